Source: an optimization exercise on an open RTL-to-GDS flow (aim: small area, a short achievable clock period and few clock cycles). Production flows keep margins and buffers that such runs may drop.
Function was checked by simulation only, so behaviour that the tests miss may differ from the original.
Runs are listed by start time; runs that overlapped did not see each other's results, and the first one shown may already differ from the original design.
Some runs may be left out. An edit can pass the tests and still lose a function that they never use.
Power and IR drop assume default switching activity.

`flow/run.sh`:
```
#!/bin/bash
# synth_recipe.tcl (not shown) runs the flow's synth.tcl, then flattens the netlist and writes it again
# the make line also repeats each setting of config.mk as NAME=value (left out here)
make -C /OpenROAD-flow-scripts/flow DESIGN_CONFIG=/design/flow/config.mk WORK_HOME=/design/flow/orfs CLKGATE_MAP_FILE= SYNTH_SCRIPT=/design/flow/synth_recipe.tcl finish
```
`flow/config.mk`:
```
export PLATFORM = sky130hd
export DESIGN_NAME = bvm_encoder
export DESIGN_NICKNAME = bvm_encoder
export VERILOG_FILES = /design/flow/design.v
export SDC_FILE = /design/flow/constraint.sdc
export NUM_CORES = 4
export LEC_CHECK = 0
export CAP_MARGIN = 20
export CORE_MARGIN = 2
export CORE_UTILIZATION = 40
export SLEW_MARGIN = 20
```
`flow/constraint.sdc`:
```
create_clock -name core_clock -period 20.0 [get_ports {clk}]
set_input_delay 4.0000 -clock core_clock [delete_from_list [all_inputs] [get_ports {clk}]]
set_output_delay 4.0000 -clock core_clock [all_outputs]
set_load 0.01 [all_outputs]
```
`flow/design.v`:
```
module fp_round_pack (
    input  wire              sign,
    input  wire signed [11:0] exp,
    input  wire [26:0]       sig,
    output wire [31:0]       result
);
    wire [11:0] rshift = 12'sd1 - exp;
    reg  [26:0] den;
    always @* begin
        if (exp >= 1) begin
            den = sig;
        end else if (rshift >= 27) begin
            den = {26'd0, |sig};
        end else begin
            den = sig >> rshift;
            den[0] = den[0] | (|(sig & ((27'd1 << rshift) - 27'd1)));
        end
    end
    wire [7:0]  exp_field = (exp >= 1) ? exp[7:0] : 8'd0;
    wire [30:0] base      = {exp_field, den[25:3]};
    wire        round_up  = den[2] & (den[1] | den[0] | den[3]);
    wire [30:0] rounded   = base + {30'd0, round_up};
    wire        overflow  = (exp >= 255) || (rounded[30:23] == 8'hFF);
    assign result = overflow ? {sign, 8'hFF, 23'd0} : {sign, rounded};
endmodule
module fp_add (
    input  wire [31:0] a,
    input  wire [31:0] b,
    output reg  [31:0] y
);
    wire       sa = a[31], sb = b[31];
    wire [7:0] ea = a[30:23], eb = b[30:23];
    wire [22:0] fa = a[22:0], fb = b[22:0];
    wire a_nan = (ea == 8'hFF) && (fa != 0);
    wire b_nan = (eb == 8'hFF) && (fb != 0);
    wire a_inf = (ea == 8'hFF) && (fa == 0);
    wire b_inf = (eb == 8'hFF) && (fb == 0);
    wire swap = (b[30:0] > a[30:0]);
    wire [31:0] x = swap ? b : a;
    wire [31:0] z = swap ? a : b;
    wire [7:0]  ex  = (x[30:23] == 0) ? 8'd1 : x[30:23];
    wire [7:0]  ez  = (z[30:23] == 0) ? 8'd1 : z[30:23];
    wire [23:0] mx  = {(x[30:23] != 0), x[22:0]};
    wire [23:0] mz  = {(z[30:23] != 0), z[22:0]};
    wire [7:0]  d   = ex - ez;
    reg [26:0] mz_al;
    always @* begin
        if (d >= 27) begin
            mz_al = {26'd0, |mz};
        end else begin
            mz_al = {mz, 3'b000} >> d;
            mz_al[0] = mz_al[0] | (|({mz, 3'b000} & ((27'd1 << d) - 27'd1)));
        end
    end
    wire [26:0] mx_ext = {mx, 3'b000};
    wire        same   = (x[31] == z[31]);
    wire [27:0] sum    = same ? ({1'b0, mx_ext} + {1'b0, mz_al})
                              : ({1'b0, mx_ext} - {1'b0, mz_al});
    reg  [26:0] norm;
    reg  signed [11:0] en;
    reg  [4:0]  lz;
    reg         found;
    integer k;
    always @* begin
        lz = 5'd0;
        found = 1'b0;
        for (k = 26; k >= 0; k = k - 1)
            if (!found && sum[k]) begin
                lz = 5'd26 - k[4:0];
                found = 1'b1;
            end
        if (sum[27]) begin
            norm = {sum[27:2], sum[1] | sum[0]};
            en   = $signed({4'd0, ex}) + 12'sd1;
        end else begin
            norm = sum[26:0] << lz;
            en   = $signed({4'd0, ex}) - $signed({7'd0, lz});
        end
    end
    wire [31:0] packed_y;
    fp_round_pack u_pack (.sign(x[31]), .exp(en), .sig(norm), .result(packed_y));
    always @* begin
        if (a_nan || b_nan || (a_inf && b_inf && (sa != sb)))
            y = 32'h7FC00000;
        else if (a_inf)
            y = a;
        else if (b_inf)
            y = b;
        else if (sum == 0)
            y = {sa & sb, 31'd0};
        else
            y = packed_y;
    end
endmodule
module fp_mul (
    input  wire [31:0] a,
    input  wire [31:0] b,
    output reg  [31:0] y
);
    wire       s  = a[31] ^ b[31];
    wire [7:0] ea = a[30:23], eb = b[30:23];
    wire a_nan  = (ea == 8'hFF) && (a[22:0] != 0);
    wire b_nan  = (eb == 8'hFF) && (b[22:0] != 0);
    wire a_inf  = (ea == 8'hFF) && (a[22:0] == 0);
    wire b_inf  = (eb == 8'hFF) && (b[22:0] == 0);
    wire a_zero = (a[30:0] == 0);
    wire b_zero = (b[30:0] == 0);
    wire [23:0] ma = {(ea != 0), a[22:0]};
    wire [23:0] mb = {(eb != 0), b[22:0]};
    wire [47:0] p = ma * mb;
    wire signed [11:0] ep = $signed({4'd0, (ea == 0) ? 8'd1 : ea})
                          + $signed({4'd0, (eb == 0) ? 8'd1 : eb}) - 12'sd126;
    reg  [5:0]  lz;
    reg         found;
    reg  [47:0] pn;
    integer k;
    always @* begin
        lz = 6'd0;
        found = 1'b0;
        for (k = 47; k >= 0; k = k - 1)
            if (!found && p[k]) begin
                lz = 6'd47 - k[5:0];
                found = 1'b1;
            end
        pn = p << lz;
    end
    wire signed [11:0] en  = ep - $signed({6'd0, lz});
    wire [26:0]        sig = {pn[47:22], |pn[21:0]};
    wire [31:0] packed_y;
    fp_round_pack u_pack (.sign(s), .exp(en), .sig(sig), .result(packed_y));
    always @* begin
        if (a_nan || b_nan || (a_inf && b_zero) || (b_inf && a_zero))
            y = 32'h7FC00000;
        else if (a_inf || b_inf)
            y = {s, 8'hFF, 23'd0};
        else if (a_zero || b_zero)
            y = {s, 31'd0};
        else
            y = packed_y;
    end
endmodule
module fp_div (
    input  wire        clk,
    input  wire        rst,
    input  wire        start,
    input  wire [31:0] a,
    input  wire [31:0] b,
    output reg         done,
    output reg  [31:0] y
);
    wire       s  = a[31] ^ b[31];
    wire [7:0] ea = a[30:23], eb = b[30:23];
    wire a_nan  = (ea == 8'hFF) && (a[22:0] != 0);
    wire b_nan  = (eb == 8'hFF) && (b[22:0] != 0);
    wire a_inf  = (ea == 8'hFF) && (a[22:0] == 0);
    wire b_inf  = (eb == 8'hFF) && (b[22:0] == 0);
    wire a_zero = (a[30:0] == 0);
    wire b_zero = (b[30:0] == 0);
    reg [23:0] ma, mb;
    reg [4:0]  lza, lzb;
    reg        fa, fb;
    integer k;
    always @* begin
        lza = 5'd0; fa = 1'b0;
        lzb = 5'd0; fb = 1'b0;
        for (k = 23; k >= 0; k = k - 1) begin
            if (!fa && (k == 23 ? (ea != 0) : a[k])) begin lza = 5'd23 - k[4:0]; fa = 1'b1; end
            if (!fb && (k == 23 ? (eb != 0) : b[k])) begin lzb = 5'd23 - k[4:0]; fb = 1'b1; end
        end
        ma = {(ea != 0), a[22:0]} << lza;
        mb = {(eb != 0), b[22:0]} << lzb;
    end
    wire signed [11:0] e0 = $signed({4'd0, (ea == 0) ? 8'd1 : ea}) - $signed({7'd0, lza})
                          - $signed({4'd0, (eb == 0) ? 8'd1 : eb}) + $signed({7'd0, lzb})
                          + 12'sd127;
    localparam IDLE = 2'd0, RUN = 2'd1, PACK = 2'd2;
    reg [1:0]  state;
    reg [4:0]  count;
    reg [24:0] rem;
    reg [23:0] divisor;
    reg [25:0] q;
    reg        sign_r;
    reg signed [11:0] exp_r;
    reg        special;
    reg [31:0] special_y;
    wire [24:0] diff  = rem - {1'b0, divisor};
    wire        q_bit = (rem >= {1'b0, divisor});
    wire [31:0] packed_y;
    fp_round_pack u_pack (.sign(sign_r), .exp(exp_r), .sig({q, (rem != 0)}),
                          .result(packed_y));
    always @(posedge clk) begin
        if (rst) begin
            state <= IDLE;
            done  <= 1'b0;
        end else begin
            done <= 1'b0;
            case (state)
                IDLE: if (start) begin
                    sign_r  <= s;
                    divisor <= mb;
                    q       <= 26'd0;
                    count   <= 5'd0;
                    special <= 1'b1;
                    if (a_nan || b_nan || (a_inf && b_inf) || (a_zero && b_zero))
                        special_y <= 32'h7FC00000;
                    else if (a_inf || b_zero)
                        special_y <= {s, 8'hFF, 23'd0};
                    else if (a_zero || b_inf)
                        special_y <= {s, 31'd0};
                    else
                        special <= 1'b0;
                    if (ma < mb) begin
                        rem   <= {ma, 1'b0};
                        exp_r <= e0 - 12'sd1;
                    end else begin
                        rem   <= {1'b0, ma};
                        exp_r <= e0;
                    end
                    state <= RUN;
                end
                RUN: begin
                    q   <= {q[24:0], q_bit};
                    rem <= (q_bit ? diff : rem) << 1;
                    count <= count + 5'd1;
                    if (count == 5'd25) state <= PACK;
                end
                PACK: begin
                    y     <= special ? special_y : packed_y;
                    done  <= 1'b1;
                    state <= IDLE;
                end
                default: state <= IDLE;
            endcase
        end
    end
endmodule
module bvm_encoder (
    input  wire        clk,
    input  wire        rst,
    input  wire        cmd_valid,
    output wire        cmd_ready,
    input  wire [71:0] cmd_word,
    output reg         rsp_valid,
    output reg  [35:0] rsp_word,
    input  wire [31:0] cur_l,
    input  wire [31:0] cur_r,
    input  wire [1:0]  rdy,
    output reg         out_valid,
    output reg  [7:0]  out_byte
);
    localparam [3:0] OP_NOP = 4'h0, OP_INIT = 4'h1, OP_ADVANCE = 4'h2,
                     OP_UPDATE = 4'h3, OP_GETCUR = 4'h4, OP_SAMPLE = 4'h5,
                     OP_SETLEVELS = 4'h6, OP_ENCODE = 4'h7, OP_GETDISP = 4'h8,
                     OP_GETSTAT = 4'h9;
    localparam [31:0] FLOOR_DB = 32'hC2C80000;   
    localparam [31:0] CLAMP_LO = 32'hC1F00000;   
    localparam [31:0] CLAMP_HI = 32'h40A00000;   
    localparam [31:0] NEG_CLAMP_LO = 32'h41F00000;   
    localparam [31:0] RANGE    = 32'h420C0000;   
    localparam [31:0] SCALE    = 32'h437E0000;   
    localparam [31:0] ONE      = 32'h3F800000;   
    localparam [31:0] TWO      = 32'h40000000;   
    localparam [31:0] QNAN     = 32'h7FC00000;
    localparam [3:0] S_IDLE = 4'd0, S_CLAMP = 4'd1, S_SUB = 4'd2,
                     S_DIV = 4'd3, S_DIVW = 4'd4, S_MUL = 4'd5, S_ADD = 4'd6,
                     S_TRUNC = 4'd7, S_EMIT = 4'd8, S_DADD = 4'd9,
                     S_DDIV = 4'd10, S_DDIVW = 4'd11, S_RESP = 4'd12;
    reg [3:0]  state;
    reg [31:0] lvl_l, lvl_r;         
    reg        e_ill, e_port;        
    reg [3:0]  first;                
    reg        chan;                 
    reg [31:0] x;                    
    reg [7:0]  byte_l, byte_r;
    reg [1:0]  emit_cnt;
    reg [31:0] rsp_data;
    reg [3:0]  rsp_code;
    assign cmd_ready = (state == S_IDLE);
    function f32_lt;
        input [31:0] a, b;
        reg a_nan, b_nan;
        begin
            a_nan = (a[30:23] == 8'hFF) && (a[22:0] != 0);
            b_nan = (b[30:23] == 8'hFF) && (b[22:0] != 0);
            if (a_nan || b_nan)
                f32_lt = 1'b0;
            else if (a[30:0] == 0 && b[30:0] == 0)
                f32_lt = 1'b0;
            else if (a[31] != b[31])
                f32_lt = a[31];
            else if (a[31])
                f32_lt = (a[30:0] > b[30:0]);
            else
                f32_lt = (a[30:0] < b[30:0]);
        end
    endfunction
    wire [3:0] op  = cmd_word[3:0];
    wire       ch  = cmd_word[4];
    wire [2:0] rsv = cmd_word[7:5];
    wire [31:0] opa = cmd_word[39:8];
    wire [31:0] opb = cmd_word[71:40];
    wire illegal = (op >= 4'hA) || (rsv != 3'd0) ||
                   (ch && !(op == OP_INIT || op == OP_ADVANCE ||
                            op == OP_UPDATE || op == OP_GETCUR));
    wire port_violation = !illegal &&
                   (op == OP_INIT || op == OP_ADVANCE || op == OP_UPDATE);
    reg  [31:0] add_a, add_b;
    wire [31:0] add_y;
    fp_add u_add (.a(add_a), .b(add_b), .y(add_y));
    wire [31:0] mul_y;
    fp_mul u_mul (.a(x), .b(SCALE), .y(mul_y));
    reg         div_start;
    reg  [31:0] div_b;
    wire        div_done;
    wire [31:0] div_y;
    fp_div u_div (.clk(clk), .rst(rst), .start(div_start), .a(x), .b(div_b),
                  .done(div_done), .y(div_y));
    always @* begin
        case (state)
            S_SUB:   begin add_a = x;     add_b = NEG_CLAMP_LO; end   
            S_ADD:   begin add_a = ONE;   add_b = x;            end   
            default: begin add_a = lvl_l; add_b = lvl_r;        end   
        endcase
    end
    wire x_nan = (x[30:23] == 8'hFF) && (x[22:0] != 0);
    wire [7:0]  o_exp  = x[30:23] - 8'd127;
    wire [31:0] o_int  = {8'd0, 1'b1, x[22:0]} >> (5'd23 - o_exp[4:0]);
    always @(posedge clk) begin
        if (rst) begin
            state     <= S_IDLE;
            lvl_l     <= FLOOR_DB;
            lvl_r     <= FLOOR_DB;
            e_ill     <= 1'b0;
            e_port    <= 1'b0;
            first     <= 4'd0;
            rsp_valid <= 1'b0;
            rsp_word  <= 36'd0;
            out_valid <= 1'b0;
            out_byte  <= 8'd0;
            div_start <= 1'b0;
        end else begin
            rsp_valid <= 1'b0;
            out_valid <= 1'b0;
            div_start <= 1'b0;
            case (state)
                S_IDLE: if (cmd_valid) begin
                    rsp_code <= 4'd0;
                    rsp_data <= 32'd0;
                    state    <= S_RESP;
                    if (illegal) begin
                        rsp_code <= 4'd1;
                        e_ill    <= 1'b1;
                        if (first == 4'd0) first <= 4'd1;
                    end else if (port_violation) begin
                        rsp_code <= 4'd2;
                        e_port   <= 1'b1;
                        if (first == 4'd0) first <= 4'd2;
                    end else begin
                        case (op)
                            OP_GETCUR:    rsp_data <= ch ? cur_r : cur_l;
                            OP_SAMPLE:    begin lvl_l <= cur_l; lvl_r <= cur_r; end
                            OP_SETLEVELS: begin lvl_l <= opa; lvl_r <= opb; end
                            OP_ENCODE: begin
                                chan  <= 1'b0;
                                x     <= lvl_l;
                                state <= S_CLAMP;
                            end
                            OP_GETDISP:   state <= S_DADD;
                            OP_GETSTAT:   rsp_data <= {20'd0, first, 2'b00, rdy,
                                                       2'b00, e_port, e_ill};
                            default: ;   
                        endcase
                    end
                end
                S_CLAMP: begin
                    if (x_nan || f32_lt(x, CLAMP_LO))
                        x <= CLAMP_LO;
                    else if (f32_lt(CLAMP_HI, x))
                        x <= CLAMP_HI;
                    state <= S_SUB;
                end
                S_SUB: begin
                    x     <= add_y;
                    state <= S_DIV;
                end
                S_DIV: begin
                    div_b     <= RANGE;
                    div_start <= 1'b1;
                    state     <= S_DIVW;
                end
                S_DIVW: if (div_done) begin
                    x     <= div_y;
                    state <= S_MUL;
                end
                S_MUL: begin
                    x     <= mul_y;
                    state <= S_ADD;
                end
                S_ADD: begin
                    x     <= add_y;
                    state <= S_TRUNC;
                end
                S_TRUNC: begin
                    if (chan == 1'b0) begin
                        byte_l <= o_int[7:0];
                        chan   <= 1'b1;
                        x      <= lvl_r;
                        state  <= S_CLAMP;
                    end else begin
                        byte_r   <= o_int[7:0];
                        emit_cnt <= 2'd0;
                        state    <= S_EMIT;
                    end
                end
                S_EMIT: begin
                    out_valid <= 1'b1;
                    case (emit_cnt)
                        2'd0:    out_byte <= byte_l;
                        2'd1:    out_byte <= byte_r;
                        default: out_byte <= 8'h00;
                    endcase
                    emit_cnt <= emit_cnt + 2'd1;
                    if (emit_cnt == 2'd2) state <= S_RESP;
                end
                S_DADD: begin
                    x     <= add_y;
                    state <= S_DDIV;
                end
                S_DDIV: begin
                    div_b     <= TWO;
                    div_start <= 1'b1;
                    state     <= S_DDIVW;
                end
                S_DDIVW: if (div_done) begin
                    if (div_y[30:23] == 8'hFF && div_y[22:0] != 0)
                        rsp_data <= QNAN;
                    else
                        rsp_data <= div_y;
                    state <= S_RESP;
                end
                S_RESP: begin
                    rsp_valid <= 1'b1;
                    rsp_word  <= {rsp_data, rsp_code};
                    state     <= S_IDLE;
                end
                default: state <= S_IDLE;
            endcase
        end
    end
endmodule
```
==> results of run 1 <==
## layout make-up
cell class	count	area share, %
timing repair buffer	487	7.89
multi-input combinational	5538	68.9
clock buffer	40	1.67
inverter	332	2.33
tap	1536	3.60
antenna	2	0.00937
clock inverter	14	0.270
sequential	312	15.3
## stage by stage
step | cell area [µm²] | util (%) | worst slack (ns) | TNS [ns]
CTS | 53100 | 45.0 | 0.665 | 0
detailed placement | 52100 | 44.1 | 0.759 | 0
floorplan | 47600 | - | 0.0904 | 0
global placement | 52100 | 44.1 | 0.733 | 0
global route | 53400 | 45.2 | -0.0108 | -0.0135
finish | 53400 | 45.2 | 0.994 | 0
## metal layers
layer	global-route usage (%)	vias to the layer above	wire length (µm)
met5	0	-	24
met4	11.4	4	9160
met3	7.22	575	27100
met2	56.0	3581	99100
met1	55.0	26634	105000
li1	-	24724	-
## synthesized netlist by cell type, types with 62 or more instances
cell	n	share of area, %
nand4_1	73	0.96
mux2i_1	250	5.3
a21oi_1	506	5.3
and2_1	73	0.96
inv_1	315	2.5
edfxtp_1	192	12
a211oi_1	128	2.0
fa_1	94	4.0
o21ai_0	386	4.1
o22ai_1	81	1.1
xor2_1	86	1.6
xnor2_1	156	2.9
or3_1	72	0.95
o211ai_1	114	1.8
nor3_1	229	2.4
a31oi_1	109	1.4
nor4_1	71	0.93
dfxtp_1	120	5.0
ha_1	215	5.7
nor2_1	751	5.9
nand2_1	760	6.0
a22oi_1	62	0.98
clkbuf_1	331	2.6
nand3_1	228	2.4
## worst paths after layout
kind	cells past startpoint	slack, ns	endpoint	from
max	81	0.99	x[5]	state[1]
min	2	0.45	rsp_word[15]	rsp_word[15]
max reg2reg	81	0.99	x[5]	state[1]
min reg2reg	2	0.45	rsp_word[15]	rsp_word[15]
## cells in the final DEF (no fill, tap or decap), types with 108 or more instances in the layout
cell	n
a211oi_1	127
a21oi_1	504
a31oi_1	108
buf_4	295
clkdlybuf4s50_1	183
dfxtp_1	119
edfxtp_1	192
ha_1	215
inv_1	315
mux2i_1	250
nand2_1	759
nand3_1	227
nor2_1	746
nor3_1	225
o211ai_1	114
o21ai_0	380
xnor2_1	151
## flip-flops by register name, indices dropped and copies added (netlist names), 2 cells and up
register,count
byte_l,8
byte_r,8
emit_cnt,2
first,2
lvl_l,32
lvl_r,32
out_byte,8
rsp_code,2
rsp_data,32
rsp_word,34
state,4
u_div.count,5
u_div.exp_r,12
u_div.q,26
u_div.rem,25
u_div.special_y,3
u_div.state,2
u_div.y,32
x,32
## cells by family after synthesis
family | count (synthesis) | share of synthesized area, %
buffers and inverters | 760 | 6.24
adders and majority gates | 310 | 9.63
AOI/OAI and AO/OA | 2087 | 29.4
other | 1 | 0.00788
and+or+nand+nor | 2560 | 25.1
DFF | 312 | 17.2
xor gates and xnor gates | 243 | 4.50
muxes | 335 | 7.94
## worst max-delay path, delay by kind of cell (launching register included)
family                   cells  cell delay, ns
flip-flops                   1            0.47
AND/OR/NAND/NOR             27            6.22
XOR/XNOR                     3            0.56
AO/OA/AOI/OAI               33            7.17
multiplexers                 4            0.97
adder cells (fa/ha/maj)      7            2.11
buffers and inverters        7            1.21
## timing repair
item                                    CTS  global route
gates resized for setup                   0            21
endpoints found under the setup margin    0            31
setup buffers                             0             9
hold buffers                              0             0
==> flow_summary.json, run 1 <==
{
  "synth.ff_latch_count": 312,
  "clkLatencyLatePin_ns": 0.60,
  "drv_slew": 0,
  "synth_cells": 6608,
  "numClockSinks": 312,
  "period_share_pct": 95.0,
  "area.sequential_um2": 8170,
  "synth_top_flop_cell": "edfxtp_1",
  "place.gp.congestion": 1.07,
  "min_path_type": "reg -> reg",
  "start_util_pct": 40.3,
  "drt-total-wl_mm": 240,
  "vias": 55518,
  "syn_avg_cell_area_um2": 7.20,
  "setup_viol": 0,
  "drv_cap": 0,
  "fp.dieH_um": 349,
  "hpwl_mm": 191,
  "startpoint_type": "register",
  "async_flop_share_pct": 0,
  "grt_pass1_vias": 51258,
  "skew_ns": 0.0161,
  "crit_type": "reg -> reg",
  "cpMostUsedCell": "a21oi_1",
  "synth_area_um2": 47600,
  "fin_hold_ws_ns": 0.455,
  "chipWidth_um": 349,
  "grt_usage_pct": 37.8,
  "drtIter0Drc": 8019,
  "multi_input_area_um2": 36800,
  "antenna_found_initial": 5,
  "area_delta_synth_final_pct": 12.2,
  "viasPerCell": 6.72,
  "crit_required_ns": 20.33,
  "cts-htree-levels": 1,
  "routedWlPerCell_um": 29.1,
  "yosys_warnings": 5,
  "overflow": 0,
  "firstDrtPassIters": 7,
  "fill_cells": 12374,
  "cp_slowest_cell": "or4_1",
  "clock.fmax_mhz": 52.6,
  "fin_crit_ns": 19.01,
  "final_cells": 8261,
  "numPortBuffers": 185,
  "core_area_um2": 118000,
  "clock_path_buffers": 3,
  "ys_seq_area_share_pct": 17.2,
  "cts_made_buffers": 29,
  "nets": 7150,
  "io_pins": 188,
  "yosysUniqueCellTypes": 125,
  "cts-root-buf": "clkbuf_16",
  "drive_gt1_share_pct": 8.97,
  "drcViolationCount": 0,
  "status": "complete, no violations",
  "cp_slowest_stage_delay_ns": 0.58,
  "num_rows": 126,
  "end_kind": "register",
  "synth_edf_count": 192,
  "cts_tree": "built",
  "antenna_left": 0,
  "grt_pass1_wl_mm": 350,
  "tightestPinTransition_ns": 1.36,
  "dpl.cell_count": 8192,
  "crit_fanout": 25,
  "cp.arrival_ns": 19.34,
  "dieArea_um2": 122000,
  "finalHoldViolCount": 0,
  "clk_pin_slew_worst_paths_ns": 0.07,
  "grt_max_degree": 105,
  "relSlewSlack_pct": 9.03
}
Testbench counts, summed over its fixed seeds: cycles 211,285.
Power of run 1 is not shown: default switching activity piles up to over one toggle a cycle in this logic, so the estimate is an artifact.
==> run 2: changes to the inputs <==
==> flow/design.v (replaced) <==
module q_s1 (
    input  wire [31:0] x,
    output wire [13:0] mi,       
    output wire [18:0] ml        
);
    wire        s = x[31];
    wire [7:0]  e = x[30:23];
    wire [22:0] f = x[22:0];
    wire        nan = (&e) && (|f);
    wire lo = nan || (s && ((e > 8'd131) || (e == 8'd131 && (&f[22:20]) && (|f[19:0]))));
    wire hi = !nan && !s && ((e > 8'd129) || (e == 8'd129 && (f[22] || (f[21] && |f[20:0]))));
    wire g4 = !s && (e >= 8'd128);
    wire g2 = !g4 && !(s && ((e > 8'd130) || (e == 8'd130 && f[22] && f[21] && |f[20:0])));
    wire        tiny = (e < 8'd122);
    wire [24:0] m1 = {1'b1, f, 1'b0};
    reg  [24:0] xs;
    reg         stk;
    always @* begin
        case (e[3:0])
            4'd3: begin xs = m1 >> 0; stk = 1'b0; end
            4'd2: begin xs = m1 >> 1; stk = 1'b0; end
            4'd1: begin xs = m1 >> 2; stk = x[0]; end
            4'd0: begin xs = m1 >> 3; stk = |x[1:0]; end
            4'd15: begin xs = m1 >> 4; stk = |x[2:0]; end
            4'd14: begin xs = m1 >> 5; stk = |x[3:0]; end
            4'd13: begin xs = m1 >> 6; stk = |x[4:0]; end
            4'd12: begin xs = m1 >> 7; stk = |x[5:0]; end
            4'd11: begin xs = m1 >> 8; stk = |x[6:0]; end
            4'd10: begin xs = m1 >> 9; stk = |x[7:0]; end
            default: begin xs = 25'd0; stk = 1'b1; end
        endcase
    end
    wire [24:0] xf = tiny ? 25'd0 : xs;
    wire        st = tiny | stk;
    reg [11:0] k127;
    always @* begin
        case ({s, st, g4, g2, xf[2:0]})
            7'd0: k127 = 12'h000;
            7'd1: k127 = 12'h000;
            7'd2: k127 = 12'h000;
            7'd3: k127 = 12'h000;
            7'd4: k127 = 12'h000;
            7'd5: k127 = 12'h000;
            7'd6: k127 = 12'h000;
            7'd7: k127 = 12'h000;
            7'd8: k127 = 12'h000;
            7'd9: k127 = 12'hf81;
            7'd10: k127 = 12'h000;
            7'd11: k127 = 12'h07f;
            7'd12: k127 = 12'h000;
            7'd13: k127 = 12'hf81;
            7'd14: k127 = 12'h000;
            7'd15: k127 = 12'h07f;
            7'd16: k127 = 12'h000;
            7'd17: k127 = 12'hf81;
            7'd18: k127 = 12'hf02;
            7'd19: k127 = 12'h07f;
            7'd20: k127 = 12'h000;
            7'd21: k127 = 12'hf81;
            7'd22: k127 = 12'h0fe;
            7'd23: k127 = 12'h07f;
            7'd24: k127 = 12'h000;
            7'd25: k127 = 12'hf81;
            7'd26: k127 = 12'hf02;
            7'd27: k127 = 12'h07f;
            7'd28: k127 = 12'h000;
            7'd29: k127 = 12'hf81;
            7'd30: k127 = 12'h0fe;
            7'd31: k127 = 12'h07f;
            7'd32: k127 = 12'h000;
            7'd33: k127 = 12'h000;
            7'd34: k127 = 12'h000;
            7'd35: k127 = 12'h000;
            7'd36: k127 = 12'h000;
            7'd37: k127 = 12'h000;
            7'd38: k127 = 12'h000;
            7'd39: k127 = 12'h000;
            7'd40: k127 = 12'h000;
            7'd41: k127 = 12'h07f;
            7'd42: k127 = 12'h000;
            7'd43: k127 = 12'h07f;
            7'd44: k127 = 12'h000;
            7'd45: k127 = 12'h07f;
            7'd46: k127 = 12'h000;
            7'd47: k127 = 12'h07f;
            7'd48: k127 = 12'h000;
            7'd49: k127 = 12'hf81;
            7'd50: k127 = 12'h0fe;
            7'd51: k127 = 12'h07f;
            7'd52: k127 = 12'h000;
            7'd53: k127 = 12'hf81;
            7'd54: k127 = 12'h0fe;
            7'd55: k127 = 12'h07f;
            7'd56: k127 = 12'h000;
            7'd57: k127 = 12'hf81;
            7'd58: k127 = 12'h0fe;
            7'd59: k127 = 12'h07f;
            7'd60: k127 = 12'h000;
            7'd61: k127 = 12'hf81;
            7'd62: k127 = 12'h0fe;
            7'd63: k127 = 12'h07f;
            7'd64: k127 = 12'h000;
            7'd65: k127 = 12'h000;
            7'd66: k127 = 12'h000;
            7'd67: k127 = 12'h000;
            7'd68: k127 = 12'h000;
            7'd69: k127 = 12'h000;
            7'd70: k127 = 12'h000;
            7'd71: k127 = 12'h000;
            7'd72: k127 = 12'h000;
            7'd73: k127 = 12'h07f;
            7'd74: k127 = 12'h000;
            7'd75: k127 = 12'hf81;
            7'd76: k127 = 12'h000;
            7'd77: k127 = 12'h07f;
            7'd78: k127 = 12'h000;
            7'd79: k127 = 12'hf81;
            7'd80: k127 = 12'h000;
            7'd81: k127 = 12'h07f;
            7'd82: k127 = 12'h0fe;
            7'd83: k127 = 12'hf81;
            7'd84: k127 = 12'h000;
            7'd85: k127 = 12'h07f;
            7'd86: k127 = 12'hf02;
            7'd87: k127 = 12'hf81;
            7'd88: k127 = 12'h000;
            7'd89: k127 = 12'h07f;
            7'd90: k127 = 12'h0fe;
            7'd91: k127 = 12'hf81;
            7'd92: k127 = 12'h000;
            7'd93: k127 = 12'h07f;
            7'd94: k127 = 12'hf02;
            7'd95: k127 = 12'hf81;
            7'd96: k127 = 12'hf81;
            7'd97: k127 = 12'hf81;
            7'd98: k127 = 12'hf81;
            7'd99: k127 = 12'hf81;
            7'd100: k127 = 12'hf81;
            7'd101: k127 = 12'hf81;
            7'd102: k127 = 12'hf81;
            7'd103: k127 = 12'hf81;
            7'd104: k127 = 12'h000;
            7'd105: k127 = 12'hf81;
            7'd106: k127 = 12'h000;
            7'd107: k127 = 12'hf81;
            7'd108: k127 = 12'h000;
            7'd109: k127 = 12'hf81;
            7'd110: k127 = 12'h000;
            7'd111: k127 = 12'hf81;
            7'd112: k127 = 12'h000;
            7'd113: k127 = 12'h07f;
            7'd114: k127 = 12'hf02;
            7'd115: k127 = 12'hf81;
            7'd116: k127 = 12'h000;
            7'd117: k127 = 12'h07f;
            7'd118: k127 = 12'hf02;
            7'd119: k127 = 12'hf81;
            7'd120: k127 = 12'h000;
            7'd121: k127 = 12'h07f;
            7'd122: k127 = 12'hf02;
            7'd123: k127 = 12'hf81;
            7'd124: k127 = 12'h000;
            7'd125: k127 = 12'h07f;
            7'd126: k127 = 12'hf02;
            7'd127: k127 = 12'hf81;
            default: k127 = 12'h000;
        endcase
    end
    wire [32:0] xf7 = {1'b0, xf, 7'd0};
    wire [32:0] xf0 = {8'd0, xf};
    wire [32:0] p1  = s ? ~xf7 : xf7;
    wire [32:0] p2  = s ? xf0 : ~xf0;
    wire [32:0] wb  = 33'd3995074561;
    wire [32:0] kw  = {{21{k127[11]}}, k127};
    wire [32:0] s1  = p1 ^ p2 ^ wb;
    wire [32:0] c1  = {(p1[31:0] & p2[31:0]) | (p1[31:0] & wb[31:0]) | (p2[31:0] & wb[31:0]), 1'b0};
    wire [32:0] s2  = s1 ^ c1 ^ kw;
    wire [32:0] c2  = {(s1[31:0] & c1[31:0]) | (s1[31:0] & kw[31:0]) | (c1[31:0] & kw[31:0]), 1'b0};
    wire [32:0] m   = s2 + c2;
    assign mi = lo ? 14'd0 : (hi ? 14'd8890 : m[32:19]);
    assign ml = (lo || hi) ? 19'd0 : m[18:0];
endmodule
module q_s2 (
    input  wire [13:0] mi,
    input  wire [18:0] ml,
    output wire [7:0]  q
);
    wire [24:0] pr = {mi, 12'd0} - {3'd0, mi, 8'd0} - {5'd0, mi, 6'd0}
                   - {6'd0, mi, 5'd0} + {11'd0, mi} + 25'h20000;
    wire [7:0]  j1  = pr[24:17];         
    wire        r0  = (pr[16:11] == 6'd0);
    wire        r34 = (pr[16:12] == 5'h1F);
    reg [1:0] dp;    
    reg [2:0] dn;    
    always @* begin
        case (j1)
            8'd124, 8'd148, 8'd177, 8'd178, 8'd212, 8'd217, 8'd241, 8'd247: dp = 2'd1;
            8'd246: dp = 2'd2;
            default: dp = 2'd0;
        endcase
    end
    always @* begin
        case (j1)
            8'd138, 8'd139, 8'd143, 8'd168, 8'd173, 8'd197, 8'd202, 8'd226, 8'd231, 8'd235: dn = 3'd3;
            8'd237: dn = 3'd5;
            8'd118, 8'd128, 8'd131, 8'd132, 8'd133, 8'd136, 8'd137, 8'd141, 8'd142, 8'd152, 8'd157, 8'd160, 8'd162, 8'd165, 8'd167, 8'd170, 8'd171, 8'd172, 8'd181, 8'd186, 8'd191, 8'd196, 8'd201, 8'd204, 8'd205, 8'd206, 8'd215, 8'd220, 8'd221, 8'd225, 8'd229, 8'd230, 8'd234, 8'd244, 8'd250, 8'd253, 8'd254: dn = 3'd2;
            8'd16, 8'd21, 8'd32, 8'd33, 8'd38, 8'd42, 8'd43, 8'd49, 8'd55, 8'd59, 8'd64, 8'd65, 8'd66, 8'd68, 8'd69, 8'd70, 8'd71, 8'd76, 8'd77, 8'd80, 8'd81, 8'd82, 8'd84, 8'd85, 8'd86, 8'd87, 8'd93, 8'd97, 8'd98, 8'd99, 8'd101, 8'd102, 8'd103, 8'd109, 8'd110, 8'd113, 8'd114, 8'd115, 8'd117, 8'd121, 8'd122, 8'd125, 8'd126, 8'd127, 8'd130, 8'd135, 8'd140, 8'd146, 8'd149, 8'd151, 8'd154, 8'd156, 8'd159, 8'd161, 8'd164, 8'd166, 8'd169, 8'd174, 8'd175, 8'd180, 8'd185, 8'd189, 8'd190, 8'd193, 8'd194, 8'd195, 8'd198, 8'd199, 8'd200, 8'd203, 8'd209, 8'd210, 8'd213, 8'd214, 8'd218, 8'd219, 8'd223, 8'd224, 8'd228, 8'd233, 8'd239, 8'd242, 8'd243, 8'd248, 8'd249, 8'd252: dn = 3'd1;
            8'd236: dn = 3'd4;
            default: dn = 3'd0;
        endcase
    end
    wire lt1 = (ml[18:7] == 12'd0) && (ml[6:0] != 7'h7F);    
    wire lt2 = (ml[18:8] == 11'd0) && (ml[7:1] != 7'h7F);    
    wire sub = r0 && ((dp == 2'd1 && lt1) || (dp == 2'd2 && lt2));
    wire ge1 = (ml >= 19'd524161), ge2 = (ml >= 19'd524034), ge3 = (ml >= 19'd523907),
         ge4 = (ml >= 19'd523780), ge5 = (ml >= 19'd523653);
    wire add = r34 && ((dn == 3'd1 && ge1) || (dn == 3'd2 && ge2) || (dn == 3'd3 && ge3) ||
                       (dn == 3'd4 && ge4) || (dn == 3'd5 && ge5));
    reg [7:0] up, dw;
    integer i;
    always @* begin
        for (i = 0; i < 8; i = i + 1) begin
            up[i] = (i == 0) ? 1'b1 : &(j1 | ~(8'hFF >> (8 - i)));
            dw[i] = (i == 0) ? 1'b1 : ~|(j1 & (8'hFF >> (8 - i)));
        end
    end
    assign q = sub ? (j1 ^ dw) : (add ? (j1 ^ up) : j1);
endmodule
module tz24 (
    input  wire [23:0] v,
    output reg  [4:0]  n
);
    integer i;
    always @* begin
        n = 5'd27;
        for (i = 23; i >= 0; i = i - 1)
            if (v[i]) n = i[4:0] + 5'd3;
    end
endmodule
module lzc32 (
    input  wire [31:0] v,
    output wire [4:0]  n
);
    wire [15:0] z1;  wire [15:0] c1;
    genvar g;
    generate
        for (g = 0; g < 16; g = g + 1) begin : l1
            assign z1[g] = !(v[2*g+1] | v[2*g]);
            assign c1[g] = !v[2*g+1];
        end
    endgenerate
    wire [7:0] z2;  wire [15:0] c2;
    generate
        for (g = 0; g < 8; g = g + 1) begin : l2
            assign z2[g] = z1[2*g+1] & z1[2*g];
            assign c2[2*g+1:2*g] = z1[2*g+1] ? {1'b1, c1[2*g]} : {1'b0, c1[2*g+1]};
        end
    endgenerate
    wire [3:0] z3;  wire [11:0] c3;
    generate
        for (g = 0; g < 4; g = g + 1) begin : l3
            assign z3[g] = z2[2*g+1] & z2[2*g];
            assign c3[3*g+2:3*g] = z2[2*g+1] ? {1'b1, c2[4*g+1:4*g]} : {1'b0, c2[4*g+3:4*g+2]};
        end
    endgenerate
    wire [1:0] z4;  wire [7:0] c4;
    generate
        for (g = 0; g < 2; g = g + 1) begin : l4
            assign z4[g] = z3[2*g+1] & z3[2*g];
            assign c4[4*g+3:4*g] = z3[2*g+1] ? {1'b1, c3[6*g+2:6*g]} : {1'b0, c3[6*g+5:6*g+3]};
        end
    endgenerate
    assign n = z4[1] ? {1'b1, c4[3:0]} : {1'b0, c4[7:4]};
endmodule
module disp_s1 (
    input  wire [31:0] a,
    input  wire [31:0] b,
    output wire [27:0] sum,      
    output wire [7:0]  ex,       
    output wire        sign,     
    output wire        sp_nan,   
    output wire        sp_inf,   
    output wire        zsign     
);
    wire       sa = a[31], sb = b[31];
    wire [7:0] ea = a[30:23], eb = b[30:23];
    wire       an = |ea, bn = |eb;
    wire a_nan = (&ea) && (|a[22:0]);
    wire b_nan = (&eb) && (|b[22:0]);
    wire a_inf = (&ea) && !(|a[22:0]);
    wire b_inf = (&eb) && !(|b[22:0]);
    wire [7:0]  ea1 = {ea[7:1], ea[0] | !an};
    wire [7:0]  eb1 = {eb[7:1], eb[0] | !bn};
    wire [23:0] ma  = {an, a[22:0]};
    wire [23:0] mb  = {bn, b[22:0]};
    wire [4:0]  tza, tzb;
    tz24 u_tza (.v(ma), .n(tza));
    tz24 u_tzb (.v(mb), .n(tzb));
    wire [7:0]  dab = ea1 - eb1;
    wire [7:0]  dba = eb1 - ea1;
    wire swap = (b[30:0] > a[30:0]);
    wire [23:0] mx = swap ? mb : ma;
    wire [23:0] mz = swap ? ma : mb;
    wire [7:0]  d  = swap ? dba : dab;
    wire [4:0]  tz = swap ? tza : tzb;
    assign ex = swap ? eb1 : ea1;
    wire [26:0] zs  = (d >= 8'd27) ? 27'd0 : ({mz, 3'b000} >> d[4:0]);
    wire        stk = (d > {3'd0, tz});
    wire [26:0] mz_al = {zs[26:1], zs[0] | stk};
    wire same = (sa == sb);
    wire [27:0] mx_ext = {1'b0, mx, 3'b000};
    wire [27:0] mz_ext = {1'b0, mz_al};
    assign sum = mx_ext + (same ? mz_ext : ~mz_ext) + {27'd0, !same};
    assign sp_nan = a_nan || b_nan || (a_inf && b_inf && (sa != sb));
    assign sp_inf = a_inf || b_inf;
    assign sign   = a_inf ? sa : (b_inf ? sb : (swap ? sb : sa));
    assign zsign  = sa & sb;
endmodule
module disp_s2 (
    input  wire [27:0] sum,
    input  wire [7:0]  ex,
    input  wire        sign,
    input  wire        sp_nan,
    input  wire        sp_inf,
    input  wire        zsign,
    output reg  [31:0] y
);
    reg  [26:0] mark;         
    reg  [26:0] above;        
    integer k;
    always @* begin
        for (k = 0; k < 27; k = k + 1)
            mark[k] = (ex == 8'd27 - k);
        above[0] = (ex > 8'd27);
        for (k = 1; k < 27; k = k + 1)
            above[k] = above[k-1] | mark[k-1];
    end
    wire [4:0]  lz;
    lzc32 u_lz (.v({sum[26:0] | mark, 5'b11111}), .n(lz));
    wire [26:0] nl   = sum[26:0] << lz;
    wire [26:0] norm = sum[27] ? {sum[27:2], sum[1] | sum[0]} : nl;
    wire        big  = sum[27] || (|(sum[26:0] & above));
    wire [7:0]  hexp = sum[27] ? ex : (ex - {3'd0, lz} - 8'd1);
    wire        ovf0 = sum[27] && (ex == 8'hFE);             
    wire [26:0] hsig = big ? norm : {1'b0, norm[26:2], norm[1] | norm[0]};
    wire        ru   = hsig[2] & (hsig[1] | hsig[0] | hsig[3]);
    wire [7:0]  he   = big ? hexp : 8'd0;
    wire [30:0] base = {he, hsig[25:3]};
    reg  [30:0] pa [0:5];
    integer i, l;
    always @* begin
        pa[0] = base;
        for (l = 0; l < 5; l = l + 1)
            for (i = 0; i < 31; i = i + 1)
                pa[l+1][i] = (i >= (1 << l)) ? (pa[l][i] & pa[l][i - (1 << l)]) : pa[l][i];
    end
    wire [30:0] carry = {pa[5][29:0], 1'b1};
    wire [30:0] rnd  = base ^ (carry & {31{ru}});
    wire        ovf  = ovf0 || (rnd[30:23] == 8'hFE);
    always @* begin
        if (sp_nan)
            y = 32'h7FC00000;
        else if (sp_inf)
            y = {sign, 8'hFF, 23'd0};
        else if (sum == 28'd0)
            y = {zsign, 31'd0};
        else if (ovf)
            y = {sign, 8'hFF, 23'd0};
        else
            y = {sign, rnd};
    end
endmodule
module bvm_encoder (
    input  wire        clk,
    input  wire        rst,
    input  wire        cmd_valid,
    output wire        cmd_ready,
    input  wire [71:0] cmd_word,
    output reg         rsp_valid,
    output wire [35:0] rsp_word,
    input  wire [31:0] cur_l,
    input  wire [31:0] cur_r,
    input  wire [1:0]  rdy,
    output wire        out_valid,
    output wire [7:0]  out_byte
);
    localparam [3:0] OP_NOP = 4'h0, OP_INIT = 4'h1, OP_ADVANCE = 4'h2,
                     OP_UPDATE = 4'h3, OP_GETCUR = 4'h4, OP_SAMPLE = 4'h5,
                     OP_SETLEVELS = 4'h6, OP_ENCODE = 4'h7, OP_GETDISP = 4'h8,
                     OP_GETSTAT = 4'h9;
    localparam [31:0] FLOOR_DB = 32'hC2C80000;   
    reg [31:0] lvl_a, lvl_b;
    reg        ph;
    reg        e_ill, e_port;        
    reg [1:0]  first;                
    reg        em1, em2, em3;        
    reg        dwait;                
    reg [1:0]  rsp_code;
    reg        data_en;              
    reg [31:0] rsp_data;
    wire busy = em1 | em2 | dwait;
    assign cmd_ready = !busy;
    wire acc = cmd_valid && !busy;
    wire [3:0]  op  = cmd_word[3:0];
    wire        ch  = cmd_word[4];
    wire [2:0]  rsv = cmd_word[7:5];
    wire [31:0] opa = cmd_word[39:8];
    wire [31:0] opb = cmd_word[71:40];
    wire illegal = (op >= 4'hA) || (rsv != 3'd0) ||
                   (ch && !(op == OP_INIT || op == OP_ADVANCE ||
                            op == OP_UPDATE || op == OP_GETCUR));
    wire port_violation = !illegal &&
                   (op == OP_INIT || op == OP_ADVANCE || op == OP_UPDATE);
    wire legal = !illegal && !port_violation;
    wire c_sample = acc && legal && (op == OP_SAMPLE);
    wire c_setlv  = acc && legal && (op == OP_SETLEVELS);
    wire c_encode = acc && legal && (op == OP_ENCODE);
    wire c_getdsp = acc && legal && (op == OP_GETDISP);
    wire c_getcur = acc && legal && (op == OP_GETCUR);
    wire c_getst  = acc && legal && (op == OP_GETSTAT);
    wire lvl_we   = rst || c_sample || c_setlv;
    reg  [13:0] pq_mi;               
    reg  [18:0] pq_ml;
    reg         pq_r, pq_v;          
    reg  [7:0]  q_l, q_r;
    wire [13:0] mi1;
    wire [18:0] ml1;
    wire [7:0]  q2;
    q_s1 u_q1 (.x(lvl_a), .mi(mi1), .ml(ml1));
    q_s2 u_q2 (.mi(pq_mi), .ml(pq_ml), .q(q2));
    reg  [27:0] d_sum;
    reg  [7:0]  d_ex;
    reg         d_sign, d_nan, d_inf, d_zs, d_v;
    wire [27:0] s1_sum;
    wire [7:0]  s1_ex;
    wire        s1_sign, s1_nan, s1_inf, s1_zs;
    wire [31:0] disp;
    disp_s1 u_d1 (.a(lvl_a), .b(lvl_b), .sum(s1_sum), .ex(s1_ex), .sign(s1_sign),
                  .sp_nan(s1_nan), .sp_inf(s1_inf), .zsign(s1_zs));
    disp_s2 u_d2 (.sum(d_sum), .ex(d_ex), .sign(d_sign), .sp_nan(d_nan),
                  .sp_inf(d_inf), .zsign(d_zs), .y(disp));
    always @(posedge clk) begin
        pq_mi <= mi1;
        pq_ml <= ml1;
        pq_r  <= ph;
        d_sum <= s1_sum;
        d_ex  <= s1_ex;
        d_sign <= s1_sign;
        d_nan <= s1_nan;
        d_inf <= s1_inf;
        d_zs  <= s1_zs;
        if (c_getcur || c_getst)
            rsp_data <= op[0] ? {20'd0, 2'b00, first, 2'b00, rdy, 2'b00, e_port, e_ill}
                              : (ch ? cur_r : cur_l);
        else
            rsp_data <= disp;
        if (acc) begin
            rsp_code <= illegal ? 2'd1 : (port_violation ? 2'd2 : 2'd0);
            data_en  <= c_getcur || c_getst || c_getdsp;
        end
    end
    always @(posedge clk) begin
        if (lvl_we) begin
            lvl_a <= rst ? FLOOR_DB : (op[0] ? cur_l : opa);
            lvl_b <= rst ? FLOOR_DB : (op[0] ? cur_r : opb);
        end else begin
            lvl_a <= lvl_b;
            lvl_b <= lvl_a;
        end
        if (rst) begin
            e_ill     <= 1'b0;
            e_port    <= 1'b0;
            first     <= 2'd0;
            rsp_valid <= 1'b0;
            em1       <= 1'b0;
            em2       <= 1'b0;
            em3       <= 1'b0;
            dwait     <= 1'b0;
            ph        <= 1'b0;
            pq_v      <= 1'b0;
            d_v       <= 1'b0;
            q_l       <= 8'd1;
            q_r       <= 8'd1;
        end else begin
            if (acc && illegal) begin
                e_ill <= 1'b1;
                if (first == 2'd0) first <= 2'd1;
            end
            if (acc && port_violation) begin
                e_port <= 1'b1;
                if (first == 2'd0) first <= 2'd2;
            end
            ph    <= lvl_we ? 1'b0 : !ph;
            pq_v  <= !lvl_we;
            d_v   <= !lvl_we;
            if (pq_v) begin
                if (pq_r) q_r <= q2;
                else      q_l <= q2;
            end
            em1   <= c_encode;
            em2   <= em1;
            em3   <= em2;
            dwait <= c_getdsp ? !d_v : (dwait && !d_v);
            rsp_valid <= (acc && !c_encode && !(c_getdsp && !d_v)) || em2 ||
                         (dwait && d_v);
        end
    end
    assign out_valid = em1 | em2 | em3;
    assign out_byte  = em1 ? q_l : (em2 ? q_r : 8'h00);
    assign rsp_word  = {rsp_data & {32{data_en}}, 2'b00, rsp_code};
endmodule
==> flow_summary.json, run 2 <==
{
  "numClockSinks": 200,
  "cts_made_buffers": 17,
  "ctsHoldBuffers": 0,
  "crit_type": "reg -> reg",
  "synth_area_um2": 26300,
  "fin_util_pct": 44.9,
  "tightestPinTransition_ns": 1.06,
  "synth_edf_count": 3,
  "mostFrequentLayoutCells": "nor2_1 (330), nand2_1 (274), inv_1 (238)",
  "status": "complete, no violations",
  "synth.ff_latch_count": 200,
  "yosysUniqueCellTypes": 105,
  "power_switching_mw": 1.00,
  "postCtsResizedCells": 0,
  "vias": 27630,
  "final_cells": 4428,
  "setup_tns_ns": 0,
  "setup_viol": 0,
  "cpMostUsedCell": "o21ai_0",
  "power.density_nw_per_um2": 70.1,
  "ys_seq_area_share_pct": 15.3,
  "io_pins": 188,
  "num_rows": 94,
  "post_cts_buffers": 0,
  "peakVddDrop_mv": 0.0586,
  "numPortBuffers": 185,
  "nets": 3957,
  "yosys_warnings": 6,
  "overflow": 0,
  "grt_max_degree": 85,
  "period_share_pct": 44.7,
  "chipWidth_um": 261,
  "crit_required_ns": 20.44,
  "fp.dieH_um": 261,
  "antenna_left": 0,
  "core_area_um2": 65500,
  "synth_common_cells": "nor2_1 (331), nand2_1 (274), inv_1 (238)",
  "startpoint_type": "register",
  "diodes": 0,
  "syn_avg_cell_area_um2": 7.46,
  "crit_fanout": 12,
  "relSlewSlack_pct": 27.4,
  "cp.arrival_ns": 9.37,
  "antenna_found_initial": 1,
  "area_delta_synth_final_pct": 11.8,
  "netlist.area_leader.share_pct": 15.0,
  "grt_pass1_vias": 25218,
  "cts_tree": "built",
  "swShare_pct": 48.6,
  "routedWlPerCell_um": 22.7,
  "skew_ns": 0.0132,
  "cts-root-buf": "clkbuf_16",
  "drt-total-wl_mm": 101,
  "dpl.cell_count": 4396,
  "synth_cells": 3530,
  "firstDrtPassIters": 8,
  "grt_usage_pct": 28.9,
  "cp_slowest_stage_delay_ns": 0.76,
  "clk_pin_slew_worst_paths_ns": 0.09,
  "yosys.cell_count.top_type": "nor2_1",
  "end_kind": "register",
  "clock.fmax_mhz": 112,
  "async_flop_share_pct": 0,
  "leakagePower_nw": 12.0,
  "yosys.area.top_type": "dfxtp_1",
  "dieArea_um2": 67900,
  "cts-htree-levels": 4,
  "design_area_um2": 29400,
  "place.gp.congestion": 0.998,
  "drive_gt1_share_pct": 6.51,
  "fin_hold_ws_ns": 0.359,
  "drcViolationCount": 0,
  "layout_commonest_cell": "nor2_1",
  "p_seq_share_pct": 24.4,
  "drv_cap": 0,
  "p_comb_share_pct": 57.0,
  "cp_slowest_cell": "nor2_1",
  "yosys-top-cells-area": "dfxtp_1 (15%), ha_1 (9.6%), mux2i_1 (7.1%)",
  "p_int_mw": 1.06,
  "drtIter0Drc": 3772,
  "finalHoldViolCount": 0,
  "reg.largest.list": "lvl_a (32), lvl_b (32), rsp_data (32)",
  "synth_top_flop_cell": "dfxtp_1",
  "drv_slew": 0,
  "viasPerCell": 6.24,
  "hpwl_mm": 76.7,
  "placed_cell_area_um2": 28800,
  "clkLatencyLatePin_ns": 0.51,
  "start_util_pct": 40.2,
  "min_path_type": "reg -> reg",
  "fin_crit_ns": 8.93,
  "p_clk_share_pct": 18.6,
  "rsz0062_at_grt": "false",
  "grt_pass1_wl_mm": 153,
  "clock_path_buffers": 2
}
## run 2: final timing paths
kind	start	to	slack (ns)	cells past startpoint
hold / removal	ph	pq_r	0.36	0
hold reg to reg	ph	pq_r	0.36	0
setup reg to reg	lvl_a[26]	pq_mi[12]	11.07	33
setup / recovery	lvl_a[26]	pq_mi[12]	11.07	33
## run 2: kinds of logic after synthesis
family	share of synthesized area, %
simple gates	22.1
flops	15.3
buf+inv	7.44
fa+ha+maj	14.4
compound gates	25.2
other cells	0.0142
mux	10.6
xor+xnor	4.86
## run 2: critical path: cells and delay by family (launching register included)
kind	cells	cell delay, ns
fa+ha+maj	2	1.01
buf+inv	2	0.23
simple gates	9	2.52
mux	1	0.20
flops	1	0.48
compound gates	19	4.42
## run 2: final cells by class
class                   instances  area (µm²)
multi-input cells            2830       20400
clock buffers                  17         425
inverters                     244         918
well taps                     864        1080
clock inverters                15         209
fillers                      6652       36100
flip-flops and latches        200        4040
repair buffers                258        2390
## run 2: power groups by stage
stage	combinational, mW	sequential [mW]	clock, mW
2_1_floorplan	0.844	0.470	0
3_3_place_gp	1.14	0.509	0
3_5_place_dp	1.13	0.508	0
4_1_cts	1.14	0.498	0.389
5_1_grt	1.27	0.506	0.404
6_report	1.18	0.503	0.383
## run 2: per-stage QoR
step | setup slack (ns) | power [mW]
global route | 10.18 | 2.18
CTS | 11.16 | 2.03
detailed placement | 11.23 | 1.64
global placement | 11.35 | 1.65
finish | 11.07 | 2.06
floorplan | 12.17 | 1.31
## run 2: metal layers
metal | track usage [%] | vias to the layer above | wire length [µm]
met5 | 0 | - | 0
met4 | 8.00 | 0 | 2860
met3 | 5.04 | 219 | 9910
met2 | 42.8 | 1593 | 41800
met1 | 42.6 | 12871 | 46100
li1 | - | 12947 | -
Testbench counts for the RTL of run 2, summed over its fixed seeds: cycles 16,188.
==> run 3: changes to the inputs <==
--- a/flow/design.v
+++ b/flow/design.v
@@ -34,134 +34,134 @@
     wire        st = tiny | stk;
-    reg [11:0] k127;
+    reg [32:0] w;
     always @* begin
         case ({s, st, g4, g2, xf[2:0]})
-            7'd0: k127 = 12'h000;
-            7'd1: k127 = 12'h000;
-            7'd2: k127 = 12'h000;
-            7'd3: k127 = 12'h000;
-            7'd4: k127 = 12'h000;
-            7'd5: k127 = 12'h000;
-            7'd6: k127 = 12'h000;
-            7'd7: k127 = 12'h000;
-            7'd8: k127 = 12'h000;
-            7'd9: k127 = 12'hf81;
-            7'd10: k127 = 12'h000;
-            7'd11: k127 = 12'h07f;
-            7'd12: k127 = 12'h000;
-            7'd13: k127 = 12'hf81;
-            7'd14: k127 = 12'h000;
-            7'd15: k127 = 12'h07f;
-            7'd16: k127 = 12'h000;
-            7'd17: k127 = 12'hf81;
-            7'd18: k127 = 12'hf02;
-            7'd19: k127 = 12'h07f;
-            7'd20: k127 = 12'h000;
-            7'd21: k127 = 12'hf81;
-            7'd22: k127 = 12'h0fe;
-            7'd23: k127 = 12'h07f;
-            7'd24: k127 = 12'h000;
-            7'd25: k127 = 12'hf81;
-            7'd26: k127 = 12'hf02;
-            7'd27: k127 = 12'h07f;
-            7'd28: k127 = 12'h000;
-            7'd29: k127 = 12'hf81;
-            7'd30: k127 = 12'h0fe;
-            7'd31: k127 = 12'h07f;
-            7'd32: k127 = 12'h000;
-            7'd33: k127 = 12'h000;
-            7'd34: k127 = 12'h000;
-            7'd35: k127 = 12'h000;
-            7'd36: k127 = 12'h000;
-            7'd37: k127 = 12'h000;
-            7'd38: k127 = 12'h000;
-            7'd39: k127 = 12'h000;
-            7'd40: k127 = 12'h000;
-            7'd41: k127 = 12'h07f;
-            7'd42: k127 = 12'h000;
-            7'd43: k127 = 12'h07f;
-            7'd44: k127 = 12'h000;
-            7'd45: k127 = 12'h07f;
-            7'd46: k127 = 12'h000;
-            7'd47: k127 = 12'h07f;
-            7'd48: k127 = 12'h000;
-            7'd49: k127 = 12'hf81;
-            7'd50: k127 = 12'h0fe;
-            7'd51: k127 = 12'h07f;
-            7'd52: k127 = 12'h000;
-            7'd53: k127 = 12'hf81;
-            7'd54: k127 = 12'h0fe;
-            7'd55: k127 = 12'h07f;
-            7'd56: k127 = 12'h000;
-            7'd57: k127 = 12'hf81;
-            7'd58: k127 = 12'h0fe;
-            7'd59: k127 = 12'h07f;
-            7'd60: k127 = 12'h000;
-            7'd61: k127 = 12'hf81;
-            7'd62: k127 = 12'h0fe;
-            7'd63: k127 = 12'h07f;
-            7'd64: k127 = 12'h000;
-            7'd65: k127 = 12'h000;
-            7'd66: k127 = 12'h000;
-            7'd67: k127 = 12'h000;
-            7'd68: k127 = 12'h000;
-            7'd69: k127 = 12'h000;
-            7'd70: k127 = 12'h000;
-            7'd71: k127 = 12'h000;
-            7'd72: k127 = 12'h000;
-            7'd73: k127 = 12'h07f;
-            7'd74: k127 = 12'h000;
-            7'd75: k127 = 12'hf81;
-            7'd76: k127 = 12'h000;
-            7'd77: k127 = 12'h07f;
-            7'd78: k127 = 12'h000;
-            7'd79: k127 = 12'hf81;
-            7'd80: k127 = 12'h000;
-            7'd81: k127 = 12'h07f;
-            7'd82: k127 = 12'h0fe;
-            7'd83: k127 = 12'hf81;
-            7'd84: k127 = 12'h000;
-            7'd85: k127 = 12'h07f;
-            7'd86: k127 = 12'hf02;
-            7'd87: k127 = 12'hf81;
-            7'd88: k127 = 12'h000;
-            7'd89: k127 = 12'h07f;
-            7'd90: k127 = 12'h0fe;
-            7'd91: k127 = 12'hf81;
-            7'd92: k127 = 12'h000;
-            7'd93: k127 = 12'h07f;
-            7'd94: k127 = 12'hf02;
-            7'd95: k127 = 12'hf81;
-            7'd96: k127 = 12'hf81;
-            7'd97: k127 = 12'hf81;
-            7'd98: k127 = 12'hf81;
-            7'd99: k127 = 12'hf81;
-            7'd100: k127 = 12'hf81;
-            7'd101: k127 = 12'hf81;
-            7'd102: k127 = 12'hf81;
-            7'd103: k127 = 12'hf81;
-            7'd104: k127 = 12'h000;
-            7'd105: k127 = 12'hf81;
-            7'd106: k127 = 12'h000;
-            7'd107: k127 = 12'hf81;
-            7'd108: k127 = 12'h000;
-            7'd109: k127 = 12'hf81;
-            7'd110: k127 = 12'h000;
-            7'd111: k127 = 12'hf81;
-            7'd112: k127 = 12'h000;
-            7'd113: k127 = 12'h07f;
-            7'd114: k127 = 12'hf02;
-            7'd115: k127 = 12'hf81;
-            7'd116: k127 = 12'h000;
-            7'd117: k127 = 12'h07f;
-            7'd118: k127 = 12'hf02;
-            7'd119: k127 = 12'hf81;
-            7'd120: k127 = 12'h000;
-            7'd121: k127 = 12'h07f;
-            7'd122: k127 = 12'hf02;
-            7'd123: k127 = 12'hf81;
-            7'd124: k127 = 12'h000;
-            7'd125: k127 = 12'h07f;
-            7'd126: k127 = 12'hf02;
-            7'd127: k127 = 12'hf81;
-            default: k127 = 12'h000;
+            7'd0: w = 33'h0ee200001;
+            7'd1: w = 33'h0ee200001;
+            7'd2: w = 33'h0ee200001;
+            7'd3: w = 33'h0ee200001;
+            7'd4: w = 33'h0ee200001;
+            7'd5: w = 33'h0ee200001;
+            7'd6: w = 33'h0ee200001;
+            7'd7: w = 33'h0ee200001;
+            7'd8: w = 33'h0ee200001;
+            7'd9: w = 33'h0ee1fff82;
+            7'd10: w = 33'h0ee200001;
+            7'd11: w = 33'h0ee200080;
+            7'd12: w = 33'h0ee200001;
+            7'd13: w = 33'h0ee1fff82;
+            7'd14: w = 33'h0ee200001;
+            7'd15: w = 33'h0ee200080;
+            7'd16: w = 33'h0ee200001;
+            7'd17: w = 33'h0ee1fff82;
+            7'd18: w = 33'h0ee1fff03;
+            7'd19: w = 33'h0ee200080;
+            7'd20: w = 33'h0ee200001;
+            7'd21: w = 33'h0ee1fff82;
+            7'd22: w = 33'h0ee2000ff;
+            7'd23: w = 33'h0ee200080;
+            7'd24: w = 33'h0ee200001;
+            7'd25: w = 33'h0ee1fff82;
+            7'd26: w = 33'h0ee1fff03;
+            7'd27: w = 33'h0ee200080;
+            7'd28: w = 33'h0ee200001;
+            7'd29: w = 33'h0ee1fff82;
+            7'd30: w = 33'h0ee2000ff;
+            7'd31: w = 33'h0ee200080;
+            7'd32: w = 33'h0ee200001;
+            7'd33: w = 33'h0ee200001;
+            7'd34: w = 33'h0ee200001;
+            7'd35: w = 33'h0ee200001;
+            7'd36: w = 33'h0ee200001;
+            7'd37: w = 33'h0ee200001;
+            7'd38: w = 33'h0ee200001;
+            7'd39: w = 33'h0ee200001;
+            7'd40: w = 33'h0ee200001;
+            7'd41: w = 33'h0ee200080;
+            7'd42: w = 33'h0ee200001;
+            7'd43: w = 33'h0ee200080;
+            7'd44: w = 33'h0ee200001;
+            7'd45: w = 33'h0ee200080;
+            7'd46: w = 33'h0ee200001;
+            7'd47: w = 33'h0ee200080;
+            7'd48: w = 33'h0ee200001;
+            7'd49: w = 33'h0ee1fff82;
+            7'd50: w = 33'h0ee2000ff;
+            7'd51: w = 33'h0ee200080;
+            7'd52: w = 33'h0ee200001;
+            7'd53: w = 33'h0ee1fff82;
+            7'd54: w = 33'h0ee2000ff;
+            7'd55: w = 33'h0ee200080;
+            7'd56: w = 33'h0ee200001;
+            7'd57: w = 33'h0ee1fff82;
+            7'd58: w = 33'h0ee2000ff;
+            7'd59: w = 33'h0ee200080;
+            7'd60: w = 33'h0ee200001;
+            7'd61: w = 33'h0ee1fff82;
+            7'd62: w = 33'h0ee2000ff;
+            7'd63: w = 33'h0ee200080;
+            7'd64: w = 33'h0ee200001;
+            7'd65: w = 33'h0ee200001;
+            7'd66: w = 33'h0ee200001;
+            7'd67: w = 33'h0ee200001;
+            7'd68: w = 33'h0ee200001;
+            7'd69: w = 33'h0ee200001;
+            7'd70: w = 33'h0ee200001;
+            7'd71: w = 33'h0ee200001;
+            7'd72: w = 33'h0ee200001;
+            7'd73: w = 33'h0ee200080;
+            7'd74: w = 33'h0ee200001;
+            7'd75: w = 33'h0ee1fff82;
+            7'd76: w = 33'h0ee200001;
+            7'd77: w = 33'h0ee200080;
+            7'd78: w = 33'h0ee200001;
+            7'd79: w = 33'h0ee1fff82;
+            7'd80: w = 33'h0ee200001;
+            7'd81: w = 33'h0ee200080;
+            7'd82: w = 33'h0ee2000ff;
+            7'd83: w = 33'h0ee1fff82;
+            7'd84: w = 33'h0ee200001;
+            7'd85: w = 33'h0ee200080;
+            7'd86: w = 33'h0ee1fff03;
+            7'd87: w = 33'h0ee1fff82;
+            7'd88: w = 33'h0ee200001;
+            7'd89: w = 33'h0ee200080;
+            7'd90: w = 33'h0ee2000ff;
+            7'd91: w = 33'h0ee1fff82;
+            7'd92: w = 33'h0ee200001;
+            7'd93: w = 33'h0ee200080;
+            7'd94: w = 33'h0ee1fff03;
+            7'd95: w = 33'h0ee1fff82;
+            7'd96: w = 33'h0ee1fff82;
+            7'd97: w = 33'h0ee1fff82;
+            7'd98: w = 33'h0ee1fff82;
+            7'd99: w = 33'h0ee1fff82;
+            7'd100: w = 33'h0ee1fff82;
+            7'd101: w = 33'h0ee1fff82;
+            7'd102: w = 33'h0ee1fff82;
+            7'd103: w = 33'h0ee1fff82;
+            7'd104: w = 33'h0ee200001;
+            7'd105: w = 33'h0ee1fff82;
+            7'd106: w = 33'h0ee200001;
+            7'd107: w = 33'h0ee1fff82;
+            7'd108: w = 33'h0ee200001;
+            7'd109: w = 33'h0ee1fff82;
+            7'd110: w = 33'h0ee200001;
+            7'd111: w = 33'h0ee1fff82;
+            7'd112: w = 33'h0ee200001;
+            7'd113: w = 33'h0ee200080;
+            7'd114: w = 33'h0ee1fff03;
+            7'd115: w = 33'h0ee1fff82;
+            7'd116: w = 33'h0ee200001;
+            7'd117: w = 33'h0ee200080;
+            7'd118: w = 33'h0ee1fff03;
+            7'd119: w = 33'h0ee1fff82;
+            7'd120: w = 33'h0ee200001;
+            7'd121: w = 33'h0ee200080;
+            7'd122: w = 33'h0ee1fff03;
+            7'd123: w = 33'h0ee1fff82;
+            7'd124: w = 33'h0ee200001;
+            7'd125: w = 33'h0ee200080;
+            7'd126: w = 33'h0ee1fff03;
+            7'd127: w = 33'h0ee1fff82;
+            default: w = 33'd3995074561;
         endcase
@@ -172,8 +172,4 @@
     wire [32:0] p2  = s ? xf0 : ~xf0;
-    wire [32:0] wb  = 33'd3995074561;
-    wire [32:0] kw  = {{21{k127[11]}}, k127};
-    wire [32:0] s1  = p1 ^ p2 ^ wb;
-    wire [32:0] c1  = {(p1[31:0] & p2[31:0]) | (p1[31:0] & wb[31:0]) | (p2[31:0] & wb[31:0]), 1'b0};
-    wire [32:0] s2  = s1 ^ c1 ^ kw;
-    wire [32:0] c2  = {(s1[31:0] & c1[31:0]) | (s1[31:0] & kw[31:0]) | (c1[31:0] & kw[31:0]), 1'b0};
+    wire [32:0] s2  = p1 ^ p2 ^ w;
+    wire [32:0] c2  = {(p1[31:0] & p2[31:0]) | (p1[31:0] & w[31:0]) | (p2[31:0] & w[31:0]), 1'b0};
     wire [32:0] m   = s2 + c2;
@@ -300,13 +296,17 @@
     wire [7:0]  dba = eb1 - ea1;
-    wire swap = (b[30:0] > a[30:0]);
-    wire [23:0] mx = swap ? mb : ma;
-    wire [23:0] mz = swap ? ma : mb;
-    wire [7:0]  d  = swap ? dba : dab;
-    wire [4:0]  tz = swap ? tza : tzb;
-    assign ex = swap ? eb1 : ea1;
+    wire eswap = (eb > ea);
+    wire swap  = (b[30:0] > a[30:0]);
+    wire [23:0] mx0 = eswap ? mb : ma;
+    wire [23:0] mz  = eswap ? ma : mb;
+    wire [7:0]  d   = eswap ? dba : dab;
+    wire [4:0]  tz  = eswap ? tza : tzb;
+    assign ex = eswap ? eb1 : ea1;
     wire [26:0] zs  = (d >= 8'd27) ? 27'd0 : ({mz, 3'b000} >> d[4:0]);
     wire        stk = (d > {3'd0, tz});
-    wire [26:0] mz_al = {zs[26:1], zs[0] | stk};
+    wire [26:0] mz0 = {zs[26:1], zs[0] | stk};
+    wire        fix = (swap != eswap);           
+    wire [26:0] mxa = fix ? mz0 : {mx0, 3'b000};
+    wire [26:0] mz_al = fix ? {mx0, 3'b000} : mz0;
     wire same = (sa == sb);
-    wire [27:0] mx_ext = {1'b0, mx, 3'b000};
+    wire [27:0] mx_ext = {1'b0, mxa};
     wire [27:0] mz_ext = {1'b0, mz_al};
==> flow/flow/run.sh (new file) <==
#!/bin/bash
# Own layout flow: the standard ORFS flow (standard.sh) on every step,
# unchanged, except that the timing repair after clock tree synthesis and
# after global routing aims for a larger setup slack than the default 0 ns
# (SETUP_SLACK_MARGIN), so that the resizer also speeds up paths that
# already meet the 20 ns clock. The clock, constraints, synthesis, floorplan,
# power grid and tap cells are the standard ones.
# The full output of the ORFS run goes to standard_flow.log here; each ORFS
# step also keeps its own log under orfs/logs/.
set -euo pipefail
bash standard.sh SETUP_SLACK_MARGIN=13.5 finish > standard_flow.log 2>&1
==> flow/standard.sh (new file) <==
#!/bin/bash
# synth_recipe.tcl (not shown) runs the flow's synth.tcl, then flattens the netlist and writes it again
# the make line also repeats each setting of config.mk as NAME=value (left out here)
make -C /OpenROAD-flow-scripts/flow DESIGN_CONFIG=/design/flow/config.mk WORK_HOME=/design/flow/orfs CLKGATE_MAP_FILE= SYNTH_SCRIPT=/design/flow/synth_recipe.tcl "${@:-finish}"
removed: flow/run.sh
==> flow_summary.json, run 3 <==
{
  "setup_tns_ns": 0,
  "finalHoldViolCount": 0,
  "cp.arrival_ns": 6.99,
  "async_flop_share_pct": 0,
  "p_seq_share_pct": 22.2,
  "worstReg2RegStart": "lvl_a[24]",
  "skew_ns": 0.0244,
  "routedWlPerCell_um": 23.6,
  "fp.dieH_um": 262,
  "hp-start": "ph",
  "grt_max_degree": 101,
  "crit_fanout": 4,
  "min_to": "pq_r",
  "io_pins": 188,
  "drive_gt1_share_pct": 16.3,
  "dieArea_um2": 68600,
  "fin_crit_ns": 6.57,
  "syn_avg_cell_area_um2": 7.48,
  "firstDrtPassIters": 12,
  "fin_hold_ws_ns": 0.370,
  "status": "complete, no violations",
  "yosys_warnings": 6,
  "yosysUniqueCellTypes": 112,
  "cts-root-buf": "clkbuf_16",
  "numPortBuffers": 185,
  "synth_common_cells": "nor2_1 (384), a21oi_1 (264), nand2_1 (252)",
  "end_kind": "register",
  "swShare_pct": 49.4,
  "min_path_type": "reg -> reg",
  "synth.ff_latch_count": 200,
  "reg2reg_depth": 33,
  "antenna_left": 0,
  "power.density_nw_per_um2": 73.1,
  "yosys.area.top_type": "dfxtp_1",
  "reg.largest.list": "lvl_a (32), lvl_b (32), rsp_data (32)",
  "numClockSinks": 200,
  "power_switching_mw": 1.17,
  "grt_pass1_vias": 26607,
  "hold_depth": 0,
  "drv_cap": 0,
  "cpMostUsedCell": "a21oi_2",
  "rrSetupSlack_ns": 13.43,
  "yosys-top-cells-area": "dfxtp_1 (15%), mux2i_1 (9.4%), ha_1 (8.7%)",
  "synth_cells": 3556,
  "core_area_um2": 65700,
  "drtIter0Drc": 3797,
  "p_comb_share_pct": 62.2,
  "cts_tree": "built",
  "hpwl_mm": 78.8,
  "drt-total-wl_mm": 108,
  "period_share_pct": 32.8,
  "relSlewSlack_pct": 24.4,
  "synth_edf_count": 3,
  "place.gp.congestion": 1.03,
  "antenna_found_initial": 5,
  "nets": 4086,
  "p_int_mw": 1.20,
  "clkLatencyLatePin_ns": 0.51,
  "pre_cts_slack_ns": 11.77,
  "setup_viol": 0,
  "drcViolationCount": 0,
  "fill_cells": 6586,
  "netlist.area_leader.share_pct": 14.8,
  "peakVddDrop_mv": 0.0637,
  "synth_top_flop_cell": "dfxtp_1",
  "rr_endpoint": "d_sum[24]",
  "synth_area_um2": 26600,
  "viasPerCell": 6.37,
  "clock_path_buffers": 2,
  "layout_commonest_cell": "nor2_1",
  "clock.fmax_mhz": 152,
  "clk_pin_slew_worst_paths_ns": 0.10,
  "drv_slew": 0,
  "final_cells": 4594,
  "cts-htree-levels": 4,
  "chipWidth_um": 262,
  "vias": 29248,
  "p_clk_share_pct": 15.6,
  "ys_seq_area_share_pct": 15.2,
  "start_util_pct": 40.5,
  "cp_slowest_stage_delay_ns": 0.49,
  "grt_usage_pct": 30.2,
  "yosys.cell_count.top_type": "nor2_1",
  "num_rows": 94,
  "tightestPinTransition_ns": 1.10,
  "mostFrequentLayoutCells": "nor2_1 (370), a21oi_1 (247), nand2_1 (243), mux2i_1 (243)",
  "power_mw": 2.37,
  "crit_type": "reg -> reg",
  "cts_made_buffers": 17,
  "startpoint_type": "register",
  "crit_required_ns": 20.42,
  "setup_ws_ns": 13.43,
  "leakagePower_nw": 12.8,
  "area_delta_synth_final_pct": 21.8,
  "rsz0062_at_grt": "true",
  "grt_pass1_wl_mm": 160,
  "overflow": 0,
  "dpl.cell_count": 4404,
  "cp_slowest_cell": "fa_2"
}
==> run 3: cell count changes after synthesis, sizes merged, moves of 15 or more <==
cell / before / now
a21oi: 205 / 265
inv: 240 / 195
clkbuf: 195 / 213
nor2: 331 / 387
mux2i: 186 / 250
mux2: 35 / 15
o21ai: 186 / 168
a211o: 13 / 33
nand2: 275 / 253
ha: 203 / 184
nor3: 135 / 114
nand3: 135 / 119
fa: 62 / 47
==> run 3: final cells by class <==
type	instances	area, µm²	share of cell area [%]
multi-input cells	2896	21900	67.7
clock buffers	18	439	1.36
diodes	3	7.51	0.0232
clock inverters	14	165	0.510
repair buffers	402	3890	12.0
well taps	864	1080	3.34
inverters	196	788	2.43
flip-flops and latches	200	4100	12.7
repair inverters	1	5.00	0.0155
==> run 3: cell families (layout without fill, tap and decap cells) <==
kind of cell | after synthesis | after routing | share of synthesized area [%]
XOR/XNOR | 147 | 147 | 4.84
adder cells (fa/ha/maj) | 231 | 231 | 12.2
other | 1 | 5 | 0.0141
flip-flops | 200 | 200 | 15.2
multiplexers | 286 | 286 | 11.8
AO/OA/AOI/OAI | 1046 | 1046 | 27.5
buffers and inverters | 464 | 631 | 6.94
AND/OR/NAND/NOR | 1181 | 1184 | 21.6
==> run 3: routing by layer <==
| metal | track usage [%] | part of all wire, % |
|---|---|---|
| met2 | 45.1 | 42 |
| met1 | 41.4 | 42 |
| met4 | 13.4 | 4.9 |
| met5 | 0 | 0.025 |
| met3 | 6.83 | 11 |
==> run 3: how the worst max path moves through the flow <==
stage | endpoint | depth (start not counted) | startpoint | slack [ns]
6_report | d_sum[24] | 33 | lvl_a[24] | 13.43
3_3_place_gp | pq_mi[12] | 29 | lvl_a[26] | 11.87
2_1_floorplan | d_sum[26] | 41 | lvl_a[23] | 13.46
3_5_place_dp | pq_mi[12] | 29 | lvl_a[26] | 11.77
4_1_cts | pq_mi[12] | 34 | lvl_a[3] | 13.40
5_1_grt | d_sum[24] | 42 | lvl_a[24] | 13.18
==> run 3: per-stage QoR <==
step	cell area (µm²)	util, %
2_1_floorplan	26900	-
5_1_grt	32400	49.3
4_1_cts	31300	47.5
6_report	32400	49.3
3_3_place_gp	29100	44.2
3_5_place_dp	29100	44.2
==> run 3: power groups by stage <==
| stage | Clock (mW) | Combinational [mW] | Sequential (mW) |
|---|---|---|---|
| after CTS | 0.376 | 1.35 | 0.518 |
| after global routing | 0.390 | 1.58 | 0.526 |
| final | 0.368 | 1.47 | 0.527 |
| after detailed placement | 0 | 1.31 | 0.528 |
| after floorplan | 0 | 1.01 | 0.475 |
| after global placement | 0 | 1.32 | 0.528 |
==> run 3: timing repair <==
| action | in CTS | in global routing |
|---|---|---|
| hold buffers | 0 | 0 |
| pin swaps | 57 | 95 |
| endpoints found under the setup margin | 133 | 130 |
| gates resized for setup | 179 | 166 |
| gates cloned | 9 | 6 |
| setup buffers | 79 | 61 |
==> run 3: worst max-delay path, delay by kind of cell, from the launching register on <==
kind	cells	cell delay (ns)
AO/OA/AOI/OAI	19	3.31
adder cells (fa/ha/maj)	3	1.04
AND/OR/NAND/NOR	4	0.84
buffers and inverters	6	0.77
flip-flops	1	0.36
XOR/XNOR	1	0.13
Testbench counts for the RTL of run 3, summed over its fixed seeds: cycles 16,188.
==> run 4: changes to the inputs <==
--- a/flow/design.v
+++ b/flow/design.v
@@ -3,3 +3,5 @@
     output wire [13:0] mi,       
-    output wire [18:0] ml        
+    output wire [18:0] ml,       
+    output wire        lo,       
+    output wire        hi        
 );
@@ -9,4 +11,4 @@
     wire        nan = (&e) && (|f);
-    wire lo = nan || (s && ((e > 8'd131) || (e == 8'd131 && (&f[22:20]) && (|f[19:0]))));
-    wire hi = !nan && !s && ((e > 8'd129) || (e == 8'd129 && (f[22] || (f[21] && |f[20:0]))));
+    assign lo = nan || (s && ((e > 8'd131) || (e == 8'd131 && (&f[22:20]) && (|f[19:0]))));
+    assign hi = !nan && !s && ((e > 8'd129) || (e == 8'd129 && (f[22] || (f[21] && |f[20:0]))));
     wire g4 = !s && (e >= 8'd128);
@@ -175,4 +177,4 @@
     wire [32:0] m   = s2 + c2;
-    assign mi = lo ? 14'd0 : (hi ? 14'd8890 : m[32:19]);
-    assign ml = (lo || hi) ? 19'd0 : m[18:0];
+    assign mi = m[32:19];
+    assign ml = m[18:0];
 endmodule
@@ -181,2 +183,4 @@
     input  wire [18:0] ml,
+    input  wire        lo,
+    input  wire        hi,
     output wire [7:0]  q
@@ -222,3 +226,4 @@
     end
-    assign q = sub ? (j1 ^ dw) : (add ? (j1 ^ up) : j1);
+    assign q = lo ? 8'd1 : (hi ? 8'd255 :
+               (sub ? (j1 ^ dw) : (add ? (j1 ^ up) : j1)));
 endmodule
@@ -273,2 +278,3 @@
     input  wire [31:0] b,
+    output wire        ok,       
     output wire [27:0] sum,      
@@ -287,26 +293,15 @@
     wire b_inf = (&eb) && !(|b[22:0]);
-    wire [7:0]  ea1 = {ea[7:1], ea[0] | !an};
+    assign ok = !(b[30:0] > a[30:0]);
     wire [7:0]  eb1 = {eb[7:1], eb[0] | !bn};
-    wire [23:0] ma  = {an, a[22:0]};
-    wire [23:0] mb  = {bn, b[22:0]};
-    wire [4:0]  tza, tzb;
-    tz24 u_tza (.v(ma), .n(tza));
-    tz24 u_tzb (.v(mb), .n(tzb));
-    wire [7:0]  dab = ea1 - eb1;
-    wire [7:0]  dba = eb1 - ea1;
-    wire eswap = (eb > ea);
-    wire swap  = (b[30:0] > a[30:0]);
-    wire [23:0] mx0 = eswap ? mb : ma;
-    wire [23:0] mz  = eswap ? ma : mb;
-    wire [7:0]  d   = eswap ? dba : dab;
-    wire [4:0]  tz  = eswap ? tza : tzb;
-    assign ex = eswap ? eb1 : ea1;
+    assign ex = {ea[7:1], ea[0] | !an};
+    wire [23:0] mx = {an, a[22:0]};
+    wire [23:0] mz = {bn, b[22:0]};
+    wire [4:0]  tz;
+    tz24 u_tz (.v(mz), .n(tz));
+    wire [7:0]  d  = ex - eb1;
     wire [26:0] zs  = (d >= 8'd27) ? 27'd0 : ({mz, 3'b000} >> d[4:0]);
     wire        stk = (d > {3'd0, tz});
-    wire [26:0] mz0 = {zs[26:1], zs[0] | stk};
-    wire        fix = (swap != eswap);           
-    wire [26:0] mxa = fix ? mz0 : {mx0, 3'b000};
-    wire [26:0] mz_al = fix ? {mx0, 3'b000} : mz0;
+    wire [26:0] mz_al = {zs[26:1], zs[0] | stk};
     wire same = (sa == sb);
-    wire [27:0] mx_ext = {1'b0, mxa};
+    wire [27:0] mx_ext = {1'b0, mx, 3'b000};
     wire [27:0] mz_ext = {1'b0, mz_al};
@@ -315,3 +310,3 @@
     assign sp_inf = a_inf || b_inf;
-    assign sign   = a_inf ? sa : (b_inf ? sb : (swap ? sb : sa));
+    assign sign   = a_inf ? sa : (b_inf ? sb : sa);
     assign zsign  = sa & sb;
@@ -348,12 +343,3 @@
     wire [30:0] base = {he, hsig[25:3]};
-    reg  [30:0] pa [0:5];
-    integer i, l;
-    always @* begin
-        pa[0] = base;
-        for (l = 0; l < 5; l = l + 1)
-            for (i = 0; i < 31; i = i + 1)
-                pa[l+1][i] = (i >= (1 << l)) ? (pa[l][i] & pa[l][i - (1 << l)]) : pa[l][i];
-    end
-    wire [30:0] carry = {pa[5][29:0], 1'b1};
-    wire [30:0] rnd  = base ^ (carry & {31{ru}});
+    wire [30:0] rnd  = base + {30'd0, ru};
     wire        ovf  = ovf0 || (rnd[30:23] == 8'hFE);
@@ -423,2 +409,3 @@
     reg  [18:0] pq_ml;
+    reg         pq_lo, pq_hi;
     reg         pq_r, pq_v;          
@@ -427,16 +414,22 @@
     wire [18:0] ml1;
+    wire        lo1, hi1;
     wire [7:0]  q2;
-    q_s1 u_q1 (.x(lvl_a), .mi(mi1), .ml(ml1));
-    q_s2 u_q2 (.mi(pq_mi), .ml(pq_ml), .q(q2));
-    reg  [27:0] d_sum;
+    q_s1 u_q1 (.x(lvl_a), .mi(mi1), .ml(ml1), .lo(lo1), .hi(hi1));
+    q_s2 u_q2 (.mi(pq_mi), .ml(pq_ml), .lo(pq_lo), .hi(pq_hi), .q(q2));
     reg  [7:0]  d_ex;
-    reg         d_sign, d_nan, d_inf, d_zs, d_v;
+    reg         d_sign, d_nan, d_inf, d_zs;
+    reg  [1:0]  dph;                 
     wire [27:0] s1_sum;
     wire [7:0]  s1_ex;
-    wire        s1_sign, s1_nan, s1_inf, s1_zs;
+    wire        s1_sign, s1_nan, s1_inf, s1_zs, s1_ok;
     wire [31:0] disp;
-    disp_s1 u_d1 (.a(lvl_a), .b(lvl_b), .sum(s1_sum), .ex(s1_ex), .sign(s1_sign),
+    disp_s1 u_d1 (.a(lvl_a), .b(lvl_b), .ok(s1_ok), .sum(s1_sum), .ex(s1_ex), .sign(s1_sign),
                   .sp_nan(s1_nan), .sp_inf(s1_inf), .zsign(s1_zs));
-    disp_s2 u_d2 (.sum(d_sum), .ex(d_ex), .sign(d_sign), .sp_nan(d_nan),
+    disp_s2 u_d2 (.sum(rsp_data[27:0]), .ex(d_ex), .sign(d_sign), .sp_nan(d_nan),
                   .sp_inf(d_inf), .zsign(d_zs), .y(disp));
+    wire cmd_load = c_getcur || c_getst;
+    wire d_hold   = lvl_we || cmd_load;
+    wire d_st1    = !d_hold && (dph == 2'd0) && s1_ok;
+    wire d_st2    = !d_hold && (dph == 2'd1);
+    wire disp_now = !d_hold && (dph != 2'd0);    
     always @(posedge clk) begin
@@ -444,4 +437,5 @@
         pq_ml <= ml1;
+        pq_lo <= lo1;
+        pq_hi <= hi1;
         pq_r  <= ph;
-        d_sum <= s1_sum;
         d_ex  <= s1_ex;
@@ -451,6 +445,8 @@
         d_zs  <= s1_zs;
-        if (c_getcur || c_getst)
+        if (cmd_load)
             rsp_data <= op[0] ? {20'd0, 2'b00, first, 2'b00, rdy, 2'b00, e_port, e_ill}
                               : (ch ? cur_r : cur_l);
-        else
+        else if (d_st1)
+            rsp_data <= {4'd0, s1_sum};
+        else if (d_st2)
             rsp_data <= disp;
@@ -480,3 +476,3 @@
             pq_v      <= 1'b0;
-            d_v       <= 1'b0;
+            dph       <= 2'd0;
             q_l       <= 8'd1;
@@ -494,3 +490,3 @@
             pq_v  <= !lvl_we;
-            d_v   <= !lvl_we;
+            dph   <= d_hold ? 2'd0 : (d_st1 ? 2'd1 : (d_st2 ? 2'd2 : dph));
             if (pq_v) begin
@@ -502,5 +498,5 @@
             em3   <= em2;
-            dwait <= c_getdsp ? !d_v : (dwait && !d_v);
-            rsp_valid <= (acc && !c_encode && !(c_getdsp && !d_v)) || em2 ||
-                         (dwait && d_v);
+            dwait <= c_getdsp ? !disp_now : (dwait && !disp_now);
+            rsp_valid <= (acc && !c_encode && !(c_getdsp && !disp_now)) || em2 ||
+                         (dwait && disp_now);
         end
==> flow_summary.json, run 4 <==
{
  "clock.fmax_mhz": 151,
  "layout_commonest_cell": "nand2_1",
  "area_delta_synth_final_pct": 30.3,
  "synth_area_um2": 24100,
  "relSlewSlack_pct": 31.9,
  "vias": 27646,
  "fp.dieH_um": 250,
  "crit_required_ns": 20.24,
  "cpMostUsedCell": "ha_4",
  "setup_tns_ns": 0,
  "setup_viol": 0,
  "drv_cap": 0,
  "drive_gt1_share_pct": 22.1,
  "cts_tree": "built",
  "end_kind": "register",
  "viasPerCell": 6.46,
  "synth-xor-area-share_pct": 5.91,
  "clkLatencyLatePin_ns": 0.50,
  "place.gp.congestion": 1.02,
  "cp_slowest_stage_delay_ns": 0.42,
  "grt_max_degree": 89,
  "firstDrtPassIters": 6,
  "synthMuxAreaShare_pct": 8.22,
  "io_pins": 188,
  "nets": 3849,
  "yosys.cell_count.top_type": "nand2_1",
  "crit_type": "reg -> reg",
  "cts_made_buffers": 17,
  "start_util_pct": 40.2,
  "grt_pass1_wl_mm": 162,
  "synth_comb_area_leader": "compound AO/OA/AOI/OAI gates",
  "startpoint_type": "register",
  "grt_usage_pct": 33.9,
  "status": "complete, no violations",
  "cp.arrival_ns": 6.88,
  "antenna_left": 0,
  "numPortBuffers": 185,
  "chipWidth_um": 250,
  "overflow": 0,
  "yosysUniqueCellTypes": 107,
  "num_rows": 90,
  "synth_top_flop_cell": "dfxtp_1",
  "fin_util_pct": 52.4,
  "grt_pass1_vias": 25913,
  "mostFrequentLayoutCells": "nand2_1 (275), nor2_1 (260), buf_4 (257)",
  "synth_common_cells": "nand2_1 (289), nor2_1 (278), ha_1 (180)",
  "skew_ns": 0.0213,
  "clk_pin_slew_worst_paths_ns": 0.09,
  "period_share_pct": 33.2,
  "routedWlPerCell_um": 26.2,
  "tightestPinTransition_ns": 1.01,
  "hpwl_mm": 80.9,
  "drtIter0Drc": 3104,
  "drv_slew": 0,
  "numClockSinks": 176,
  "crit_fanout": 7,
  "yosys-top-cells-area": "dfxtp_1 (12%), ha_1 (9.3%), mux2i_1 (6.7%)",
  "netlist.area_leader.share_pct": 11.7,
  "synth-compound-area-share_pct": 27.4,
  "yosys_warnings": 5,
  "async_flop_share_pct": 0,
  "reg.largest.list": "lvl_a (32), lvl_b (32), rsp_data (32)",
  "rsz0062_at_grt": "true",
  "dieArea_um2": 62300,
  "drcViolationCount": 0,
  "syn_avg_cell_area_um2": 7.53,
  "synth_fa_ha_area_share_pct": 13.1,
  "synth_cells": 3204,
  "cts-root-buf": "clkbuf_16",
  "cp_slowest_cell": "or4_4",
  "core_area_um2": 60000,
  "clock_path_buffers": 2,
  "ys_seq_area_share_pct": 16.1,
  "antenna_found_initial": 3,
  "drt-total-wl_mm": 112,
  "synth_simple_gate_area_share_pct": 22.9,
  "ctsHoldBuffers": 0,
  "cts-htree-levels": 4,
  "min_path_type": "reg -> reg",
  "synth_edf_count": 35,
  "synth.ff_latch_count": 176,
  "yosys.area.top_type": "dfxtp_1",
  "finalHoldViolCount": 0,
  "fin_crit_ns": 6.64
}
run 4: cell types whose count changed after synthesis, moves of 20 or more:
cell,previous run,this run
a21oi_1,264,178
clkbuf_1,213,172
dfxtp_1,197,141
edfxtp_1,3,35
inv_1,188,167
mux2i_1,250,161
nand2_1,252,289
nand3_1,119,98
nor2_1,384,278
o221ai_1,7,29
xnor2_1,90,110
run 4: cells by family (layout without fill, tap and decap cells):
logic type	Yosys count	count (layout)
DFF	176	176
AOI/OAI and AO/OA	936	936
buffers and inverters	396	683
other	1	5
muxes	186	186
adders and majority gates	225	225
and+or+nand+nor	1122	1126
xor gates and xnor gates	162	162
run 4: timing repair:
| action | in CTS | in global routing |
|---|---|---|
| pin swaps | 69 | 146 |
| setup endpoints to repair | 112 | 55 |
| gates resized for setup | 252 | 256 |
| setup buffers | 123 | 106 |
| gates cloned | 7 | 1 |
run 4: final timing paths:
kind	from	to	cells after the start	slack [ns]
max reg2reg	lvl_b[29]	rsp_data[25]	28	13.36
max	lvl_b[29]	rsp_data[25]	28	13.36
min reg2reg	ph	pq_r	0	0.36
min	ph	pq_r	0	0.36
run 4: stage by stage:
step / instance area (µm²) / hold slack (ns) / setup slack, ns / cells
floorplan: 24500 / 0.332 / 13.37 / 3205
global placement: 26800 / 0.338 / 11.90 / 4009
detailed placement: 26800 / 0.346 / 11.68 / 4009
CTS: 29400 / 0.361 / 13.35 / 4171
global route: 31500 / 0.375 / 13.17 / 4280
finish: 31500 / 0.360 / 13.36 / 4281
run 4: critical path, delay by kind of cell (launching register included):
| family | cells | cell delay, ns |
|---|---|---|
| AOI/OAI and AO/OA | 13 | 3.07 |
| and+or+nand+nor | 8 | 1.63 |
| adders and majority gates | 4 | 1.04 |
| DFF | 1 | 0.37 |
| buffers and inverters | 3 | 0.26 |
run 4: routing by layer:
layer	wire (µm)	GRT usage (%)	vias up
met5	13	0	-
met4	7200	19.1	2
met3	10100	6.85	351
met2	50500	54.7	1567
met1	44200	42.0	13253
li1	-	-	12473
run 4: area by class of cell:
class | count | area, µm²
flip-flops and latches | 176 | 3980
repair buffers | 475 | 4280
well taps | 782 | 978
multi-input cells | 2637 | 20800
clock buffers | 17 | 425
inverters | 175 | 757
fillers | 5710 | 28600
repair inverters | 1 | 5.00
clock inverters | 15 | 225
diodes | 3 | 7.51
Testbench counts for the RTL of run 4, summed over its fixed seeds: cycles 16,188.
Power of run 4 is not shown: the default activity estimate is doubtful for this run.
==> run 5: changes to the inputs <==
--- a/flow/flow/run.sh
+++ b/flow/flow/run.sh
@@ -10,2 +10,2 @@
 set -euo pipefail
-bash standard.sh SETUP_SLACK_MARGIN=13.5 finish > standard_flow.log 2>&1
+bash standard.sh SETUP_SLACK_MARGIN=14.5 finish > standard_flow.log 2>&1
--- a/flow/config.mk
+++ b/flow/config.mk
@@ -7,2 +7,3 @@
 export LEC_CHECK = 0
+export ABC_AREA = 1
 export CAP_MARGIN = 20
==> flow_summary.json, run 5 <==
{
  "grt_use_met1_pct": 45.8,
  "rsz0062_at_grt": "true",
  "grt_pass1_vias": 26144,
  "syn_avg_cell_area_um2": 6.18,
  "ctsHoldBuffers": 0,
  "drv_slew": 0,
  "yosys.area.top_type": "nand2_1",
  "viasPerCell": 5.87,
  "end_kind": "register",
  "finalHoldViolCount": 0,
  "core_area_um2": 58800,
  "synth-xor-area-share_pct": 4.95,
  "crit_type": "in -> reg",
  "io_pins": 188,
  "chipWidth_um": 247,
  "fin_util_pct": 52.7,
  "synth_comb_area_leader": "simple AND/OR/NAND/NOR gates",
  "relSlewSlack_pct": 31.9,
  "setup_tns_ns": 0,
  "synth_edf_count": 35,
  "yosys-top-cells-area": "nand2_1 (13%), dfxtp_1 (12%), ha_1 (9.5%)",
  "crit_fanout": 78,
  "area_delta_synth_final_pct": 30.8,
  "use_met3_pct": 6.12,
  "dpl.cell_count": 4655,
  "async_flop_share_pct": 0,
  "drtIter0Drc": 3725,
  "startpoint_type": "primary input",
  "reg.largest.list": "lvl_a (32), lvl_b (32), rsp_data (32)",
  "grt_usage_pct": 32.7,
  "setup_viol": 0,
  "layout_commonest_cell": "nand2_1",
  "drt-total-wl_mm": 107,
  "clock.fmax_mhz": 166,
  "ys_seq_area_share_pct": 16.3,
  "antenna_found_initial": 4,
  "antenna_left": 0,
  "routedWlPerCell_um": 21.5,
  "crit_required_ns": 20.35,
  "drcViolationCount": 0,
  "firstDrtPassIters": 9,
  "diodes": 0,
  "numClockSinks": 176,
  "synthMuxAreaShare_pct": 0.633,
  "final_cells": 4963,
  "period_share_pct": 30.1,
  "num_rows": 89,
  "clk_pin_slew_worst_paths_ns": 0.07,
  "yosysUniqueCellTypes": 68,
  "vias": 29151,
  "grt-busiest-layer": "met2",
  "hpwl_mm": 76.0,
  "synth_common_cells": "nand2_1 (843), nor2_1 (497), inv_1 (422)",
  "synth_fa_ha_area_share_pct": 13.3,
  "skew_ns": 0.0192,
  "yosys_warnings": 5,
  "synth_area_um2": 23700,
  "synth.ff_latch_count": 176,
  "mostFrequentLayoutCells": "nand2_1 (768), nor2_1 (448), inv_1 (369)",
  "grt_use_met2_pct": 48.7,
  "cts_made_buffers": 17,
  "fin_crit_ns": 6.02,
  "synth_top_flop_cell": "dfxtp_1",
  "tightestPinTransition_ns": 1.02,
  "drv_cap": 0,
  "clkLatencyLatePin_ns": 0.50,
  "yosys.cell_count.top_type": "nand2_1",
  "cts-htree-levels": 4,
  "fp.dieH_um": 247,
  "min_path_type": "reg -> reg",
  "synth_simple_gate_area_share_pct": 34.0,
  "cp.arrival_ns": 6.37,
  "cts_tree": "built",
  "overflow": 0,
  "nets": 4543,
  "drive_gt1_share_pct": 20.6,
  "status": "complete, no violations",
  "netlist.area_leader.share_pct": 13.3,
  "start_util_pct": 40.3,
  "place.gp.congestion": 1.01,
  "synth-compound-area-share_pct": 20.1,
  "clock_path_buffers": 2,
  "cts-root-buf": "clkbuf_16",
  "grt_pass1_wl_mm": 155,
  "numPortBuffers": 185,
  "synth_cells": 3838,
  "dieArea_um2": 61200,
  "grt_max_degree": 79
}
[run 5: final cells by class]
type	count	area (µm²)
Fill cell	5885	27800
Multi-Input combinational cell	3051	19200
Timing Repair Buffer	468	4410
Sequential cell	176	3960
Inverter	455	1860
Tap cell	773	967
Clock buffer	19	454
Clock inverter	13	124
Timing Repair inverter	8	67.6
[run 5: layer usage]
layer	up-vias	routed length, µm
li1	13639	-
met1	13463	45100
met2	1732	44500
met3	313	11400
met4	4	5570
met5	-	23
[run 5: repair_timing]
action,4_1_cts,5_1_grt
setup endpoints to repair,217,189
gates resized for setup,367,383
cloned,16,9
pin swaps,73,133
setup buffers,136,115
[run 5: worst paths after layout]
path	start	endpoint	slack, ns	depth (start not counted)
worst min register to register	ph	pq_r	0.35	0
worst min-delay path	ph	pq_r	0.35	0
worst max-delay path	cmd_word[0]	rsp_data[5]	13.98	9
worst max register to register	lvl_a[25]	pq_mi[12]	14.05	38
[run 5: kinds of logic (layout without fill, tap and decap cells)]
group | Yosys count | count (layout)
flops | 176 | 176
buf+inv | 621 | 963
fa+ha+maj | 225 | 225
compound gates | 789 | 794
xor+xnor | 134 | 134
other cells | 1 | 2
simple gates | 1877 | 1881
mux | 15 | 15
[run 5: critical path, cell delays in order]
cell and delay, ns:
buf_12 0.11, buf_4 0.13, buf_12 0.17, inv_2 0.27, buf_6 0.50, o21ai_0 0.26
nor2_1 0.57, a211oi_1 0.12, a21oi_1 0.14
[run 5: through the flow]
step                area, µm²  hold slack, ns  worst slack, ns
floorplan               23800           0.331            13.65
global route            31000           0.365            13.84
detailed placement      26000           0.343            11.23
CTS                     28900           0.357            14.08
global placement        26000           0.342            11.31
finish                  31000           0.352            13.98
Power of run 5 is left out: the tool's default activity adds up to more than one toggle a clock period on the data nets, which glitch-free logic cannot reach.
==> run 6: changes to the inputs <==
--- a/flow/design.v
+++ b/flow/design.v
@@ -418,5 +418,6 @@
     q_s2 u_q2 (.mi(pq_mi), .ml(pq_ml), .lo(pq_lo), .hi(pq_hi), .q(q2));
+    reg  [27:0] d_sum;
     reg  [7:0]  d_ex;
-    reg         d_sign, d_nan, d_inf, d_zs;
-    reg  [1:0]  dph;                 
+    reg         d_sign, d_nan, d_inf, d_zs, d_v, d_ok;
+    reg         has_disp;            
     wire [27:0] s1_sum;
@@ -427,9 +428,6 @@
                   .sp_nan(s1_nan), .sp_inf(s1_inf), .zsign(s1_zs));
-    disp_s2 u_d2 (.sum(rsp_data[27:0]), .ex(d_ex), .sign(d_sign), .sp_nan(d_nan),
+    disp_s2 u_d2 (.sum(d_sum), .ex(d_ex), .sign(d_sign), .sp_nan(d_nan),
                   .sp_inf(d_inf), .zsign(d_zs), .y(disp));
-    wire cmd_load = c_getcur || c_getst;
-    wire d_hold   = lvl_we || cmd_load;
-    wire d_st1    = !d_hold && (dph == 2'd0) && s1_ok;
-    wire d_st2    = !d_hold && (dph == 2'd1);
-    wire disp_now = !d_hold && (dph != 2'd0);    
+    wire d_wr = d_v && d_ok;
+    wire disp_now = has_disp || d_wr;    
     always @(posedge clk) begin
@@ -440,2 +438,3 @@
         pq_r  <= ph;
+        d_sum <= s1_sum;
         d_ex  <= s1_ex;
@@ -445,8 +444,7 @@
         d_zs  <= s1_zs;
-        if (cmd_load)
+        d_ok  <= s1_ok;
+        if (c_getcur || c_getst)
             rsp_data <= op[0] ? {20'd0, 2'b00, first, 2'b00, rdy, 2'b00, e_port, e_ill}
                               : (ch ? cur_r : cur_l);
-        else if (d_st1)
-            rsp_data <= {4'd0, s1_sum};
-        else if (d_st2)
+        else if (d_wr)
             rsp_data <= disp;
@@ -476,3 +474,4 @@
             pq_v      <= 1'b0;
-            dph       <= 2'd0;
+            d_v       <= 1'b0;
+            has_disp  <= 1'b0;
             q_l       <= 8'd1;
@@ -490,3 +489,4 @@
             pq_v  <= !lvl_we;
-            dph   <= d_hold ? 2'd0 : (d_st1 ? 2'd1 : (d_st2 ? 2'd2 : dph));
+            d_v   <= !lvl_we;
+            has_disp <= disp_now && !lvl_we && !c_getcur && !c_getst;
             if (pq_v) begin
==> flow_summary.json, run 6 <==
{
  "status": "complete, no violations",
  "start_util_pct": 40.6,
  "cp_slowest_stage_delay_ns": 0.48,
  "syn_avg_cell_area_um2": 6.25,
  "dieArea_um2": 61900,
  "drv_slew": 0,
  "place.gp.congestion": 0.986,
  "mostFrequentLayoutCells": "nand2_1 (863), inv_1 (371), nor2_1 (337)",
  "cts_made_buffers": 26,
  "netlist.area_leader.share_pct": 15.0,
  "chipWidth_um": 249,
  "grt_pass1_wl_mm": 158,
  "diodes": 0,
  "synth_top_flop_cell": "dfxtp_1",
  "cts_tree": "built",
  "clk_pin_slew_worst_paths_ns": 0.07,
  "top_layer_used": "met5",
  "cts-root-buf": "clkbuf_16",
  "yosys.cell_count.top_type": "nand2_1",
  "clock.fmax_mhz": 173,
  "drt-total-wl_mm": 110,
  "antenna_found_initial": 7,
  "synth_area_um2": 24000,
  "drcViolationCount": 0,
  "synth_cells": 3839,
  "ys_seq_area_share_pct": 18.5,
  "yosys.area.top_type": "nand2_1",
  "layout_commonest_cell": "nand2_1",
  "firstDrtPassIters": 7,
  "fp.dieH_um": 249,
  "cts-htree-levels": 1,
  "io_pins": 188,
  "drive_gt1_share_pct": 22.0,
  "rsz0062_at_grt": "true",
  "async_flop_share_pct": 0,
  "min_to": "pq_r",
  "crit_type": "reg -> reg",
  "yosys_warnings": 5,
  "design_area_um2": 32300,
  "fin_crit_ns": 5.78,
  "yosysUniqueCellTypes": 64,
  "grt_usage_pct": 32.7,
  "dr_wl_met2_mm": 46.4,
  "hold_depth": 0,
  "crit_required_ns": 20.52,
  "grt_pass1_vias": 26341,
  "grt_max_degree": 76,
  "viasPerCell": 5.81,
  "setup_tns_ns": 0,
  "drv_cap": 0,
  "hp-start": "ph",
  "skew_ns": 0.0240,
  "reg.largest.list": "lvl_a (32), lvl_b (32), rsp_data (32)",
  "rr_endpoint": "pq_hi",
  "nets": 4608,
  "cp.arrival_ns": 6.29,
  "drt-met1-wl_mm": 46.0,
  "numClockSinks": 204,
  "antenna_left": 0,
  "hpwl_mm": 76.9,
  "numPortBuffers": 185,
  "routedWlPerCell_um": 21.9,
  "clock_path_buffers": 3,
  "min_path_type": "reg -> reg",
  "relSlewSlack_pct": 29.1,
  "num_rows": 89,
  "placed_cell_area_um2": 26500,
  "drtIter0Drc": 3618,
  "end_kind": "register",
  "crit_fanout": 10,
  "finalHoldViolCount": 0,
  "synth_edf_count": 35,
  "vias": 29236,
  "area_delta_synth_final_pct": 34.7,
  "tightestPinTransition_ns": 1.05,
  "cp_slowest_cell": "dfxtp_2",
  "core_area_um2": 59100,
  "cpMostUsedCell": "buf_4",
  "ctsHoldBuffers": 0,
  "synth.ff_latch_count": 204,
  "yosys-top-cells-area": "nand2_1 (15%), dfxtp_1 (14%), ha_1 (9.4%)",
  "setup_viol": 0,
  "synth_common_cells": "nand2_1 (956), inv_1 (439), nor2_1 (390)",
  "met3_length_mm": 12.5,
  "overflow": 0,
  "reg2reg_depth": 42,
  "startpoint_type": "register",
  "rrSetupSlack_ns": 14.22,
  "worstReg2RegStart": "lvl_a[9]",
  "period_share_pct": 28.9,
  "clkLatencyLatePin_ns": 0.59
}
## run 6: cells by family (layout without fill, tap and decap cells)
group,Yosys count,in the layout,synth area share [%]
DFF,204,204,18.5
AOI/OAI and AO/OA,750,751,19.1
adders and majority gates,225,225,13.1
xor gates and xnor gates,149,149,5.44
muxes,11,11,0.459
buffers and inverters,619,1035,10.1
and+or+nand+nor,1880,1885,33.3
other,1,2,0.0156
## run 6: per-layer routing
layer  up-vias  track usage, %
met5         -               0
li1      13748               -
met4        10            12.2
met3       336            7.68
met2      1645            49.3
met1     13497            45.1
## run 6: area by class of cell
type                       instances  area (µm²)
inverter                         470        1880
timing repair buffer             516        4890
fill                            5790       26800
multi-input combinational       3023       19100
sequential                       204        4540
timing repair inverter             1        5.00
clock inverter                    13         149
tap                              773         967
clock buffer                      35         746
## run 6: repair_timing
action	in CTS	in global routing
setup buffers	173	121
pin swaps	66	151
gates cloned	12	6
gates resized for setup	444	451
setup endpoints to repair	248	217
## run 6: through the flow
stage               setup slack (ns)  util, %  hold slack, ns  std cells
floorplan                      14.34        -           0.331       3840
global route                   14.05     54.6           0.365       5035
detailed placement             11.80     44.8           0.346       4675
global placement               11.82     44.8           0.351       4675
CTS                            14.43     50.2           0.358       4908
finish                         14.22     54.6           0.357       5035
## run 6: how the worst max path moves through the flow
stage	slack, ns	from	end
floorplan	14.34	cmd_word[1]	rsp_data[11]
global placement	11.82	cmd_word[4]	lvl_a[30]
detailed placement	11.80	cmd_word[4]	lvl_a[30]
CTS	14.43	lvl_a[24]	pq_mi[12]
global route	14.05	lvl_a[24]	pq_mi[12]
finish	14.22	lvl_a[9]	pq_hi
## run 6: critical path: cells and delay by family, from the launching register on
family / cells / cell delay, ns
buf+inv: 35 / 4.51
flops: 1 / 0.48
simple gates: 7 / 0.71
Testbench counts for the RTL of run 6, summed over its fixed seeds: cycles 16,188.
Power of run 6 is not shown: the default activity estimate is doubtful for this run.
==> run 7: changes to the inputs <==
--- a/flow/design.v
+++ b/flow/design.v
@@ -418,6 +418,5 @@
     q_s2 u_q2 (.mi(pq_mi), .ml(pq_ml), .lo(pq_lo), .hi(pq_hi), .q(q2));
-    reg  [27:0] d_sum;
     reg  [7:0]  d_ex;
-    reg         d_sign, d_nan, d_inf, d_zs, d_v, d_ok;
-    reg         has_disp;            
+    reg         d_sign, d_nan, d_inf, d_zs;
+    reg  [1:0]  dph;                 
     wire [27:0] s1_sum;
@@ -428,6 +427,9 @@
                   .sp_nan(s1_nan), .sp_inf(s1_inf), .zsign(s1_zs));
-    disp_s2 u_d2 (.sum(d_sum), .ex(d_ex), .sign(d_sign), .sp_nan(d_nan),
+    disp_s2 u_d2 (.sum(rsp_data[27:0]), .ex(d_ex), .sign(d_sign), .sp_nan(d_nan),
                   .sp_inf(d_inf), .zsign(d_zs), .y(disp));
-    wire d_wr = d_v && d_ok;
-    wire disp_now = has_disp || d_wr;    
+    wire cmd_load = c_getcur || c_getst;
+    wire d_hold   = lvl_we || cmd_load;
+    wire d_st1    = !d_hold && (dph == 2'd0) && s1_ok;
+    wire d_st2    = !d_hold && (dph == 2'd1);
+    wire disp_now = !d_hold && (dph != 2'd0);    
     always @(posedge clk) begin
@@ -438,3 +440,2 @@
         pq_r  <= ph;
-        d_sum <= s1_sum;
         d_ex  <= s1_ex;
@@ -444,7 +445,8 @@
         d_zs  <= s1_zs;
-        d_ok  <= s1_ok;
-        if (c_getcur || c_getst)
+        if (cmd_load)
             rsp_data <= op[0] ? {20'd0, 2'b00, first, 2'b00, rdy, 2'b00, e_port, e_ill}
                               : (ch ? cur_r : cur_l);
-        else if (d_wr)
+        else if (d_st1)
+            rsp_data <= {4'd0, s1_sum};
+        else if (d_st2)
             rsp_data <= disp;
@@ -474,4 +476,3 @@
             pq_v      <= 1'b0;
-            d_v       <= 1'b0;
-            has_disp  <= 1'b0;
+            dph       <= 2'd0;
             q_l       <= 8'd1;
@@ -489,4 +490,3 @@
             pq_v  <= !lvl_we;
-            d_v   <= !lvl_we;
-            has_disp <= disp_now && !lvl_we && !c_getcur && !c_getst;
+            dph   <= d_hold ? 2'd0 : (d_st1 ? 2'd1 : (d_st2 ? 2'd2 : dph));
             if (pq_v) begin
--- a/flow/config.mk
+++ b/flow/config.mk
@@ -12 +12,2 @@
 export SLEW_MARGIN = 20
+export TNS_END_PERCENT = 0
==> flow_summary.json, run 7 <==
{
  "status": "complete, no violations",
  "reg2reg_depth": 43,
  "yosys.area.top_type": "nand2_1",
  "syn_avg_cell_area_um2": 6.18,
  "chipWidth_um": 247,
  "netlist.area_leader.share_pct": 13.3,
  "num_rows": 89,
  "relSlewSlack_pct": 28.0,
  "crit_type": "in -> reg",
  "drv_slew": 0,
  "place.gp.congestion": 1.02,
  "tightestPinTransition_ns": 1.07,
  "finalHoldViolCount": 0,
  "cts-htree-levels": 4,
  "antenna_left": 0,
  "cp_slowest_cell": "o311ai_4",
  "synth_edf_count": 35,
  "clkLatencyLatePin_ns": 0.50,
  "cts_tree": "built",
  "async_flop_share_pct": 0,
  "vias": 27690,
  "setup_viol": 0,
  "viasPerCell": 5.78,
  "cp.arrival_ns": 6.35,
  "fin_crit_ns": 6.11,
  "skew_ns": 0.0177,
  "cpMostUsedCell": "nor2_4",
  "firstDrtPassIters": 7,
  "synth_area_um2": 23700,
  "fp.dieH_um": 247,
  "clock.fmax_mhz": 164,
  "antenna_found_initial": 1,
  "numPortBuffers": 185,
  "routedWlPerCell_um": 20.9,
  "ctsHoldBuffers": 0,
  "numClockSinks": 176,
  "drive_gt1_share_pct": 11.2,
  "drtIter0Drc": 3177,
  "yosys-top-cells-area": "nand2_1 (13%), dfxtp_1 (12%), ha_1 (9.5%)",
  "yosys_warnings": 5,
  "crit_required_ns": 20.24,
  "overflow": 0,
  "cts-root-buf": "clkbuf_16",
  "io_pins": 188,
  "cts_made_buffers": 17,
  "end_kind": "register",
  "period_share_pct": 30.6,
  "path_cells": "buf_2 > buf_12 > clkinvlp_4 > o311ai_4 > nor2_4 > inv_2 > nor2_4 > nand3_4 > buf_12 > nand2_8 > nor2_4 > nand4_1 > buf_6 > clkinv_8 > nor2_4 > nand2_4 > nor2_8 > buf_12 > buf_16 > nand2_1 > a21oi_2",
  "cp_slowest_stage_delay_ns": 0.35,
  "grt_max_degree": 91,
  "clock_path_buffers": 2,
  "setup_tns_ns": 0,
  "core_area_um2": 58800,
  "yosysUniqueCellTypes": 68,
  "hold_depth": 0,
  "ys_seq_area_share_pct": 16.3,
  "synth_common_cells": "nand2_1 (843), nor2_1 (497), inv_1 (422)",
  "drcViolationCount": 0,
  "grt_pass1_vias": 25405,
  "dieArea_um2": 61200,
  "yosys.cell_count.top_type": "nand2_1",
  "grt_pass1_wl_mm": 151,
  "layout_commonest_cell": "nand2_1",
  "nets": 4374,
  "area_delta_synth_final_pct": 20.2,
  "grt_usage_pct": 32.0,
  "synth_top_flop_cell": "dfxtp_1",
  "synth_cells": 3838,
  "min_path_type": "reg -> reg",
  "clk_pin_slew_worst_paths_ns": 0.07,
  "reg.largest.list": "lvl_a (32), lvl_b (32), rsp_data (32)",
  "drv_cap": 0,
  "mostFrequentLayoutCells": "nand2_1 (823), nor2_1 (466), inv_1 (393)",
  "crit_fanout": 5,
  "drt-total-wl_mm": 100,
  "start_util_pct": 40.3,
  "rsz0062_at_grt": "true",
  "startpoint_type": "primary input",
  "diodes": 0,
  "synth.ff_latch_count": 176,
  "hpwl_mm": 76.7
}
-- run 7: cell types whose count changed after synthesis, moves of 21 or more --
| cell | before | now |
|---|---|---|
| a21oi_1 | 216 | 240 |
| a311oi_1 | 54 | 2 |
| dfxtp_1 | 169 | 141 |
| nand2_1 | 956 | 843 |
| nand2_2 | 9 | 31 |
| nor2_1 | 390 | 497 |
| o21ai_0 | 215 | 246 |
| o41ai_1 | 4 | 54 |
| or2_2 | 24 | 3 |
-- run 7: cells by family after synthesis --
| kind of cell | share of synthesized area [%] |
|---|---|
| fa+ha+maj | 13.3 |
| mux | 0.633 |
| flops | 16.3 |
| simple gates | 34.0 |
| buf+inv | 10.6 |
| other cells | 0.0158 |
| xor+xnor | 4.95 |
| compound gates | 20.1 |
-- run 7: layer usage --
| layer | part of all wire [%] | vias to the layer above | global-route usage (%) |
|---|---|---|---|
| met4 | 4.6 | 2 | 13.0 |
| met5 | 0.013 | - | 0 |
| met1 | 44 | 12716 | 44.8 |
| li1 | - | 13287 | - |
| met3 | 9.8 | 225 | 6.24 |
| met2 | 41 | 1460 | 47.8 |
-- run 7: final timing paths --
check | from | endpoint | slack [ns]
worst min-delay path | ph | pq_r | 0.35
worst max-delay path | cmd_word[4] | rsp_data[1] | 13.89
worst min register to register | ph | pq_r | 0.35
worst max register to register | lvl_a[4] | pq_ml[15] | 14.02
-- run 7: layout make-up --
class                   instances  area, µm²
fillers                      6106      30300
multi-input cells            3045      18100
flip-flops and latches        176       3900
repair buffers                308       3100
inverters                     455       1800
well taps                     773        967
clock buffers                  20        479
clock inverters                11        140
repair inverters                5       30.0
-- run 7: metrics by stage --
step,hold WS [ns],util [%],setup slack (ns),area [µm²],instances
floorplan,0.331,-,13.65,23800,3839
global placement,0.340,44.2,11.26,26000,4656
detailed placement,0.339,44.2,11.18,26000,4656
CTS,0.354,47.4,13.97,27900,4764
global route,0.367,48.5,13.75,28500,4793
finish,0.353,48.5,13.89,28500,4793
-- run 7: critical path: cells and delay by family --
kind,cells,cell delay [ns]
compound gates,2,0.40
buf+inv,9,1.17
simple gates,10,0.75
-- run 7: timing repair --
item | in CTS | in global routing
gates resized for setup | 148 | 119
endpoints found under the hold margin | 0 | 0
endpoints found under the setup margin | 217 | 205
setup buffers | 63 | 27
gates cloned | 14 | 2
pin swaps | 32 | 37
Testbench counts for the RTL of run 7, summed over its fixed seeds: cycles 16,188.
Power of run 7 is not shown: default switching activity piles up to over one toggle a cycle in this logic, so the estimate is an artifact.
==> run 8: changes to the inputs <==
--- a/flow/flow/run.sh
+++ b/flow/flow/run.sh
@@ -10,2 +10,2 @@
 set -euo pipefail
-bash standard.sh SETUP_SLACK_MARGIN=14.5 finish > standard_flow.log 2>&1
+bash standard.sh SETUP_SLACK_MARGIN=15 finish > standard_flow.log 2>&1
==> flow_summary.json, run 8 <==
{
  "synth_edf_count": 35,
  "crit_fanout": 5,
  "numPortBuffers": 185,
  "hold_depth": 0,
  "io_pins": 188,
  "cts-htree-levels": 4,
  "antenna_found_initial": 1,
  "drt-total-wl_mm": 100,
  "clk_pin_slew_worst_paths_ns": 0.07,
  "drv_cap": 0,
  "nets": 4374,
  "grt_pass1_vias": 25405,
  "vias": 27690,
  "grt_max_degree": 91,
  "period_share_pct": 30.6,
  "yosys.area.top_type": "nand2_1",
  "firstDrtPassIters": 7,
  "drcViolationCount": 0,
  "layout_commonest_cell": "nand2_1",
  "yosys_warnings": 5,
  "synth_common_cells": "nand2_1 (843), nor2_1 (497), inv_1 (422)",
  "syn_avg_cell_area_um2": 6.18,
  "clkLatencyLatePin_ns": 0.50,
  "setup_viol": 0,
  "fin_crit_ns": 6.11,
  "setup_tns_ns": 0,
  "fin_util_pct": 48.5,
  "status": "complete, no violations",
  "tightestPinTransition_ns": 1.07,
  "fp.dieH_um": 247,
  "yosys-top-cells-area": "nand2_1 (13%), dfxtp_1 (12%), ha_1 (9.5%)",
  "dieArea_um2": 61200,
  "critPathLaunch": "cmd_word[4]",
  "clock.fmax_mhz": 164,
  "reg.largest.list": "lvl_a (32), lvl_b (32), rsp_data (32)",
  "cp.arrival_ns": 6.35,
  "yosysUniqueCellTypes": 68,
  "crit_path_end": "rsp_data[1]",
  "antenna_left": 0,
  "synth.ff_latch_count": 176,
  "cts-root-buf": "clkbuf_16",
  "relSlewSlack_pct": 28.0,
  "grt_usage_pct": 32.0,
  "start_util_pct": 40.3,
  "rrSetupSlack_ns": 14.02,
  "async_flop_share_pct": 0,
  "drtIter0Drc": 3177,
  "synth_area_um2": 23700,
  "chipWidth_um": 247,
  "hpwl_mm": 76.7,
  "viasPerCell": 5.78,
  "clock_path_buffers": 2,
  "worstReg2RegStart": "lvl_a[4]",
  "grt_pass1_wl_mm": 151,
  "num_rows": 89,
  "reg2reg_depth": 43,
  "routedWlPerCell_um": 20.9,
  "rsz0062_at_grt": "true",
  "place.gp.congestion": 1.02,
  "min_path_type": "reg -> reg",
  "numClockSinks": 176,
  "drv_slew": 0,
  "mostFrequentLayoutCells": "nand2_1 (823), nor2_1 (466), inv_1 (393)",
  "fill_cells": 6106,
  "yosys.cell_count.top_type": "nand2_1",
  "crit_required_ns": 20.24,
  "diodes": 0,
  "overflow": 0,
  "startpoint_type": "primary input",
  "skew_ns": 0.0177,
  "area_delta_synth_final_pct": 20.2,
  "drive_gt1_share_pct": 11.2,
  "cts_made_buffers": 17,
  "finalHoldViolCount": 0,
  "synth_top_flop_cell": "dfxtp_1",
  "core_area_um2": 58800,
  "end_kind": "register",
  "netlist.area_leader.share_pct": 13.3,
  "rr_endpoint": "pq_ml[15]",
  "synth_cells": 3838,
  "cts_tree": "built",
  "crit_type": "in -> reg",
  "ys_seq_area_share_pct": 16.3
}
run 8: layer usage:
layer | wire [µm] | global-route usage [%]
met1 | 44300 | 44.8
met2 | 41600 | 47.8
met3 | 9820 | 6.24
met4 | 4570 | 13.0
met5 | 13 | 0
run 8: final cells by class:
| type | instances | area (µm²) | share of cell area (%) |
|---|---|---|---|
| Multi-Input combinational cell | 3045 | 18100 | 63.5 |
| Clock buffer | 20 | 479 | 1.68 |
| Sequential cell | 176 | 3900 | 13.7 |
| Tap cell | 773 | 967 | 3.39 |
| Timing Repair Buffer | 308 | 3100 | 10.9 |
| Clock inverter | 11 | 140 | 0.492 |
| Timing Repair inverter | 5 | 30.0 | 0.105 |
| Inverter | 455 | 1800 | 6.30 |
run 8: cells by family after synthesis:
logic type	count (synthesis)	synth area share, %
simple gates	1877	34.0
other cells	1	0.0158
fa+ha+maj	225	13.3
xor+xnor	134	4.95
mux	15	0.633
compound gates	789	20.1
buf+inv	621	10.6
flops	176	16.3
run 8: worst min-delay path by stage:
| stage | slack (ns) | to | startpoint |
|---|---|---|---|
| after floorplan | 0.33 | pq_r | ph |
| after global placement | 0.34 | pq_r | ph |
| after detailed placement | 0.34 | pq_r | ph |
| after CTS | 0.35 | pq_r | ph |
| after global routing | 0.37 | pq_r | ph |
| final | 0.35 | pq_r | ph |
run 8: repair_timing:
| action | 4_1_cts | 5_1_grt |
|---|---|---|
| gates cloned | 14 | 2 |
| gates resized for setup | 148 | 119 |
| setup buffers | 63 | 27 |
| endpoints found under the setup margin | 231 | 221 |
| pin swaps | 32 | 37 |
| hold buffers | 0 | 0 |
run 8: metrics by stage:
step	worst slack, ns	hold WS [ns]	instance area, µm²	std cells
4_1_cts	13.97	0.354	27900	4764
3_5_place_dp	11.18	0.339	26000	4656
3_3_place_gp	11.26	0.340	26000	4656
2_1_floorplan	13.65	0.331	23800	3839
6_report	13.89	0.353	28500	4793
5_1_grt	13.75	0.367	28500	4793
run 8: worst max-delay path, cell delays in order:
cell	delay [ns]
buf_2	0.18
buf_12	0.15
clkinvlp_4	0.12
o311ai_4	0.35
nor2_4	0.08
inv_2	0.10
nor2_4	0.05
nand3_4	0.10
buf_12	0.12
nand2_8	0.05
nor2_4	0.10
nand4_1	0.11
buf_6	0.18
clkinv_8	0.05
nor2_4	0.03
nand2_4	0.11
nor2_8	0.06
buf_12	0.14
buf_16	0.13
nand2_1	0.06
a21oi_2	0.05
Power of run 8 is left out for the same reason.
==> run 9: changes to the inputs <==
--- a/flow/design.v
+++ b/flow/design.v
@@ -418,5 +418,6 @@
     q_s2 u_q2 (.mi(pq_mi), .ml(pq_ml), .lo(pq_lo), .hi(pq_hi), .q(q2));
+    reg  [27:0] d_sum;
     reg  [7:0]  d_ex;
-    reg         d_sign, d_nan, d_inf, d_zs;
-    reg  [1:0]  dph;                 
+    reg         d_sign, d_nan, d_inf, d_zs, d_v, d_ok;
+    reg         has_disp;            
     wire [27:0] s1_sum;
@@ -427,9 +428,6 @@
                   .sp_nan(s1_nan), .sp_inf(s1_inf), .zsign(s1_zs));
-    disp_s2 u_d2 (.sum(rsp_data[27:0]), .ex(d_ex), .sign(d_sign), .sp_nan(d_nan),
+    disp_s2 u_d2 (.sum(d_sum), .ex(d_ex), .sign(d_sign), .sp_nan(d_nan),
                   .sp_inf(d_inf), .zsign(d_zs), .y(disp));
-    wire cmd_load = c_getcur || c_getst;
-    wire d_hold   = lvl_we || cmd_load;
-    wire d_st1    = !d_hold && (dph == 2'd0) && s1_ok;
-    wire d_st2    = !d_hold && (dph == 2'd1);
-    wire disp_now = !d_hold && (dph != 2'd0);    
+    wire d_wr = d_v && d_ok;
+    wire disp_now = has_disp || d_wr;    
     always @(posedge clk) begin
@@ -440,2 +438,3 @@
         pq_r  <= ph;
+        d_sum <= s1_sum;
         d_ex  <= s1_ex;
@@ -445,8 +444,7 @@
         d_zs  <= s1_zs;
-        if (cmd_load)
+        d_ok  <= s1_ok;
+        if (c_getcur || c_getst)
             rsp_data <= op[0] ? {20'd0, 2'b00, first, 2'b00, rdy, 2'b00, e_port, e_ill}
                               : (ch ? cur_r : cur_l);
-        else if (d_st1)
-            rsp_data <= {4'd0, s1_sum};
-        else if (d_st2)
+        else if (d_wr)
             rsp_data <= disp;
@@ -476,3 +474,4 @@
             pq_v      <= 1'b0;
-            dph       <= 2'd0;
+            d_v       <= 1'b0;
+            has_disp  <= 1'b0;
             q_l       <= 8'd1;
@@ -490,3 +489,4 @@
             pq_v  <= !lvl_we;
-            dph   <= d_hold ? 2'd0 : (d_st1 ? 2'd1 : (d_st2 ? 2'd2 : dph));
+            d_v   <= !lvl_we;
+            has_disp <= disp_now && !lvl_we && !c_getcur && !c_getst;
             if (pq_v) begin
==> flow_summary.json, run 9 <==
{
  "status": "complete, no violations",
  "rrSetupSlack_ns": 14.37,
  "vias": 27938,
  "num_rows": 89,
  "clock.fmax_mhz": 175,
  "yosys.area.top_type": "nand2_1",
  "crit_path_end": "lvl_a[6]",
  "crit_type": "in -> reg",
  "yosysUniqueCellTypes": 64,
  "drtIter0Drc": 3311,
  "io_pins": 188,
  "nets": 4446,
  "clock_path_buffers": 3,
  "drv_slew": 0,
  "area_delta_synth_final_pct": 23.1,
  "min_path_type": "reg -> reg",
  "clkLatencyLatePin_ns": 0.58,
  "start_util_pct": 40.6,
  "mostFrequentLayoutCells": "nand2_1 (927), inv_1 (405), nor2_1 (357)",
  "grt_pass1_wl_mm": 151,
  "drt-total-wl_mm": 100,
  "drv_cap": 0,
  "relSlewSlack_pct": 32.1,
  "startpoint_type": "primary input",
  "antenna_found_initial": 4,
  "numPortBuffers": 185,
  "synth_edf_count": 35,
  "async_flop_share_pct": 0,
  "grt_max_degree": 76,
  "cts-root-buf": "clkbuf_16",
  "rsz0062_at_grt": "true",
  "setup_viol": 0,
  "synth_common_cells": "nand2_1 (956), inv_1 (439), nor2_1 (390)",
  "worstReg2RegStart": "lvl_a[25]",
  "synth_top_flop_cell": "dfxtp_1",
  "clk_pin_slew_worst_paths_ns": 0.06,
  "tightestPinTransition_ns": 1.01,
  "grt_pass1_vias": 25674,
  "ctsHoldBuffers": 0,
  "ys_seq_area_share_pct": 18.5,
  "period_share_pct": 28.5,
  "dieArea_um2": 61900,
  "fp.dieH_um": 249,
  "cts_made_buffers": 26,
  "firstDrtPassIters": 8,
  "crit_fanout": 10,
  "netlist.area_leader.share_pct": 15.0,
  "core_area_um2": 59100,
  "critPathLaunch": "cmd_word[3]",
  "finalHoldViolCount": 0,
  "fill_cells": 6129,
  "grt_usage_pct": 30.9,
  "drcViolationCount": 0,
  "yosys.cell_count.top_type": "nand2_1",
  "overflow": 0,
  "antenna_left": 0,
  "yosys_warnings": 5,
  "routedWlPerCell_um": 20.6,
  "syn_avg_cell_area_um2": 6.25,
  "layout_commonest_cell": "nand2_1",
  "hpwl_mm": 75.7,
  "chipWidth_um": 249,
  "crit_required_ns": 20.47,
  "skew_ns": 0.0363,
  "setup_tns_ns": 0,
  "cp.arrival_ns": 6.18,
  "reg2reg_depth": 35,
  "drive_gt1_share_pct": 13.1,
  "end_kind": "register",
  "synth_cells": 3839,
  "reg.largest.list": "lvl_a (32), lvl_b (32), rsp_data (32)",
  "viasPerCell": 5.73,
  "synth.ff_latch_count": 204,
  "cts-htree-levels": 1,
  "synth_area_um2": 24000,
  "yosys-top-cells-area": "nand2_1 (15%), dfxtp_1 (14%), ha_1 (9.4%)",
  "fin_crit_ns": 5.71,
  "numClockSinks": 204,
  "rr_endpoint": "pq_mi[10]",
  "cts_tree": "built",
  "place.gp.congestion": 0.994
}
run 9: cell type report:
class,count,area (µm²),area share (%)
tap,773,967,3.28
antenna,3,7.51,0.0254
sequential,204,4500,15.3
clock buffer,34,732,2.48
clock inverter,13,161,0.547
multi-input combinational,3019,18000,61.0
timing repair inverter,3,15.0,0.0508
inverter,470,1850,6.27
timing repair buffer,356,3280,11.1
run 9: cells by family (layout without fill, tap and decap cells):
| kind of cell | Yosys count | count (layout) | share of synthesized area [%] |
|---|---|---|---|
| AO/OA/AOI/OAI | 750 | 750 | 19.1 |
| adder cells (fa/ha/maj) | 225 | 225 | 13.1 |
| flip-flops | 204 | 204 | 18.5 |
| buffers and inverters | 619 | 876 | 10.1 |
| other | 1 | 5 | 0.0156 |
| AND/OR/NAND/NOR | 1880 | 1882 | 33.3 |
| XOR/XNOR | 149 | 149 | 5.44 |
| multiplexers | 11 | 11 | 0.459 |
run 9: worst min-delay path by stage:
stage | startpoint | end | slack (ns) | cells past startpoint
floorplan | ph | pq_r | 0.33 | 0
global placement | ph | pq_r | 0.34 | 0
detailed placement | ph | pq_r | 0.34 | 0
CTS | ph | pq_r | 0.36 | 0
global route | ph | pq_r | 0.37 | 0
finish | ph | pq_r | 0.35 | 0
run 9: worst max-delay path, cell delays in order:
cell           delay [ns]
dlygate4sd2_1        0.25
nor2_1               0.09
inv_1                0.08
nor2_4               0.12
nor2_1               0.05
nand2_1              0.09
nand2_2              0.09
nor2_4               0.11
inv_2                0.07
nor2_2               0.09
inv_2                0.08
nor2_4               0.18
buf_12               0.17
buf_12               0.12
bufbuf_16            0.28
nor2_1               0.05
a311oi_1             0.24
run 9: repair_timing:
action,CTS,global route
gates cloned,10,1
pin swaps,33,54
gates resized for setup,327,112
setup buffers,81,54
endpoints found under the setup margin,252,238
hold endpoints to repair,0,0
run 9: through the flow:
step                      setup slack, ns  utilization (%)  instances  hold slack [ns]  cell area, µm²
after floorplan                     14.34                -       3840            0.331           24100
after global placement              12.05             44.7       4679            0.343           26400
after detailed placement            11.92             44.7       4679            0.345           26400
after CTS                           14.39             48.6       4817            0.356           28700
after global routing                14.01             49.9       4872            0.365           29500
final                               14.29             49.9       4875            0.354           29500
run 9: metal layers:
layer	GRT usage [%]	wire length (µm)	part of all wire (%)
met4	12.1	4330	4.3
met1	43.7	43900	44
met2	45.3	41300	41
met5	0	43	0.043
met3	7.03	10800	11
Testbench counts for the RTL of run 9, summed over its fixed seeds: cycles 16,188.
Power of run 9 is not shown: the default activity estimate is doubtful for this run.
==> run 10: changes to the inputs <==
--- a/flow/flow/run.sh
+++ b/flow/flow/run.sh
@@ -10,2 +10,2 @@
 set -euo pipefail
-bash standard.sh SETUP_SLACK_MARGIN=15 finish > standard_flow.log 2>&1
+bash standard.sh SETUP_SLACK_MARGIN=14 finish > standard_flow.log 2>&1
==> flow_summary.json, run 10 <==
{
  "status": "complete, no violations",
  "cp.arrival_ns": 2.05,
  "path_cells": "nor2_1 > inv_1 > nor2_1 > clkdlybuf4s50_1",
  "async_flop_share_pct": 0,
  "overflow": 0,
  "drv_slew": 0,
  "area.sequential_um2": 4470,
  "dpl.cell_count": 4682,
  "fill_cells": 6190,
  "numPortBuffers": 185,
  "yosysUniqueCellTypes": 64,
  "crit_fanout": 11,
  "rrSetupSlack_ns": 14.18,
  "synth.ff_latch_count": 204,
  "hpwl_mm": 76.0,
  "fp.dieH_um": 249,
  "crit_type": "reg -> out",
  "drtIter0Drc": 2903,
  "synth_edf_count": 35,
  "numClockSinks": 204,
  "drcViolationCount": 0,
  "clock.fmax_mhz": 165,
  "drv_cap": 0,
  "crit_required_ns": 16.00,
  "placed_cell_area_um2": 26400,
  "relSlewSlack_pct": 32.3,
  "setup_viol": 0,
  "fin_crit_ns": 6.05,
  "cts-htree-levels": 1,
  "dieArea_um2": 61900,
  "synth_common_cells": "nand2_1 (956), inv_1 (439), nor2_1 (390)",
  "grt_max_degree": 95,
  "final_cells": 4801,
  "io_pins": 188,
  "setup_tns_ns": 0,
  "layout_commonest_cell": "nand2_1",
  "num_rows": 89,
  "firstDrtPassIters": 6,
  "design_area_um2": 28600,
  "nets": 4372,
  "grt_pass1_wl_mm": 146,
  "antenna_left": 0,
  "tightestPinTransition_ns": 1.01,
  "cpMostUsedCell": "nor2_1",
  "clk_pin_slew_worst_paths_ns": 0.07,
  "grt_pass1_vias": 24676,
  "fin_hold_ws_ns": 0.353,
  "finalHoldViolCount": 0,
  "drive_gt1_share_pct": 9.36,
  "grt_usage_pct": 29.9,
  "synth_top_flop_cell": "dfxtp_1",
  "yosys_warnings": 5,
  "yosys-top-cells-area": "nand2_1 (15%), dfxtp_1 (14%), ha_1 (9.4%)",
  "antenna_found_initial": 4,
  "clock_path_buffers": 3,
  "multi_input_area_um2": 17700,
  "synth_area_um2": 24000,
  "cts_tree": "built",
  "yosys.cell_count.top_type": "nand2_1",
  "start_util_pct": 40.6,
  "routedWlPerCell_um": 20.6,
  "clkLatencyLatePin_ns": 0.57,
  "synth_cells": 3839,
  "cts_made_buffers": 26,
  "syn_avg_cell_area_um2": 6.25,
  "cp_slowest_stage_delay_ns": 0.60,
  "cp_slowest_cell": "clkdlybuf4s50_1",
  "cts-root-buf": "clkbuf_16",
  "netlist.area_leader.share_pct": 15.0,
  "rsz0062_at_grt": "true",
  "area_delta_synth_final_pct": 19.2,
  "ys_seq_area_share_pct": 18.5,
  "mostFrequentLayoutCells": "nand2_1 (936), inv_1 (415), nor2_1 (372)",
  "min_path_type": "reg -> reg",
  "core_area_um2": 59100,
  "place.gp.congestion": 0.991,
  "yosys.area.top_type": "nand2_1",
  "period_share_pct": 30.2,
  "skew_ns": 0.0205,
  "vias": 27364,
  "drt-total-wl_mm": 98.9,
  "viasPerCell": 5.70,
  "ctsHoldBuffers": 0,
  "startpoint_type": "register",
  "chipWidth_um": 249,
  "end_kind": "output port",
  "reg.largest.list": "lvl_a (32), lvl_b (32), rsp_data (32)"
}
run 10: cell counts after synthesis:
Identical to the previous run, type by type.
run 10: cells by family (layout without fill, tap and decap cells):
group / Yosys count / in the layout / synth area share, %
mux: 11 / 11 / 0.459
other cells: 1 / 4 / 0.0156
simple gates: 1880 / 1881 / 33.3
flops: 204 / 204 / 18.5
compound gates: 750 / 751 / 19.1
buf+inv: 619 / 803 / 10.1
xor+xnor: 149 / 149 / 5.44
fa+ha+maj: 225 / 225 / 13.1
run 10: layout make-up:
type	instances	share of cell area, %
antenna	2	0.0175
clock buffer	38	2.59
clock inverter	10	0.451
inverter	470	6.43
multi-input combinational	3019	61.9
sequential	204	15.6
tap	773	3.38
timing repair buffer	284	9.54
timing repair inverter	1	0.0175
run 10: stage by stage:
| stage | utilization (%) | worst slack [ns] |
|---|---|---|
| 2_1_floorplan | - | 13.97 |
| 3_3_place_gp | 44.7 | 12.69 |
| 3_5_place_dp | 44.7 | 12.66 |
| 4_1_cts | 46.7 | 13.70 |
| 5_1_grt | 48.3 | 13.82 |
| 6_report | 48.3 | 13.95 |
run 10: worst max-delay path: cells and delay by family, from the launching register on:
kind | cells | cell delay [ns]
flops | 1 | 0.44
buf+inv | 2 | 0.65
simple gates | 2 | 0.39
run 10: final timing paths:
kind / start / end / cells after the start
setup reg to reg: lvl_a[0] / pq_mi[12] / 45
hold reg to reg: ph / pq_r / 0
hold / removal: ph / pq_r / 0
setup / recovery: em2 / cmd_ready / 4
run 10: per-layer routing:
layer  GRT usage (%)  part of all wire (%)  vias up
met4            8.31                   3.0        0
met1            42.0                    44    12559
met3            7.41                    11      185
met2            45.0                    42     1361
met5               0                     0        -
li1                -                     -    13259
run 10: what timing repair did:
action                                  in CTS  in global routing
endpoints found under the setup margin     165                190
pin swaps                                    6                 26
resized for setup                           47                169
setup buffers                               16                 46
cloned                                       1                  5
Power of run 10 is not shown: the default activity estimate is doubtful for this run.
==> run 11: changes to the inputs <==
--- a/flow/flow/run.sh
+++ b/flow/flow/run.sh
@@ -10,2 +10,2 @@
 set -euo pipefail
-bash standard.sh SETUP_SLACK_MARGIN=14 finish > standard_flow.log 2>&1
+bash standard.sh SETUP_SLACK_MARGIN=16 finish > standard_flow.log 2>&1
==> flow_summary.json, run 11 <==
{
  "num_rows": 89,
  "drv_cap": 0,
  "synth_area_um2": 24000,
  "clock.fmax_mhz": 175,
  "setup_ws_ns": 14.29,
  "cts_made_buffers": 26,
  "drive_gt1_share_pct": 13.1,
  "antenna_found_initial": 4,
  "routedWlPerCell_um": 20.6,
  "drcViolationCount": 0,
  "final_cells": 4875,
  "synth.ff_latch_count": 204,
  "grt_max_degree": 76,
  "yosys_warnings": 5,
  "clock_path_buffers": 3,
  "yosys-top-cells-area": "nand2_1 (15%), dfxtp_1 (14%), ha_1 (9.4%)",
  "fin_crit_ns": 5.71,
  "firstDrtPassIters": 8,
  "finalHoldViolCount": 0,
  "pre_cts_slack_ns": 11.92,
  "syn_avg_cell_area_um2": 6.25,
  "synth_cells": 3839,
  "drtIter0Drc": 3311,
  "rsz0062_at_grt": "true",
  "cts-root-buf": "clkbuf_16",
  "grt_usage_pct": 30.9,
  "placed_cell_area_um2": 26400,
  "place.gp.congestion": 0.994,
  "vias": 27938,
  "drt-total-wl_mm": 100,
  "end_kind": "register",
  "drv_slew": 0,
  "yosysUniqueCellTypes": 64,
  "synth_top_flop_cell": "dfxtp_1",
  "startpoint_type": "primary input",
  "period_share_pct": 28.5,
  "dpl.cell_count": 4679,
  "start_util_pct": 40.6,
  "crit_fanout": 10,
  "skew_ns": 0.0363,
  "min_path_type": "reg -> reg",
  "grt_pass1_wl_mm": 151,
  "synth_edf_count": 35,
  "area_delta_synth_final_pct": 23.1,
  "status": "complete, no violations",
  "clk_pin_slew_worst_paths_ns": 0.06,
  "numPortBuffers": 185,
  "core_area_um2": 59100,
  "io_pins": 188,
  "grt_pass1_vias": 25674,
  "yosys.area.top_type": "nand2_1",
  "ys_seq_area_share_pct": 18.5,
  "mostFrequentLayoutCells": "nand2_1 (927), inv_1 (405), nor2_1 (357)",
  "overflow": 0,
  "design_area_um2": 29500,
  "setup_viol": 0,
  "hpwl_mm": 75.7,
  "netlist.area_leader.share_pct": 15.0,
  "viasPerCell": 5.73,
  "fp.dieH_um": 249,
  "chipWidth_um": 249,
  "cp.arrival_ns": 6.18,
  "antenna_left": 0,
  "crit_type": "in -> reg",
  "setup_tns_ns": 0,
  "layout_commonest_cell": "nand2_1",
  "nets": 4446,
  "cts_tree": "built",
  "clkLatencyLatePin_ns": 0.58,
  "synth_common_cells": "nand2_1 (956), inv_1 (439), nor2_1 (390)",
  "dieArea_um2": 61900,
  "numClockSinks": 204,
  "crit_required_ns": 20.47,
  "reg.largest.list": "lvl_a (32), lvl_b (32), rsp_data (32)",
  "tightestPinTransition_ns": 1.01,
  "async_flop_share_pct": 0,
  "yosys.cell_count.top_type": "nand2_1",
  "cts-htree-levels": 1,
  "ctsHoldBuffers": 0,
  "relSlewSlack_pct": 32.1
}
## run 11: cell count changes in the layout (fill, tap and decap cells not counted), moves of 8 or more
cell             change
buf_2               +17
buf_4               +65
clkdlybuf4s15_1     +16
clkdlybuf4s50_1     -46
clkinv_2             +8
dfxtp_1              -9
dfxtp_4              +8
dlygate4sd2_1       +13
ha_4                +10
inv_1               -10
nand2_1              -9
nor2_1              -15
nor2_4              +13
o21ai_0             -10
## run 11: final timing paths
kind                                  start   endpoint  slack, ns  cells after the start
worst min-delay path                     ph       pq_r       0.35                      0
worst max-delay path            cmd_word[3]   lvl_a[6]      14.29                     17
worst min register to register           ph       pq_r       0.35                      0
worst max register to register    lvl_a[25]  pq_mi[10]      14.37                     35
## run 11: stage by stage
step | util [%] | hold WS (ns)
5_1_grt | 49.9 | 0.365
6_report | 49.9 | 0.354
3_5_place_dp | 44.7 | 0.345
4_1_cts | 48.6 | 0.356
3_3_place_gp | 44.7 | 0.343
2_1_floorplan | - | 0.331
## run 11: critical path: stages
cell,delay (ns)
dlygate4sd2_1,0.25
nor2_1,0.09
inv_1,0.08
nor2_4,0.12
nor2_1,0.05
nand2_1,0.09
nand2_2,0.09
nor2_4,0.11
inv_2,0.07
nor2_2,0.09
inv_2,0.08
nor2_4,0.18
buf_12,0.17
buf_12,0.12
bufbuf_16,0.28
nor2_1,0.05
a311oi_1,0.24
## run 11: repair_timing
item,4_1_cts,5_1_grt
pin swaps,33,54
gates resized for setup,327,112
setup buffers,81,54
gates cloned,10,1
endpoints found under the setup margin,266,263
## run 11: cells by family after synthesis
kind of cell	count (synthesis)	synth area share, %
flops	204	18.5
xor+xnor	149	5.44
compound gates	750	19.1
buf+inv	619	10.1
other cells	1	0.0156
simple gates	1880	33.3
fa+ha+maj	225	13.1
mux	11	0.459
## run 11: area by class of cell
type,instances,area (µm²)
Fill cell,6129,29600
Tap cell,773,967
Clock inverter,13,161
Clock buffer,34,732
Multi-Input combinational cell,3019,18000
Sequential cell,204,4500
Timing Repair Buffer,356,3280
Inverter,470,1850
Timing Repair inverter,3,15.0
Antenna cell,3,7.51
## run 11: routing by layer
layer,up-vias,GRT usage [%],part of all wire [%]
li1,13417,-,-
met1,12822,43.7,44
met3,236,7.03,11
met5,-,0,0.043
met4,6,12.1,4.3
met2,1457,45.3,41
Power of run 11 is not shown: the default activity estimate is doubtful for this run.

what the ideal ports hide:
In the flow no input, the clock included, has a driving cell. The finished layouts below were timed again as built, in two steps. Step 1: set_driving_cell puts a clkbuf_16 on clk and a buf_2 on each other input, an assumption about the parent block. Step 2 times the ports against the registers' clock, not the clock port: input delays grow and output delays shrink by t, the midpoint of the rising clock arrivals with the driver on. Slacks: ideal / step 1 / step 2; pairs: ideal / step 1.
run | t (ns) | slack for setup (ns) | hold slack, ns | clock arrival spread, ns | pins driven straight from the clock port
run 1 | 0.647 | 0.994 / 0.994 / 0.994 | 0.455 / 0.455 / 0.455 | 0.020 / 0.021 | 1
run 2 | 0.567 | 11.068 / 11.068 / 11.068 | 0.359 / 0.359 / 0.359 | 0.014 / 0.013 | 1
run 3 | 0.561 | 13.432 / 13.432 / 13.133 | 0.370 / 0.370 / 0.370 | 0.028 / 0.029 | 1
run 4 | 0.550 | 13.357 / 13.357 / 13.034 | 0.360 / 0.360 / 0.360 | 0.022 / 0.022 | 1
run 5 | 0.552 | 13.980 / 13.984 / 13.432 | 0.352 / 0.352 / 0.352 | 0.021 / 0.021 | 1
run 6 | 0.645 | 14.223 / 14.223 / 13.905 | 0.357 / 0.357 / 0.357 | 0.024 / 0.024 | 1
run 7 | 0.549 | 13.887 / 13.892 / 13.343 | 0.353 / 0.353 / 0.353 | 0.018 / 0.018 | 1
run 8 | 0.549 | 13.887 / 13.892 / 13.343 | 0.353 / 0.353 / 0.353 | 0.018 / 0.018 | 1
run 9 | 0.624 | 14.293 / 14.331 / 13.712 | 0.354 / 0.354 / 0.354 | 0.037 / 0.036 | 1
run 10 | 0.625 | 13.955 / 13.894 / 13.412 | 0.353 / 0.353 / 0.353 | 0.024 / 0.024 | 1
run 11 | 0.624 | 14.293 / 14.331 / 13.712 | 0.354 / 0.354 / 0.354 | 0.037 / 0.036 | 1
After both steps setup and hold are still met in every run listed.
